What follows belongs to an exercise in optimizing a design on an open flow for small area, a short achievable clock period and few clock cycles; a production flow would make more cautious choices.
In this exercise RTL edits were held to simulation tests only and were not proved equivalent to the original.
The runs stand in the order in which they began. Some may have run side by side, so a run need not build on the results above it, and the first need not be the original design.
Not every run is shown, and edits may drop behaviour that the tests do not exercise.
Power and IR drop assume default switching activity.

==> flow/design.v <==
module ecu_classify (
    input  wire [127:0] win,      
    input  wire [7:0]   len,      
    input  wire [1:0]   sel,      
    output reg  [1:0]   cls,      
    output reg          cls_var   
);
    localparam [127:0] HS_LEG = 128'h31_38_37_38_38_36_39_32_3D_53_53_41_50_2B_54_41;  
    localparam [79:0]  HS_MOD = 80'h4E_4F_49_53_52_45_56_2B_54_41;                    
    wire [7:0] b0 = win[7:0];
    wire [7:0] b1 = win[15:8];
    reg [15:0] eq_leg;
    reg [9:0]  eq_mod;
    integer i, j;
    always @* begin
        for (i = 0; i < 16; i = i + 1)
            eq_leg[i] = (win[8*i +: 8] == HS_LEG[8*i +: 8]);
        for (i = 0; i < 10; i = i + 1)
            eq_mod[i] = (win[8*i +: 8] == HS_MOD[8*i +: 8]);
    end
    reg hs_leg_pre, hs_mod_pre;
    always @* begin
        hs_leg_pre = 1'b1;
        for (i = 0; i < 16; i = i + 1)
            if (i < len && !eq_leg[i]) hs_leg_pre = 1'b0;
        hs_mod_pre = 1'b1;
        for (i = 0; i < 10; i = i + 1)
            if (i < len && !eq_mod[i]) hs_mod_pre = 1'b0;
    end
    wire hs_leg_match = (len >= 8'd16) && (&eq_leg);
    wire hs_mod_match = (len >= 8'd10) && (&eq_mod);
    wire hs_leg_pend  = (len != 8'd0) && (len < 8'd16) && hs_leg_pre;
    wire hs_mod_pend  = (len != 8'd0) && (len < 8'd10) && hs_mod_pre;
    reg [15:0] sum_leg;
    reg [15:0] crc_mod;
    always @* begin
        sum_leg = 16'd0;
        for (i = 0; i < 14; i = i + 1)
            sum_leg = sum_leg + {8'd0, win[8*i +: 8]};
        crc_mod = 16'h7F3C;
        for (i = 0; i < 14; i = i + 1) begin
            crc_mod = crc_mod ^ {8'd0, win[8*i +: 8]};
            for (j = 0; j < 8; j = j + 1)
                if (crc_mod[0]) crc_mod = (crc_mod >> 1) ^ 16'hA001;
                else            crc_mod = crc_mod >> 1;
        end
    end
    wire ck_leg = (sum_leg == {win[119:112], win[127:120]});  
    wire ck_mod = (crc_mod == {win[127:120], win[119:112]});  
    wire fr_leg_match = (len >= 8'd16) && (b0 == 8'hAA) && !b1[7] && ck_leg;
    wire fr_mod_match = (len >= 8'd16) && (b0 == 8'hAA) &&  b1[7] && ck_mod;
    wire fr_leg_pend  = (len != 8'd0) && (len < 8'd16) && (b0 == 8'hAA) && ((len < 8'd2) || !b1[7]);
    wire fr_mod_pend  = (len != 8'd0) && (len < 8'd16) && (b0 == 8'hAA) && ((len < 8'd2) ||  b1[7]);
    wire cand_leg = (sel == 2'd0) || (sel == 2'd1);
    wire cand_mod = (sel == 2'd0) || (sel == 2'd2);
    always @* begin
        cls     = 2'd0;
        cls_var = 1'b0;
        if (cand_leg && hs_leg_match) begin
            cls = 2'd2; cls_var = 1'b0;
        end else if (cand_leg && fr_leg_match) begin
            cls = 2'd3; cls_var = 1'b0;
        end else if (cand_mod && hs_mod_match) begin
            cls = 2'd2; cls_var = 1'b1;
        end else if (cand_mod && fr_mod_match) begin
            cls = 2'd3; cls_var = 1'b1;
        end else if ((cand_leg && (hs_leg_pend || fr_leg_pend)) ||
                     (cand_mod && (hs_mod_pend || fr_mod_pend))) begin
            cls = 2'd1;
        end
    end
endmodule
module ecu_linkbuf (
    input  wire         clk,
    input  wire         rst,
    input  wire         app,       
    input  wire         app_clr,   
    input  wire [7:0]   app_byte,
    input  wire         clr,       
    input  wire         shift,     
    output wire [127:0] win,       
    output reg  [7:0]   len
);
    localparam CAP = 128;
    reg [8*CAP-1:0] data;
    wire [7:0] wr_pos = app_clr ? 8'd0 : len;
    wire       room   = app_clr || (len < CAP);
    integer i;
    always @(posedge clk) begin
        for (i = 0; i < CAP; i = i + 1) begin
            if (app && room && wr_pos == i)
                data[8*i +: 8] <= app_byte;
            else if (shift && i < CAP - 1)
                data[8*i +: 8] <= data[8*(i+1) +: 8];
        end
    end
    always @(posedge clk) begin
        if (rst)
            len <= 8'd0;
        else if (clr)
            len <= 8'd0;
        else if (app && room)
            len <= wr_pos + 8'd1;
        else if (shift && len != 8'd0)
            len <= len - 8'd1;
    end
    assign win = data[127:0];
endmodule
module ecu_proto (
    input  wire         clk,
    input  wire         rst,
    input  wire [31:0]  now,         
    input  wire         op_valid,
    input  wire         op_proc,     
    input  wire         op_link,     
    input  wire [7:0]   op_byte,     
    output wire         op_ready,
    output reg          frm_valid,
    output reg          frm_link,
    output reg          frm_var,     
    output reg  [127:0] frm_data,    
    output reg          err_valid,
    output reg          err_link,
    output reg  [2:0]   err_kind,    
    output reg          tx_valid,
    output reg          tx_link,
    output reg  [7:0]   tx_byte,
    output wire [5:0]   st_cs,       
    output wire [3:0]   st_sel,      
    output wire [15:0]  st_len,      
    output wire [15:0]  st_dcc,      
    output wire [31:0]  st_pkt       
);
    localparam [2:0] CS_DISC = 3'd0, CS_PAIR = 3'd1, CS_PARSE = 3'd2, CS_PER = 3'd3, CS_ERR = 3'd4;
    localparam [2:0] EK_OVF = 3'd2, EK_LOST = 3'd3, EK_MISMATCH = 3'd4;
    localparam [31:0] T_PAIR = 32'd3000, T_STREAM = 32'd550, T_UNACTIVE = 32'd500, T_IDLE = 32'd20;
    localparam [7:0]  DISCONNECT_LIMIT = 8'd30;
    localparam [7:0]  BUF_CAP = 8'd128;
    localparam [2:0] S_IDLE = 3'd0, S_PA = 3'd1, S_PB = 3'd2, S_TX = 3'd3, S_CONS = 3'd4, S_PC = 3'd5;
    localparam [1:0] LIT_HSRSP_LEG = 2'd0, LIT_HSRSP_MOD = 2'd1, LIT_PERREQ_LEG = 2'd2;
    reg [2:0]  state;
    reg        cur;             
    reg [31:0] now_q;           
    reg        started_disc;
    reg        discarded;
    reg [4:0]  cons_cnt;        
    reg [1:0]  tx_lit;
    reg [3:0]  tx_idx;
    reg [5:0]  cs_q;
    reg [3:0]  sel_q;
    reg [15:0] dcc_q;
    reg [31:0] pkt_q;
    reg [63:0] t_last_q;
    reg [63:0] t_entry_q;
    wire [127:0] win0, win1;
    wire [7:0]   len0, len1;
    wire accept_ingest = (state == S_IDLE) && op_valid && !op_proc;
    wire [7:0]  in_len    = op_link ? len1 : len0;
    wire [31:0] in_t_last = op_link ? t_last_q[63:32] : t_last_q[31:0];
    wire        in_idle   = (in_len != 8'd0) && (now - in_t_last > T_IDLE);
    wire        in_room   = in_idle || (in_len < BUF_CAP);
    wire [7:0]   len_c    = cur ? len1 : len0;
    wire [127:0] win_c    = cur ? win1 : win0;
    wire [2:0]   cs_c     = cs_q[3*cur +: 3];
    wire [1:0]   sel_c    = sel_q[2*cur +: 2];
    wire [7:0]   dcc_c    = dcc_q[8*cur +: 8];
    wire [15:0]  pkt_c    = pkt_q[16*cur +: 16];
    wire [31:0]  t_last_c = t_last_q[32*cur +: 32];
    wire [31:0]  t_entry_c = t_entry_q[32*cur +: 32];
    wire idle_clear = (len_c != 8'd0) && (now_q - t_last_c > T_IDLE);
    ecu_linkbuf u_buf0 (
        .clk(clk), .rst(rst),
        .app(accept_ingest && !op_link), .app_clr(in_idle), .app_byte(op_byte),
        .clr(state == S_PC && !cur && idle_clear),
        .shift(state == S_CONS && !cur),
        .win(win0), .len(len0)
    );
    ecu_linkbuf u_buf1 (
        .clk(clk), .rst(rst),
        .app(accept_ingest && op_link), .app_clr(in_idle), .app_byte(op_byte),
        .clr(state == S_PC && cur && idle_clear),
        .shift(state == S_CONS && cur),
        .win(win1), .len(len1)
    );
    wire [1:0] cls;
    wire       cls_var;
    ecu_classify u_cls (.win(win_c), .len(len_c), .sel(sel_c), .cls(cls), .cls_var(cls_var));
    reg [7:0] lit_byte;
    reg [3:0] lit_last;
    always @* begin
        lit_byte = 8'h00;
        case (tx_lit)
            LIT_HSRSP_LEG: begin    
                lit_last = 4'd13;
                case (tx_idx)
                    4'd0: lit_byte = 8'h2B;  4'd1: lit_byte = 8'h50;  4'd2: lit_byte = 8'h41;
                    4'd3: lit_byte = 8'h53;  4'd4: lit_byte = 8'h53;  4'd5: lit_byte = 8'h3D;
                    4'd6: lit_byte = 8'h4F;  4'd7: lit_byte = 8'h4E;  4'd8: lit_byte = 8'h4E;
                    4'd9: lit_byte = 8'h44;  4'd10: lit_byte = 8'h4F; 4'd11: lit_byte = 8'h4E;
                    4'd12: lit_byte = 8'h4B; 4'd13: lit_byte = 8'h45;
                    default: lit_byte = 8'h00;
                endcase
            end
            LIT_HSRSP_MOD: begin
                lit_last = 4'd7;
                case (tx_idx)
                    4'd0: lit_byte = 8'hAA; 4'd1: lit_byte = 8'h13; 4'd2: lit_byte = 8'hEC;
                    4'd3: lit_byte = 8'h07; 4'd4: lit_byte = 8'h01; 4'd5: lit_byte = 8'hF1;
                    4'd6: lit_byte = 8'hA2; 4'd7: lit_byte = 8'h5D;
                    default: lit_byte = 8'h00;
                endcase
            end
            default: begin          
                lit_last = 4'd7;
                case (tx_idx)
                    4'd0: lit_byte = 8'hAA; 4'd1: lit_byte = 8'h13; 4'd2: lit_byte = 8'hEC;
                    4'd3: lit_byte = 8'h07; 4'd4: lit_byte = 8'h09; 4'd5: lit_byte = 8'h6F;
                    4'd6: lit_byte = 8'h28; 4'd7: lit_byte = 8'hD7;
                    default: lit_byte = 8'h00;
                endcase
            end
        endcase
    end
    wire [7:0] dcc_inc = (dcc_c == 8'hFF) ? 8'hFF : dcc_c + 8'd1;
    wire [15:0] pkt_inc = (pkt_c == 16'hFFFF) ? 16'hFFFF : pkt_c + 16'd1;
    assign op_ready = (state == S_IDLE);
    always @(posedge clk) begin
        if (rst) begin
            state        <= S_IDLE;
            cur          <= 1'b0;
            now_q        <= 32'd0;
            started_disc <= 1'b0;
            discarded    <= 1'b0;
            cons_cnt     <= 5'd0;
            tx_lit       <= 2'd0;
            tx_idx       <= 4'd0;
            cs_q         <= 6'd0;
            sel_q        <= 4'd0;
            dcc_q        <= 16'd0;
            pkt_q        <= 32'd0;
            t_last_q     <= 64'd0;
            t_entry_q    <= 64'd0;
            frm_valid    <= 1'b0;
            err_valid    <= 1'b0;
            tx_valid     <= 1'b0;
        end else begin
            frm_valid <= 1'b0;
            err_valid <= 1'b0;
            tx_valid  <= 1'b0;
            case (state)
            S_IDLE: begin
                if (op_valid) begin
                    if (op_proc) begin
                        now_q <= now;
                        cur   <= 1'b0;
                        state <= S_PA;
                    end else begin
                        if (in_room) begin
                            t_last_q[32*op_link +: 32] <= now;
                        end else begin
                            err_valid <= 1'b1;
                            err_link  <= op_link;
                            err_kind  <= EK_OVF;
                        end
                    end
                end
            end
            S_PA: begin
                discarded <= 1'b0;
                state     <= S_PB;
                case (cs_c)
                    CS_ERR: begin                                         
                        dcc_q[8*cur +: 8]       <= 8'd0;
                        cs_q[3*cur +: 3]        <= CS_DISC;
                        t_entry_q[32*cur +: 32] <= now_q;
                        sel_q[2*cur +: 2]       <= 2'd0;
                        started_disc            <= 1'b1;
                    end
                    CS_PER: begin                                         
                        cs_q[3*cur +: 3]        <= CS_PARSE;
                        t_entry_q[32*cur +: 32] <= now_q;
                        pkt_q[16*cur +: 16]     <= 16'd0;
                        started_disc            <= 1'b0;
                    end
                    CS_DISC: begin
                        started_disc <= 1'b1;
                        if (dcc_c > DISCONNECT_LIMIT) begin               
                            cs_q[3*cur +: 3]        <= CS_ERR;
                            t_entry_q[32*cur +: 32] <= now_q;
                            err_valid <= 1'b1;
                            err_link  <= cur;
                            err_kind  <= EK_MISMATCH;
                            if (cur) state <= S_IDLE;
                            else begin cur <= 1'b1; state <= S_PA; end
                        end
                    end
                    CS_PAIR: begin
                        if (now_q - t_entry_c > T_PAIR) begin             
                            dcc_q[8*cur +: 8]       <= dcc_inc;
                            cs_q[3*cur +: 3]        <= CS_DISC;
                            t_entry_q[32*cur +: 32] <= now_q;
                            sel_q[2*cur +: 2]       <= 2'd0;
                            started_disc            <= 1'b1;
                        end else
                            started_disc <= 1'b0;
                    end
                    default: begin                                        
                        if (now_q - t_last_c > T_UNACTIVE) begin          
                            err_valid <= 1'b1;
                            err_link  <= cur;
                            err_kind  <= EK_LOST;
                            dcc_q[8*cur +: 8]       <= dcc_inc;
                            cs_q[3*cur +: 3]        <= CS_DISC;
                            t_entry_q[32*cur +: 32] <= now_q;
                            sel_q[2*cur +: 2]       <= 2'd0;
                            started_disc            <= 1'b1;
                        end else begin
                            started_disc <= 1'b0;
                            if (now_q - t_entry_c >= T_STREAM) begin      
                                cs_q[3*cur +: 3]        <= CS_PER;
                                t_entry_q[32*cur +: 32] <= now_q;
                                if (sel_c == 2'd1) begin
                                    tx_lit   <= LIT_PERREQ_LEG;
                                    tx_idx   <= 4'd0;
                                    cons_cnt <= 5'd0;
                                    state    <= S_TX;
                                end
                            end
                        end
                    end
                endcase
            end
            S_PB: begin
                if (len_c == 8'd0 || cls == 2'd1) begin
                    state <= S_PC;
                end else if (cls == 2'd2) begin                           
                    case (cs_c)
                        CS_DISC: begin                                    
                            sel_q[2*cur +: 2]       <= cls_var ? 2'd2 : 2'd1;
                            cs_q[3*cur +: 3]        <= CS_PAIR;
                            t_entry_q[32*cur +: 32] <= now_q;
                            cons_cnt <= cls_var ? 5'd10 : 5'd16;
                            tx_lit   <= cls_var ? LIT_HSRSP_MOD : LIT_HSRSP_LEG;
                            tx_idx   <= 4'd0;
                            state    <= S_TX;
                        end
                        CS_PAIR: begin                                    
                            cons_cnt <= cls_var ? 5'd10 : 5'd16;
                            state    <= S_CONS;
                        end
                        default: begin                                    
                            dcc_q[8*cur +: 8]       <= dcc_inc;
                            cs_q[3*cur +: 3]        <= CS_DISC;
                            t_entry_q[32*cur +: 32] <= now_q;
                            sel_q[2*cur +: 2]       <= 2'd0;
                        end
                    endcase
                end else if (cls == 2'd3) begin                           
                    if (cs_c == CS_DISC || cs_c == CS_PAIR) begin         
                        sel_q[2*cur +: 2]       <= cls_var ? 2'd2 : 2'd1;
                        cs_q[3*cur +: 3]        <= CS_PARSE;
                        t_entry_q[32*cur +: 32] <= now_q;
                        pkt_q[16*cur +: 16]     <= 16'd1;
                    end else begin
                        pkt_q[16*cur +: 16]     <= pkt_inc;
                    end
                    dcc_q[8*cur +: 8] <= 8'd0;
                    frm_valid <= 1'b1;
                    frm_link  <= cur;
                    frm_var   <= cls_var;
                    frm_data  <= win_c;
                    cons_cnt  <= 5'd16;
                    state     <= S_CONS;
                end else begin                                            
                    if (cs_c == CS_DISC) begin                            
                        discarded <= 1'b1;
                        cons_cnt  <= 5'd1;
                        state     <= S_CONS;
                    end else begin                                        
                        dcc_q[8*cur +: 8]       <= dcc_inc;
                        cs_q[3*cur +: 3]        <= CS_DISC;
                        t_entry_q[32*cur +: 32] <= now_q;
                        sel_q[2*cur +: 2]       <= 2'd0;
                    end
                end
            end
            S_TX: begin
                tx_valid <= 1'b1;
                tx_link  <= cur;
                tx_byte  <= lit_byte;
                tx_idx   <= tx_idx + 4'd1;
                if (tx_idx == lit_last)
                    state <= (cons_cnt != 5'd0) ? S_CONS : S_PB;
            end
            S_CONS: begin
                cons_cnt <= cons_cnt - 5'd1;
                if (cons_cnt == 5'd1)
                    state <= S_PB;
            end
            S_PC: begin
                if (started_disc && cs_c == CS_DISC && discarded)
                    dcc_q[8*cur +: 8] <= dcc_inc;
                if (cur) state <= S_IDLE;
                else begin cur <= 1'b1; state <= S_PA; end
            end
            default: state <= S_IDLE;
            endcase
        end
    end
    assign st_cs  = cs_q;
    assign st_sel = sel_q;
    assign st_len = {len1, len0};
    assign st_dcc = dcc_q;
    assign st_pkt = pkt_q;
endmodule
==> flow/run.sh <==
#!/bin/bash
# synth_recipe.tcl (not shown) runs the flow's synth.tcl, then flattens the netlist and writes it again
# the make line also repeats each setting of config.mk as NAME=value (left out here)
make -C /OpenROAD-flow-scripts/flow DESIGN_CONFIG=/design/flow/config.mk WORK_HOME=/design/flow/orfs CLKGATE_MAP_FILE= SYNTH_SCRIPT=/design/flow/synth_recipe.tcl finish
==> flow/config.mk <==
export PLATFORM = sky130hd
export DESIGN_NAME = ecu_proto
export DESIGN_NICKNAME = ecu_proto
export VERILOG_FILES = /design/flow/design.v
export SDC_FILE = /design/flow/constraint.sdc
export NUM_CORES = 4
export LEC_CHECK = 0
export CAP_MARGIN = 20
export CORE_MARGIN = 2
export CORE_UTILIZATION = 40
export SLEW_MARGIN = 20
==> flow/constraint.sdc <==
create_clock -name core_clock -period 12.0 [get_ports {clk}]
set_input_delay 2.4000 -clock core_clock [delete_from_list [all_inputs] [get_ports {clk}]]
set_output_delay 2.4000 -clock core_clock [all_outputs]
set_load 0.01 [all_outputs]
==> out/qor.csv, run 1 <==
stage;metric;value;unit
die;dieArea;312000;um2
timing;hold_slack;0.470;ns
detailed_routing;drc;0;
timing;finClkSkew;0.0797;ns
global_routing;grt_pass1_wl;490000;um
timing;maxSlewViolCount;0;
pwr;leakagePower;47.8;nW
die;start_util;40.2;%
cts;cts_sinks;2463;
placement;place_inst;12700;
cells_and_area;fill_cells;26900;
setup_path;worstRegToRegCells;29;
timing;rsz0062_at_grt;no;
timing;fin_ws;1.57;ns
hold_path;hp-class;reg -> reg;
synth;ys_types;105;
synth;syn_area_per_cell;14.1;um2
global_routing;grt_pass1_vias;75400;
detailed_routing;drt_first_pass_iters;6;
setup_path;r2r_slack;1.57;ns
setup_path;critPathLaunchType;register;
setup_path;path_common_cell;fa_1;
cts;clock-root-buffer;clkbuf_16;
outcome;run_status;no timing/DRC/antenna violations;
placement;place_hpwl;222000;um
timing;post-route-period-util;86.9;%
detailed_routing;wirelength;332000;um
cts;cts_resized;0;
cells_and_area;utilization;45.4;%
die;die_h;559;um
global_routing;grt_start_max_net_pins;167;
global_routing;antenna_found_initial;2;
detailed_routing;drtIter0Drc;6263;
hold_path;worstHoldStart;sel_q[1]$_SDFFE_PP0P_;
cells_and_area;area_growth_syn_to_layout;12.9;%
cells_and_area;final_cells;13200;
setup_path;worstPathMaxFanout;55;
cts;cts_tree;built;
setup_path;slowest_delay;0.91;ns
cts;clkSlewWorstSetupHoldPaths;0.06;ns
cts;htree_levels;5;
setup_path;critPathKind;reg -> reg;
flow_run;max_cap_viol_count;0;
timing;hold_viol;0;
cts;post_cts_buffers;0;
cts;ctsHoldBuffers;0;
synth;ys_warn_count;4;
die;io-pin-count;266;
setup_path;end_kind;register;
synth;async_reset_ff_share;0;%
timing;relSlewSlack;16.4;%
setup_path;r2r_start;cur$_SDFFE_PP0P_;
detailed_routing;post_drt_wl_per_cell;25.2;um
detailed_routing;num_vias;73400;
synth;synthCells;8723;
placement;gp_congestion;0.910;
pwr;vdd_drop_max;757;uV
timing;worstMarginPinSlew;1.22;ns
die;num_rows;203;
cells_and_area;drive_gt1_share;31.2;%
synth;synthesis.area;123000;um2
placement;port-buffer-count;265;
cts;cts_buffer_depth;4;
die;die_w;559;um
global_routing;grt_usage;20.8;%
timing;fin_crit;10.43;ns
synth;ys_ff_latch;2463;
detailed_routing;viasPerCell;5.57;
synth;synth_edf_count;2191;
timing;setup_violations;0;
synth;ys.flop_type;edfxtp_1;
cts;clk_latency;0.87;ns
setup_path;critical_path_required;12.72;ns
timing;max_freq;0.0959;GHz
placement;dp_slack;1.14;ns
hold_path;hold_path_depth;2;
pwr;powerDensity;228;nW/um2
hold_path;hold_path_end;sel_q[1]$_SDFFE_PP0P_;
setup_path;cp.arrival;11.15;ns
setup_path;slowest_stage;dfxtp_4;
synth;ys_seq_area_share;57.9;%
detailed_routing;drtAntennaViolNets;0;
die;core_area;306000;um2
cells_and_area;final_nets;9159;
global_routing;overflow;0;
cts;cts-buffers-inserted;278;
[area by class of cell]
| type | count | area, um2 | area share (%) |
|---|---|---|---|
| sequential | 2463 | 71200 | 51.3 |
| multi-input combinational | 5522 | 49200 | 35.4 |
| clock buffer | 344 | 7460 | 5.38 |
| tap | 4100 | 5130 | 3.70 |
| timing repair buffer | 374 | 3570 | 2.57 |
| clock inverter | 142 | 1350 | 0.970 |
| inverter | 230 | 866 | 0.624 |
| antenna | 3 | 7.51 | 0.00541 |
[cell families (layout without fill, tap and decap cells)]
| kind of cell | Yosys count | count (layout) | synth area share, % |
|---|---|---|---|
| AO/OA/AOI/OAI | 722 | 722 | 3.77 |
| AND/OR/NAND/NOR | 1703 | 1703 | 7.11 |
| XOR/XNOR | 393 | 393 | 3.55 |
| adder cells (fa/ha/maj) | 245 | 245 | 3.04 |
| flip-flops | 2463 | 2463 | 57.9 |
| multiplexers | 2459 | 2459 | 22.2 |
| other | 0 | 3 | 0 |
| buffers and inverters | 738 | 1090 | 2.41 |
[Yosys cell counts (48+ instances only)]
library cell	instances	area [um2]
edfxtp_1	2191	65800
mux2_2	2114	23800
nand2_1	582	2180
clkbuf_1	399	1500
mux2i_1	339	3390
nor2_1	305	1140
dfxtp_1	272	5450
a21oi_1	231	1160
inv_1	226	848
xnor2_1	218	1910
nand2b_1	170	1060
nand3_1	159	796
o21ai_0	156	781
ha_1	155	1940
xor2_1	103	902
nor3_1	95	475
fa_1	90	1800
xnor3_1	52	1170
buf_1	49	184
nor3_2	48	480
[layer usage]
layer  wire, um  track usage, %
met4      10300            6.86
met1     144000            27.9
met3      22300            3.59
met5          0               0
met2     155000            34.0
[critical path: cells and delay by family, from the launching register on]
kind                     cells  cell delay (ns)
adder cells (fa/ha/maj)      7             3.24
multiplexers                 1             0.52
buffers and inverters        6             1.51
XOR/XNOR                     2             0.27
AND/OR/NAND/NOR              9             2.61
flip-flops                   1             0.91
AO/OA/AOI/OAI                4             1.11
[report_power, final]
part | total (mW) | switching [mW] | internal (mW)
clock | 8.35 | 3.47 | 4.88
sequential | 10.3 | 0.263 | 10.0
combinational | 13.1 | 6.83 | 6.24
[state kept, by name, indices dropped and copies added, names as in the netlist, 2 cells and up, named ones only]
register and cells:
cons_cnt 5, dcc_q 16, err_kind 3, frm_data 128
now_q 32, sel_q 4, state 3, tx_byte 8
tx_idx 4, tx_lit 2, u_buf0.data 1024, u_buf0.len 8
u_buf1.data 1024, u_buf1.len 8
[per-stage QoR]
step | TNS [ns] | area (um2) | total power, mW
floorplan | -39.16 | 123000 | 20.9
global placement | 0 | 130000 | 23.2
detailed placement | 0 | 130000 | 23.4
CTS | 0 | 139000 | 31.8
global route | 0 | 139000 | 33.2
finish | 0 | 139000 | 31.7
[how the worst max path moves through the flow]
stage | slack [ns] | startpoint | endpoint
after floorplan | -0.30 | cur$_SDFFE_PP0P_ | frm_data[0]$_DFFE_PP_
after global placement | 1.01 | op_link | u_buf1.data[826]$_DFFE_PP_
after detailed placement | 1.14 | now[0] | u_buf1.data[892]$_DFFE_PP_
after CTS | 1.68 | cur$_SDFFE_PP0P_ | register
after global routing | 1.00 | cur$_SDFFE_PP0P_ | register
final | 1.57 | cur$_SDFFE_PP0P_ | register
[layout by cell type (no fill, tap or decap), types with 18 or more instances in the layout]
master and n:
buf_4 103, a21o_1 40, a31oi_1 27, nor2_1 301
ha_1 151, xnor3_1 52, edfxtp_1 2191, mux2i_1 336
nor3_1 80, clkbuf_1 48, nand2_1 577, clkinv_1 51
and3_1 32, nand3_1 157, and4_1 18, nand4_1 45
o21ai_0 155, bufinv_16 21, fa_1 85, or3_1 27
and2_1 30, nor4_1 41, o21a_1 27, nor3_2 62
or4_1 18, clkdlybuf4s50_1 255, a211oi_1 24, clkinv_2 37
nor2b_1 31, nand2b_1 169, dfxtp_1 271, xnor2_1 217
a21oi_1 226, nor4_2 37, clkbuf_16 285, mux2_2 2114
inv_1 225, xor2_1 102
Testbench counts, summed over its fixed seeds: cycles 324,833.
==> run 2, diff against run 1 <==
==> flow/design.v (replaced) <==
module ecu_classify (
    input  wire [127:0] win,       
    input  wire [7:0]   len,       
    output wire         hs_leg,    
    output wire         hs_mod,    
    output wire         fr_leg,    
    output wire         fr_mod,    
    output wire         pend_leg,  
    output wire         pend_mod   
);
    localparam [127:0] HS_LEG = 128'h31_38_37_38_38_36_39_32_3D_53_53_41_50_2B_54_41;  
    localparam [79:0]  HS_MOD = 80'h4E_4F_49_53_52_45_56_2B_54_41;                    
    wire [7:0] b0 = win[7:0];
    wire [7:0] b1 = win[15:8];
    reg [15:0] eq_leg;
    reg [9:0]  eq_mod;
    integer i;
    always @* begin
        for (i = 0; i < 16; i = i + 1)
            eq_leg[i] = (win[8*i +: 8] == HS_LEG[8*i +: 8]);
        for (i = 0; i < 10; i = i + 1)
            eq_mod[i] = (win[8*i +: 8] == HS_MOD[8*i +: 8]);
    end
    wire        big  = (len[7:4] != 4'd0);   
    wire [15:0] lt;
    genvar g;
    generate for (g = 0; g < 16; g = g + 1) begin : g_lt
        assign lt[g] = !big && (len[3:0] <= g);
    end endgenerate
    wire hs_leg_pre = &(eq_leg | lt);
    wire hs_mod_pre = &(eq_mod | lt[9:0]);
    wire len0  = (len == 8'd0);
    wire ge10  = big || (len[3:0] >= 4'd10);
    assign hs_leg = big && (&eq_leg);
    assign hs_mod = ge10 && (&eq_mod);
    wire hs_leg_pend = !len0 && !big && hs_leg_pre;
    wire hs_mod_pend = !len0 && !ge10 && hs_mod_pre;
    wire [15:0] tgt_leg = {win[119:112], win[127:120]};
    reg  [15:0] sum_leg;
    always @* begin
        sum_leg = ~tgt_leg + 16'd1;
        for (i = 0; i < 14; i = i + 1)
            sum_leg = sum_leg + {8'd0, win[8*i +: 8]};
    end
    wire ck_leg = (sum_leg == 16'd0);
    localparam [111:0] M0  = 112'hfffbffe7ffaffe1ffbbfe67faafe;
    localparam [111:0] M1  = 112'h000c002800f002200cc02a80ff02;
    localparam [111:0] M2  = 112'h0018005001e0044019805501fe04;
    localparam [111:0] M3  = 112'h003000a003c008803300aa03fc08;
    localparam [111:0] M4  = 112'h006001400780110066015407f810;
    localparam [111:0] M5  = 112'h00c002800f002200cc02a80ff020;
    localparam [111:0] M6  = 112'h018005001e0044019805501fe040;
    localparam [111:0] M7  = 112'h03000a003c008803300aa03fc080;
    localparam [111:0] M8  = 112'h06001400780110066015407f8101;
    localparam [111:0] M9  = 112'h0c002800f002200cc02a80ff0202;
    localparam [111:0] M10 = 112'h18005001e0044019805501fe0404;
    localparam [111:0] M11 = 112'h3000a003c008803300aa03fc0808;
    localparam [111:0] M12 = 112'h6001400780110066015407f81010;
    localparam [111:0] M13 = 112'hc002800f002200cc02a80ff02020;
    localparam [111:0] M14 = 112'h7ffefff9ffebff87feeff99feabf;
    localparam [111:0] M15 = 112'hfffdfff3ffd7ff0ffddff33fd57f;
    localparam [15:0]  CRC0 = 16'h0397;
    wire [111:0] d = win[111:0];
    wire [15:0] crc_mod = CRC0 ^ {
        ^(d & M15), ^(d & M14), ^(d & M13), ^(d & M12),
        ^(d & M11), ^(d & M10), ^(d & M9),  ^(d & M8),
        ^(d & M7),  ^(d & M6),  ^(d & M5),  ^(d & M4),
        ^(d & M3),  ^(d & M2),  ^(d & M1),  ^(d & M0)};
    wire ck_mod = (crc_mod == {win[127:120], win[119:112]});
    wire aa = (b0 == 8'hAA);
    assign fr_leg = big && aa && !b1[7] && ck_leg;
    assign fr_mod = big && aa &&  b1[7] && ck_mod;
    wire short1 = (len[7:1] == 7'd0);      
    wire fr_leg_pend = !len0 && !big && aa && (short1 || !b1[7]);
    wire fr_mod_pend = !len0 && !big && aa && (short1 ||  b1[7]);
    assign pend_leg = hs_leg_pend || fr_leg_pend;
    assign pend_mod = hs_mod_pend || fr_mod_pend;
endmodule
module ecu_linkbuf (
    input  wire         clk,
    input  wire         wr,
    input  wire [6:0]   wr_pos,
    input  wire [7:0]   wr_byte,
    input  wire         shift1,
    input  wire         shift16,
    output wire [127:0] win        
);
    localparam CAP = 128;
    reg [8*CAP-1:0] data;
    integer i;
    always @(posedge clk) begin
        for (i = 0; i < CAP; i = i + 1) begin
            if (wr && wr_pos == i)
                data[8*i +: 8] <= wr_byte;
            else if (shift16 && i < CAP - 16)
                data[8*i +: 8] <= data[8*(i+16) +: 8];
            else if (shift1 && i < CAP - 1)
                data[8*i +: 8] <= data[8*(i+1) +: 8];
        end
    end
    assign win = data[127:0];
endmodule
module ecu_link (
    input  wire         clk,
    input  wire         rst,
    input  wire [31:0]  now,        
    input  wire [31:0]  now_q,      
    input  wire         ing,        
    input  wire [7:0]   ing_byte,
    output wire         ovf,        
    input  wire         start,      
    input  wire         blk_frm,    
    input  wire         blk_err,    
    input  wire         blk_tx,     
    output wire         busy,
    output reg          frm_go,
    output wire         frm_var,
    output wire [127:0] win,
    output reg          err_go,
    output reg  [2:0]   err_kind,
    output wire         tx_go,
    output reg  [7:0]   tx_byte,
    output wire [2:0]   st_cs,
    output wire [1:0]   st_sel,
    output wire [7:0]   st_len,
    output wire [7:0]   st_dcc,
    output wire [15:0]  st_pkt
);
    localparam [2:0] CS_DISC = 3'd0, CS_PAIR = 3'd1, CS_PARSE = 3'd2, CS_PER = 3'd3, CS_ERR = 3'd4;
    localparam [2:0] EK_LOST = 3'd3, EK_MISMATCH = 3'd4;
    localparam [31:0] T_PAIR = 32'd3000, T_STREAM = 32'd550, T_UNACTIVE = 32'd500, T_IDLE = 32'd20;
    localparam [7:0]  DISCONNECT_LIMIT = 8'd30;
    localparam [1:0] LIT_HSRSP_LEG = 2'd0, LIT_HSRSP_MOD = 2'd1, LIT_PERREQ_LEG = 2'd2;
    reg [2:0]  cs;
    reg [1:0]  sel;
    reg [7:0]  dcc;
    reg [15:0] pkt;
    reg [31:0] t_last;
    reg [31:0] t_entry;
    reg [7:0]  blen;           
    reg [7:0]  len;            
    reg        pre;            
    reg        act;            
    reg        first;          
    reg        started_disc;
    reg        discarded;
    reg        txm;            
    reg [1:0]  tx_lit;
    reg [3:0]  tx_idx;
    reg [3:0]  cons;           
    assign busy = act || txm || (cons != 4'd0);
    wire hs_leg, hs_mod, fr_leg, fr_mod, pend_leg, pend_mod;
    ecu_classify u_cls (.win(win), .len(blen),
        .hs_leg(hs_leg), .hs_mod(hs_mod), .fr_leg(fr_leg), .fr_mod(fr_mod),
        .pend_leg(pend_leg), .pend_mod(pend_mod));
    wire any_match = hs_leg || hs_mod || fr_leg || fr_mod || pend_leg || pend_mod;
    wire bempty = (blen == 8'd0);
    wire lost_to   = (now_q - t_last  > T_UNACTIVE);
    wire idle_q    = (now_q - t_last  > T_IDLE);
    wire pair_to   = (now_q - t_entry > T_PAIR);
    wire stream_to = (now_q - t_entry >= T_STREAM);
    wire in_idle   = (len != 8'd0) && (now - t_last > T_IDLE);
    wire in_room   = in_idle || !len[7];
    assign ovf = ing && !in_room;
    wire [7:0] dcc_inc = (dcc == 8'hFF) ? 8'hFF : dcc + 8'd1;
    reg        stall;
    reg [2:0]  n_cs;
    reg [1:0]  n_sel;
    reg [7:0]  n_dcc;
    reg [15:0] n_pkt;
    reg        n_te;           
    reg        n_sd, n_disc;
    reg        n_done;         
    reg        n_clear;        
    reg        n_tx;
    reg [1:0]  n_lit;
    reg        sh1, sh16;
    reg [3:0]  n_cons;
    reg        a_err;
    reg        a_end;
    reg [2:0]  a_kind;
    reg        b_var;
    reg        frm_want;
    reg        use_pre;
    wire cand_leg_s = (sel != 2'd2);
    wire cand_mod_s = (sel != 2'd1);
    always @* begin
        n_cs = cs; n_sel = sel; n_dcc = dcc; n_pkt = pkt; n_te = 1'b0;
        n_sd = started_disc; n_disc = first ? 1'b0 : discarded;
        n_done = 1'b0; n_clear = 1'b0; n_tx = 1'b0; n_lit = LIT_PERREQ_LEG;
        sh1 = 1'b0; sh16 = 1'b0; n_cons = 4'd0;
        a_err = 1'b0; a_end = 1'b0; a_kind = EK_LOST; b_var = 1'b0;
        frm_want = 1'b0; use_pre = 1'b0; stall = 1'b0;
        if (first) begin
            case (cs)
                CS_ERR: begin
                    n_dcc = 8'd0; n_cs = CS_DISC; n_te = 1'b1; n_sel = 2'd0; n_sd = 1'b1;
                end
                CS_PER: begin
                    n_cs = CS_PARSE; n_te = 1'b1; n_pkt = 16'd0; n_sd = 1'b0;
                end
                CS_DISC: begin
                    n_sd = 1'b1;
                    if (dcc > DISCONNECT_LIMIT) begin
                        n_cs = CS_ERR; n_te = 1'b1; a_err = 1'b1; a_kind = EK_MISMATCH; a_end = 1'b1;
                    end
                end
                CS_PAIR: begin
                    if (pair_to) begin
                        n_dcc = dcc_inc; n_cs = CS_DISC; n_te = 1'b1; n_sel = 2'd0; n_sd = 1'b1;
                    end else
                        n_sd = 1'b0;
                end
                default: begin
                    if (lost_to) begin
                        a_err = 1'b1; a_kind = EK_LOST;
                        n_dcc = dcc_inc; n_cs = CS_DISC; n_te = 1'b1; n_sel = 2'd0; n_sd = 1'b1;
                    end else begin
                        n_sd = 1'b0;
                        if (stream_to) begin
                            n_cs = CS_PER; n_te = 1'b1;
                            if (sel == 2'd1) begin n_tx = 1'b1; n_lit = LIT_PERREQ_LEG; end
                        end
                    end
                end
            endcase
        end
        if (a_end) begin
            n_done = 1'b1;
        end else begin
            if (first && pre) begin
                n_disc = 1'b1;              
                use_pre = 1'b1;
            end
            if (bempty || ((n_sel != 2'd2) && pend_leg) || ((n_sel != 2'd1) && pend_mod)) begin
                n_done = 1'b1;
                if (n_sd && n_cs == CS_DISC && n_disc) begin
                    n_dcc = (n_dcc == 8'hFF) ? 8'hFF : n_dcc + 8'd1;
                end
                n_clear = !bempty && idle_q;
            end else if (((n_sel != 2'd2) && hs_leg) || ((n_sel != 2'd1) && hs_mod)) begin
                b_var = hs_mod;
                case (n_cs)
                    CS_DISC: begin
                        if (txm) stall = 1'b1;
                        n_sel = hs_mod ? 2'd2 : 2'd1; n_cs = CS_PAIR; n_te = 1'b1;
                        n_tx = 1'b1; n_lit = hs_mod ? LIT_HSRSP_MOD : LIT_HSRSP_LEG;
                        sh16 = !hs_mod; n_cons = hs_mod ? 4'd10 : 4'd0;
                    end
                    CS_PAIR: begin
                        sh16 = !hs_mod; n_cons = hs_mod ? 4'd10 : 4'd0;
                    end
                    default: begin
                        n_dcc = (n_dcc == 8'hFF) ? 8'hFF : n_dcc + 8'd1;
                        n_cs = CS_DISC; n_te = 1'b1; n_sel = 2'd0;
                    end
                endcase
            end else if (((n_sel != 2'd2) && fr_leg) || ((n_sel != 2'd1) && fr_mod)) begin
                b_var = fr_mod;
                if (n_cs == CS_DISC || n_cs == CS_PAIR) begin
                    n_sel = fr_mod ? 2'd2 : 2'd1; n_cs = CS_PARSE; n_te = 1'b1; n_pkt = 16'd1;
                end else begin
                    n_pkt = (n_pkt == 16'hFFFF) ? 16'hFFFF : n_pkt + 16'd1;
                end
                n_dcc = 8'd0;
                frm_want = 1'b1;
                if (blk_frm) stall = 1'b1;
                sh16 = 1'b1;
            end else begin
                if (n_cs == CS_DISC) begin
                    n_disc = 1'b1; sh1 = 1'b1;
                end else begin
                    n_dcc = (n_dcc == 8'hFF) ? 8'hFF : n_dcc + 8'd1;
                    n_cs = CS_DISC; n_te = 1'b1; n_sel = 2'd0;
                end
            end
        end
        if (a_err && blk_err) stall = 1'b1;
    end
    wire step = act && (cons == 4'd0) && !stall;
    wire do_sh1  = step ? sh1  : (cons != 4'd0);
    wire do_sh16 = step && sh16;
    wire pd = !act && cs == CS_DISC && dcc <= DISCONNECT_LIMIT && !bempty && !any_match
              && (cons == 4'd0);
    reg [7:0] lit_byte;
    reg [3:0] lit_last;
    always @* begin
        lit_byte = 8'h00;
        case (tx_lit)
            LIT_HSRSP_LEG: begin    
                lit_last = 4'd13;
                case (tx_idx)
                    4'd0: lit_byte = 8'h2B;  4'd1: lit_byte = 8'h50;  4'd2: lit_byte = 8'h41;
                    4'd3: lit_byte = 8'h53;  4'd4: lit_byte = 8'h53;  4'd5: lit_byte = 8'h3D;
                    4'd6: lit_byte = 8'h4F;  4'd7: lit_byte = 8'h4E;  4'd8: lit_byte = 8'h4E;
                    4'd9: lit_byte = 8'h44;  4'd10: lit_byte = 8'h4F; 4'd11: lit_byte = 8'h4E;
                    4'd12: lit_byte = 8'h4B; 4'd13: lit_byte = 8'h45;
                    default: lit_byte = 8'h00;
                endcase
            end
            LIT_HSRSP_MOD: begin
                lit_last = 4'd7;
                case (tx_idx)
                    4'd0: lit_byte = 8'hAA; 4'd1: lit_byte = 8'h13; 4'd2: lit_byte = 8'hEC;
                    4'd3: lit_byte = 8'h07; 4'd4: lit_byte = 8'h01; 4'd5: lit_byte = 8'hF1;
                    4'd6: lit_byte = 8'hA2; 4'd7: lit_byte = 8'h5D;
                    default: lit_byte = 8'h00;
                endcase
            end
            default: begin          
                lit_last = 4'd7;
                case (tx_idx)
                    4'd0: lit_byte = 8'hAA; 4'd1: lit_byte = 8'h13; 4'd2: lit_byte = 8'hEC;
                    4'd3: lit_byte = 8'h07; 4'd4: lit_byte = 8'h09; 4'd5: lit_byte = 8'h6F;
                    4'd6: lit_byte = 8'h28; 4'd7: lit_byte = 8'hD7;
                    default: lit_byte = 8'h00;
                endcase
            end
        endcase
    end
    assign tx_go = txm && !blk_tx;
    always @* tx_byte = lit_byte;
    wire [7:0] blen_sh = blen - {7'd0, do_sh1 | pd} - {3'd0, do_sh16, 4'd0};
    wire       wr      = ing && in_room;
    wire [6:0] wr_pos  = in_idle ? 7'd0 : blen_sh[6:0];
    ecu_linkbuf u_buf (
        .clk(clk), .wr(wr), .wr_pos(wr_pos), .wr_byte(ing_byte),
        .shift1(do_sh1 | pd), .shift16(do_sh16), .win(win)
    );
    assign frm_var = b_var;
    always @* begin
        frm_go   = step && frm_want;
        err_go   = act && (cons == 4'd0) && !stall && a_err;
        err_kind = a_kind;
    end
    always @(posedge clk) begin
        if (rst) begin
            cs <= CS_DISC; sel <= 2'd0; dcc <= 8'd0; pkt <= 16'd0;
            t_last <= 32'd0; t_entry <= 32'd0;
            blen <= 8'd0; len <= 8'd0; pre <= 1'b0;
            act <= 1'b0; first <= 1'b0; started_disc <= 1'b0; discarded <= 1'b0;
            txm <= 1'b0; tx_lit <= 2'd0; tx_idx <= 4'd0; cons <= 4'd0;
        end else begin
            if (ing) begin
                if (in_room) begin
                    t_last <= now;
                    if (in_idle) begin
                        blen <= 8'd1; len <= 8'd1; pre <= 1'b0;
                    end else begin
                        blen <= blen_sh + 8'd1; len <= len + 8'd1;
                        if (pd) pre <= 1'b1;
                    end
                end else begin
                    blen <= blen_sh;
                    if (pd) pre <= 1'b1;
                end
            end else begin
                if (pd) begin
                    blen <= blen_sh; pre <= 1'b1;
                end
            end
            if (start) begin
                act <= 1'b1; first <= 1'b1;
            end
            if (cons != 4'd0) begin
                cons <= cons - 4'd1;
                blen <= blen_sh; len <= len - 8'd1;
            end
            if (txm && !blk_tx) begin
                tx_idx <= tx_idx + 4'd1;
                if (tx_idx == lit_last) txm <= 1'b0;
            end
            if (step) begin
                first <= 1'b0;
                cs <= n_cs; sel <= n_sel; dcc <= n_dcc; pkt <= n_pkt;
                if (n_te) t_entry <= now_q;
                started_disc <= n_sd; discarded <= n_disc;
                if (use_pre) pre <= 1'b0;
                if (n_done) act <= 1'b0;
                if (n_tx) begin
                    txm <= 1'b1; tx_lit <= n_lit; tx_idx <= 4'd0;
                end
                if (n_cons != 4'd0) cons <= n_cons;
                if (n_clear) begin
                    blen <= 8'd0; len <= 8'd0;
                end else begin
                    if (sh1 || sh16) blen <= blen_sh;
                    if (use_pre || sh1 || sh16)
                        len <= blen_sh;
                end
            end
        end
    end
    assign st_cs  = cs;
    assign st_sel = sel;
    assign st_len = len;
    assign st_dcc = dcc;
    assign st_pkt = pkt;
endmodule
module ecu_proto (
    input  wire         clk,
    input  wire         rst,
    input  wire [31:0]  now,         
    input  wire         op_valid,
    input  wire         op_proc,     
    input  wire         op_link,     
    input  wire [7:0]   op_byte,     
    output wire         op_ready,
    output reg          frm_valid,
    output reg          frm_link,
    output reg          frm_var,     
    output reg  [127:0] frm_data,    
    output reg          err_valid,
    output reg          err_link,
    output reg  [2:0]   err_kind,    
    output reg          tx_valid,
    output reg          tx_link,
    output reg  [7:0]   tx_byte,
    output wire [5:0]   st_cs,       
    output wire [3:0]   st_sel,      
    output wire [15:0]  st_len,      
    output wire [15:0]  st_dcc,      
    output wire [31:0]  st_pkt       
);
    localparam [2:0] EK_OVF = 3'd2;
    reg [31:0] now_q;
    wire busy0, busy1;
    assign op_ready = !(busy0 || busy1);
    wire acc   = op_valid && op_ready;
    wire start = acc && op_proc;
    wire ing0  = acc && !op_proc && !op_link;
    wire ing1  = acc && !op_proc &&  op_link;
    wire         ovf0, ovf1;
    wire         fg0, fg1, fv0, fv1, eg0, eg1, tg0, tg1;
    wire [127:0] win0, win1;
    wire [2:0]   ek0, ek1;
    wire [7:0]   tb0, tb1;
    ecu_link u_l0 (
        .clk(clk), .rst(rst), .now(now), .now_q(now_q),
        .ing(ing0), .ing_byte(op_byte), .ovf(ovf0), .start(start),
        .blk_frm(1'b0), .blk_err(1'b0), .blk_tx(1'b0),
        .busy(busy0), .frm_go(fg0), .frm_var(fv0), .win(win0),
        .err_go(eg0), .err_kind(ek0), .tx_go(tg0), .tx_byte(tb0),
        .st_cs(st_cs[2:0]), .st_sel(st_sel[1:0]), .st_len(st_len[7:0]),
        .st_dcc(st_dcc[7:0]), .st_pkt(st_pkt[15:0])
    );
    ecu_link u_l1 (
        .clk(clk), .rst(rst), .now(now), .now_q(now_q),
        .ing(ing1), .ing_byte(op_byte), .ovf(ovf1), .start(start),
        .blk_frm(fg0), .blk_err(eg0), .blk_tx(tg0),
        .busy(busy1), .frm_go(fg1), .frm_var(fv1), .win(win1),
        .err_go(eg1), .err_kind(ek1), .tx_go(tg1), .tx_byte(tb1),
        .st_cs(st_cs[5:3]), .st_sel(st_sel[3:2]), .st_len(st_len[15:8]),
        .st_dcc(st_dcc[15:8]), .st_pkt(st_pkt[31:16])
    );
    always @(posedge clk) begin
        if (start) now_q <= now;
        if (fg0 || fg1) begin
            frm_link <= !fg0;
            frm_var  <= fg0 ? fv0 : fv1;
            frm_data <= fg0 ? win0 : win1;
        end
        if (ovf0 || ovf1) begin
            err_link <= ovf1;
            err_kind <= EK_OVF;
        end else if (eg0 || eg1) begin
            err_link <= !eg0;
            err_kind <= eg0 ? ek0 : ek1;
        end
        if (tg0 || tg1) begin
            tx_link <= !tg0;
            tx_byte <= tg0 ? tb0 : tb1;
        end
    end
    always @(posedge clk) begin
        if (rst) begin
            frm_valid <= 1'b0;
            err_valid <= 1'b0;
            tx_valid  <= 1'b0;
        end else begin
            frm_valid <= fg0 || fg1;
            err_valid <= ovf0 || ovf1 || eg0 || eg1;
            tx_valid  <= tg0 || tg1;
        end
    end
endmodule
==> run 2 against run 1 <==
First-iteration DRC count grew to 2.8 times the previous value. Critical path depth grew 2. Worst hold slack lost 0.020 ns. Area after synthesis grew 27%. Final area grew 26%. Register-to-register slack lost 1.2 ns. Fmax shrank 10%. Wire length grew 94%.
==> out/qor.csv, run 2 <==
stage;metric;value;unit
synth;synth_largest_area_cell;edfxtp_1;
timing;relSlewSlack;7.25;%
flow_run;max_cap_viol_count;0;
cts;cts_buffer_depth;4;
setup_path;slowest_delay;0.80;ns
setup_path;r2r-end;u_l0.u_buf.data[737]$_DFFE_PP_;
detailed_routing;viasPerCell;5.94;
detailed_routing;drtIter0Drc;17700;
timing;max_freq;0.0861;GHz
setup_path;cp.arrival;12.22;ns
cts;clkSlewWorstSetupHoldPaths;0.06;ns
die;start_util;40.2;%
synth;synthesis.area;156000;um2
synth;synth_area_leaders;edfxtp_1 43%, nand2_1 10%, mux2_2 5.9%;
placement;place_hpwl;482000;um
synth;synth_commonest_cells;4266 x nand2_1, 2220 x edfxtp_1, 1598 x nor2_1, 1060 x a31oi_1, 817 x mux2_2;
cells_and_area;area.sequential;72500;um2
cts;cts-buffers-inserted;296;
global_routing;grt_pass1_vias;122000;
die;die_w;629;um
synth;synth_edf_count;2220;
die;core_area;389000;um2
detailed_routing;drc;0;
placement;port-buffer-count;265;
synth;synthCells;16800;
cells_and_area;fill_cells;37500;
synth;async_reset_ff_share;0;%
outcome;run_status;no timing/DRC/antenna violations;
setup_path;worstPathMaxFanout;17;
timing;fin_crit;11.62;ns
synth;ys_ff_latch;2512;
global_routing;overflow;0;
cts;clk_latency;0.96;ns
global_routing;grt_start_max_net_pins;233;
placement;gp_congestion;1.06;
cts;cts_tree;built;
timing;post-route-period-util;96.8;%
cells_and_area;mostFrequentLayoutCells;4263 x nand2_1, 2220 x edfxtp_1, 1594 x nor2_1;
cells_and_area;multi_input_area;77000;um2
setup_path;worstRegToRegCells;31;
setup_path;crit_start;u_l0.u_buf.data[26]$_DFFE_PP_;
setup_path;r2r_start;u_l0.u_buf.data[26]$_DFFE_PP_;
die;dieArea;396000;um2
setup_path;slowest_stage;nor2_1;
timing;setup_violations;0;
global_routing;grt_usage;31.3;%
setup_path;critPathKind;reg -> reg;
setup_path;r2r_slack;0.38;ns
setup_path;critical_path_required;12.60;ns
cells_and_area;area_growth_syn_to_layout;11.6;%
cts;ctsHoldBuffers;0;
cells_and_area;final_nets;17500;
timing;worstMarginPinSlew;1.38;ns
setup_path;critPathLaunchType;register;
cells_and_area;mostFrequentLayoutCell;nand2_1;
synth;ys_seq_area_share;46.4;%
global_routing;antenna_found_initial;21;
detailed_routing;post_drt_wl_per_cell;29.1;um
timing;fin_setup_tns;0;ns
synth;ys_warn_count;21;
setup_path;path_common_cell;fa_1;
cts;clock-root-buffer;clkbuf_16;
die;io-pin-count;266;
die;num_rows;229;
timing;rsz0062_at_grt;no;
synth;ys_types;108;
hold_path;hp-class;reg -> reg;
timing;maxSlewViolCount;0;
cts;cts_sinks;2512;
synth;synth_most_common_cell;nand2_1;
synth;ys.flop_type;edfxtp_1;
setup_path;crit_end;u_l0.u_buf.data[737]$_DFFE_PP_;
detailed_routing;drtAntennaViolNets;0;
cells_and_area;drive_gt1_share;11.2;%
cts;post_cts_buffers;0;
die;die_h;629;um
synth;syn_area_per_cell;9.33;um2
detailed_routing;drt_first_pass_iters;9;
global_routing;grt_pass1_wl;905000;um
detailed_routing;wirelength;645000;um
cts;htree_levels;5;
detailed_routing;num_vias;132000;
synth;yosys.area.top_type_share;42.7;%
timing;finClkSkew;0.0690;ns
cells_and_area;largestRegisters;u_l0.u_buf.data: 1024 flops, u_l1.u_buf.data: 1024 flops, frm_data: 128 flops;
timing;hold_viol;0;
cts;cts_resized;0;
setup_path;end_kind;register;
[run 2: cell count changes after synthesis, sizes merged, moves of 118 or more]
cell,previous run,this run
a21oi,231,519
a31oi,27,1060
buf,108,302
clkbuf,400,755
fa,90,208
ha,155,450
inv,230,626
mux2,2115,859
nand2,582,4298
nor2,307,1607
o21ai,170,798
xnor2,228,493
[run 2: how the worst min path moves through the flow]
| stage | from | end | cells after the start |
|---|---|---|---|
| 2_1_floorplan | u_l0.t_last[10]$_SDFFE_PP0P_ | u_l0.t_last[10]$_SDFFE_PP0P_ | 2 |
| 3_3_place_gp | err_kind[2]$_SDFFE_PP0P_ | err_kind[2]$_SDFFE_PP0P_ | 2 |
| 3_5_place_dp | err_kind[1]$_SDFFE_PP1P_ | err_kind[1]$_SDFFE_PP1P_ | 1 |
| 4_1_cts | u_l0.t_last[4]$_SDFFE_PP0P_ | u_l0.t_last[4]$_SDFFE_PP0P_ | 2 |
| 5_1_grt | u_l0.t_last[16]$_SDFFE_PP0P_ | u_l0.t_last[16]$_SDFFE_PP0P_ | 2 |
| 6_report | u_l0.t_last[5]$_SDFFE_PP0P_ | u_l0.t_last[5]$_SDFFE_PP0P_ | 2 |
[run 2: cell type report]
cell class / instances / area share, %
Multi-Input combinational cell: 12600 / 44.2
Sequential cell: 2512 / 41.6
Clock buffer: 383 / 4.63
Timing Repair Buffer: 761 / 3.87
Tap cell: 5197 / 3.73
Inverter: 629 / 1.36
Clock inverter: 142 / 0.652
Antenna cell: 12 / 0.0172
[run 2: logic make-up after synthesis]
group	count (synthesis)	share of synthesized area [%]
buffers and inverters	1686	4.43
xor gates and xnor gates	664	4.00
muxes	1198	8.36
and+or+nand+nor	7010	18.7
DFF	2512	46.4
adders and majority gates	659	6.28
AOI/OAI and AO/OA	3022	11.8
[run 2: routing by layer]
layer	routed length [um]	track usage [%]	vias up
li1	-	-	59000
met1	271000	44.2	64100
met2	274000	46.5	7433
met3	63700	5.70	1145
met4	35400	14.4	13
met5	371	0.543	-
[run 2: through the flow]
stage               util (%)  hold slack, ns  instances  worst slack [ns]  instance area, um2
floorplan                  -           0.432      16800              1.22              156000
CTS                     44.8           0.451      22200             0.403              174000
finish                  44.9           0.450      22200             0.384              174000
detailed placement      42.5           0.440      21700             0.455              165000
global placement        42.4           0.437      21600             0.468              165000
global route            44.8           0.466      22200            0.0138              174000
[run 2: critical path, delay by kind of cell (launching register included)]
family | cells | cell delay (ns)
and+or+nand+nor | 12 | 4.50
adders and majority gates | 10 | 4.46
AOI/OAI and AO/OA | 5 | 1.41
DFF | 1 | 0.52
xor gates and xnor gates | 1 | 0.19
buffers and inverters | 3 | 0.17
Testbench counts for the RTL of run 2, summed over its fixed seeds: cycles 154,424.
Power of run 2 is left out: the tool's default activity adds up to more than one toggle a clock period on the data nets, which glitch-free logic cannot reach.
==> run 3, diff against run 2 <==
--- a/flow/design.v
+++ b/flow/design.v
@@ -4,6 +4,9 @@
     output wire         hs_leg,    
     output wire         hs_mod,    
-    output wire         fr_leg,    
-    output wire         fr_mod,    
+    output wire         big,       
+    output wire         aa,        
+    output wire         b1_7,      
+    output wire         ck_leg,    
+    output wire         ck_mod,    
     output wire         pend_leg,  
     output wire         pend_mod   
@@ -22,5 +25,5 @@
             eq_mod[i] = (win[8*i +: 8] == HS_MOD[8*i +: 8]);
     end
-    wire        big  = (len[7:4] != 4'd0);   
+    assign      big  = (len[7:4] != 4'd0);
     wire [15:0] lt;
     genvar g;
@@ -36,12 +39,45 @@
     wire hs_leg_pend = !len0 && !big && hs_leg_pre;
     wire hs_mod_pend = !len0 && !ge10 && hs_mod_pre;
+    wire [15:0] cs_s0 = {8'd0, win[0 +: 8]} ^ {8'd0, win[8 +: 8]} ^ {8'd0, win[16 +: 8]};
+    wire [15:0] cs_c0_m = ({8'd0, win[0 +: 8]} & {8'd0, win[8 +: 8]}) | ({8'd0, win[0 +: 8]} & {8'd0, win[16 +: 8]}) | ({8'd0, win[8 +: 8]} & {8'd0, win[16 +: 8]});
+    wire [15:0] cs_c0 = {cs_c0_m[14:0], 1'b0};
+    wire [15:0] cs_s1 = {8'd0, win[24 +: 8]} ^ {8'd0, win[32 +: 8]} ^ {8'd0, win[40 +: 8]};
+    wire [15:0] cs_c1_m = ({8'd0, win[24 +: 8]} & {8'd0, win[32 +: 8]}) | ({8'd0, win[24 +: 8]} & {8'd0, win[40 +: 8]}) | ({8'd0, win[32 +: 8]} & {8'd0, win[40 +: 8]});
+    wire [15:0] cs_c1 = {cs_c1_m[14:0], 1'b0};
+    wire [15:0] cs_s2 = {8'd0, win[48 +: 8]} ^ {8'd0, win[56 +: 8]} ^ {8'd0, win[64 +: 8]};
+    wire [15:0] cs_c2_m = ({8'd0, win[48 +: 8]} & {8'd0, win[56 +: 8]}) | ({8'd0, win[48 +: 8]} & {8'd0, win[64 +: 8]}) | ({8'd0, win[56 +: 8]} & {8'd0, win[64 +: 8]});
+    wire [15:0] cs_c2 = {cs_c2_m[14:0], 1'b0};
+    wire [15:0] cs_s3 = {8'd0, win[72 +: 8]} ^ {8'd0, win[80 +: 8]} ^ {8'd0, win[88 +: 8]};
+    wire [15:0] cs_c3_m = ({8'd0, win[72 +: 8]} & {8'd0, win[80 +: 8]}) | ({8'd0, win[72 +: 8]} & {8'd0, win[88 +: 8]}) | ({8'd0, win[80 +: 8]} & {8'd0, win[88 +: 8]});
+    wire [15:0] cs_c3 = {cs_c3_m[14:0], 1'b0};
+    wire [15:0] cs_s4 = cs_s0 ^ cs_c0 ^ cs_s1;
+    wire [15:0] cs_c4_m = (cs_s0 & cs_c0) | (cs_s0 & cs_s1) | (cs_c0 & cs_s1);
+    wire [15:0] cs_c4 = {cs_c4_m[14:0], 1'b0};
+    wire [15:0] cs_s5 = cs_c1 ^ cs_s2 ^ cs_c2;
+    wire [15:0] cs_c5_m = (cs_c1 & cs_s2) | (cs_c1 & cs_c2) | (cs_s2 & cs_c2);
+    wire [15:0] cs_c5 = {cs_c5_m[14:0], 1'b0};
+    wire [15:0] cs_s6 = cs_s3 ^ cs_c3 ^ {8'd0, win[96 +: 8]};
+    wire [15:0] cs_c6_m = (cs_s3 & cs_c3) | (cs_s3 & {8'd0, win[96 +: 8]}) | (cs_c3 & {8'd0, win[96 +: 8]});
+    wire [15:0] cs_c6 = {cs_c6_m[14:0], 1'b0};
+    wire [15:0] cs_s7 = cs_s4 ^ cs_c4 ^ cs_s5;
+    wire [15:0] cs_c7_m = (cs_s4 & cs_c4) | (cs_s4 & cs_s5) | (cs_c4 & cs_s5);
+    wire [15:0] cs_c7 = {cs_c7_m[14:0], 1'b0};
+    wire [15:0] cs_s8 = cs_c5 ^ cs_s6 ^ cs_c6;
+    wire [15:0] cs_c8_m = (cs_c5 & cs_s6) | (cs_c5 & cs_c6) | (cs_s6 & cs_c6);
+    wire [15:0] cs_c8 = {cs_c8_m[14:0], 1'b0};
+    wire [15:0] cs_s9 = cs_s7 ^ cs_c7 ^ cs_s8;
+    wire [15:0] cs_c9_m = (cs_s7 & cs_c7) | (cs_s7 & cs_s8) | (cs_c7 & cs_s8);
+    wire [15:0] cs_c9 = {cs_c9_m[14:0], 1'b0};
+    wire [15:0] cs_s10 = cs_s9 ^ cs_c9 ^ cs_c8;
+    wire [15:0] cs_c10_m = (cs_s9 & cs_c9) | (cs_s9 & cs_c8) | (cs_c9 & cs_c8);
+    wire [15:0] cs_c10 = {cs_c10_m[14:0], 1'b0};
+    wire [15:0] cs_s11 = cs_s10 ^ cs_c10 ^ {8'd0, win[104 +: 8]};
+    wire [15:0] cs_c11_m = (cs_s10 & cs_c10) | (cs_s10 & {8'd0, win[104 +: 8]}) | (cs_c10 & {8'd0, win[104 +: 8]});
+    wire [15:0] cs_c11 = {cs_c11_m[14:0], 1'b0};
+    wire [15:0] cs_a = cs_s11;
+    wire [15:0] cs_b = cs_c11;
     wire [15:0] tgt_leg = {win[119:112], win[127:120]};
-    reg  [15:0] sum_leg;
-    always @* begin
-        sum_leg = ~tgt_leg + 16'd1;
-        for (i = 0; i < 14; i = i + 1)
-            sum_leg = sum_leg + {8'd0, win[8*i +: 8]};
-    end
-    wire ck_leg = (sum_leg == 16'd0);
+    wire [15:0] ck_c = (cs_a & cs_b) | ((cs_a | cs_b) & ~tgt_leg);
+    assign ck_leg = ((cs_a ^ cs_b ^ tgt_leg) == {ck_c[14:0], 1'b0});
     localparam [111:0] M0  = 112'hfffbffe7ffaffe1ffbbfe67faafe;
     localparam [111:0] M1  = 112'h000c002800f002200cc02a80ff02;
@@ -67,8 +103,7 @@
         ^(d & M7),  ^(d & M6),  ^(d & M5),  ^(d & M4),
         ^(d & M3),  ^(d & M2),  ^(d & M1),  ^(d & M0)};
-    wire ck_mod = (crc_mod == {win[127:120], win[119:112]});
-    wire aa = (b0 == 8'hAA);
-    assign fr_leg = big && aa && !b1[7] && ck_leg;
-    assign fr_mod = big && aa &&  b1[7] && ck_mod;
+    assign ck_mod = (crc_mod == {win[127:120], win[119:112]});
+    assign aa   = (b0 == 8'hAA);
+    assign b1_7 = b1[7];
     wire short1 = (len[7:1] == 7'd0);      
     wire fr_leg_pend = !len0 && !big && aa && (short1 || !b1[7]);
@@ -80,4 +115,5 @@
     input  wire         clk,
     input  wire         wr,
+    input  wire         wr0,
     input  wire [6:0]   wr_pos,
     input  wire [7:0]   wr_byte,
@@ -91,5 +127,5 @@
     always @(posedge clk) begin
         for (i = 0; i < CAP; i = i + 1) begin
-            if (wr && wr_pos == i)
+            if ((wr && wr_pos == i) || (wr0 && i == 0))
                 data[8*i +: 8] <= wr_byte;
             else if (shift16 && i < CAP - 16)
@@ -114,4 +150,6 @@
     input  wire         blk_tx,     
     output wire         busy,
+    output wire         may_frm,    
+    output wire         may_err,    
     output reg          frm_go,
     output wire         frm_var,
@@ -150,8 +188,12 @@
     reg [3:0]  cons;           
     assign busy = act || txm || (cons != 4'd0);
-    wire hs_leg, hs_mod, fr_leg, fr_mod, pend_leg, pend_mod;
+    wire hs_leg, hs_mod, big, aa, b1_7, ck_leg, ck_mod, pend_leg, pend_mod;
     ecu_classify u_cls (.win(win), .len(blen),
-        .hs_leg(hs_leg), .hs_mod(hs_mod), .fr_leg(fr_leg), .fr_mod(fr_mod),
-        .pend_leg(pend_leg), .pend_mod(pend_mod));
+        .hs_leg(hs_leg), .hs_mod(hs_mod), .big(big), .aa(aa), .b1_7(b1_7),
+        .ck_leg(ck_leg), .ck_mod(ck_mod), .pend_leg(pend_leg), .pend_mod(pend_mod));
+    reg  ck_leg_q, ck_mod_q, ckv;
+    wire fr_leg  = big && aa && !b1_7 && ck_leg_q;
+    wire fr_mod  = big && aa &&  b1_7 && ck_mod_q;
+    wire wait_ck = big && aa && !ckv;
     wire any_match = hs_leg || hs_mod || fr_leg || fr_mod || pend_leg || pend_mod;
     wire bempty = (blen == 8'd0);
@@ -277,4 +319,5 @@
         end
         if (a_err && blk_err) stall = 1'b1;
+        if (wait_ck) stall = 1'b1;
     end
     wire step = act && (cons == 4'd0) && !stall;
@@ -282,5 +325,5 @@
     wire do_sh16 = step && sh16;
     wire pd = !act && cs == CS_DISC && dcc <= DISCONNECT_LIMIT && !bempty && !any_match
-              && (cons == 4'd0);
+              && !wait_ck && (cons == 4'd0);
     reg [7:0] lit_byte;
     reg [3:0] lit_last;
@@ -322,11 +365,16 @@
     always @* tx_byte = lit_byte;
     wire [7:0] blen_sh = blen - {7'd0, do_sh1 | pd} - {3'd0, do_sh16, 4'd0};
-    wire       wr      = ing && in_room;
-    wire [6:0] wr_pos  = in_idle ? 7'd0 : blen_sh[6:0];
+    wire       wr      = ing && !len[7];
+    wire       wr0     = ing && in_idle;
     ecu_linkbuf u_buf (
-        .clk(clk), .wr(wr), .wr_pos(wr_pos), .wr_byte(ing_byte),
+        .clk(clk), .wr(wr), .wr0(wr0), .wr_pos(blen_sh[6:0]), .wr_byte(ing_byte),
         .shift1(do_sh1 | pd), .shift16(do_sh16), .win(win)
     );
     assign frm_var = b_var;
+    assign may_frm = act && big && aa;
+    assign may_err = act && first && ((cs == CS_DISC && dcc > DISCONNECT_LIMIT) || cs == CS_PARSE
+                                      || cs > CS_ERR);
+    wire   front_chg = do_sh1 || do_sh16 || pd || (step && n_clear)
+                       || (ing && (in_idle || blen_sh < 8'd16));
     always @* begin
         frm_go   = step && frm_want;
@@ -335,4 +383,9 @@
     end
     always @(posedge clk) begin
+        ck_leg_q <= ck_leg;
+        ck_mod_q <= ck_mod;
+        ckv      <= !rst && !front_chg;
+    end
+    always @(posedge clk) begin
         if (rst) begin
             cs <= CS_DISC; sel <= 2'd0; dcc <= 8'd0; pkt <= 16'd0;
@@ -432,4 +485,5 @@
     wire ing1  = acc && !op_proc &&  op_link;
     wire         ovf0, ovf1;
+    wire         mf0, mf1, me0, me1;
     wire         fg0, fg1, fv0, fv1, eg0, eg1, tg0, tg1;
     wire [127:0] win0, win1;
@@ -440,5 +494,5 @@
         .ing(ing0), .ing_byte(op_byte), .ovf(ovf0), .start(start),
         .blk_frm(1'b0), .blk_err(1'b0), .blk_tx(1'b0),
-        .busy(busy0), .frm_go(fg0), .frm_var(fv0), .win(win0),
+        .busy(busy0), .may_frm(mf0), .may_err(me0), .frm_go(fg0), .frm_var(fv0), .win(win0),
         .err_go(eg0), .err_kind(ek0), .tx_go(tg0), .tx_byte(tb0),
         .st_cs(st_cs[2:0]), .st_sel(st_sel[1:0]), .st_len(st_len[7:0]),
@@ -448,6 +502,6 @@
         .clk(clk), .rst(rst), .now(now), .now_q(now_q),
         .ing(ing1), .ing_byte(op_byte), .ovf(ovf1), .start(start),
-        .blk_frm(fg0), .blk_err(eg0), .blk_tx(tg0),
-        .busy(busy1), .frm_go(fg1), .frm_var(fv1), .win(win1),
+        .blk_frm(mf0), .blk_err(me0), .blk_tx(tg0),
+        .busy(busy1), .may_frm(mf1), .may_err(me1), .frm_go(fg1), .frm_var(fv1), .win(win1),
         .err_go(eg1), .err_kind(ek1), .tx_go(tg1), .tx_byte(tb1),
         .st_cs(st_cs[5:3]), .st_sel(st_sel[3:2]), .st_len(st_len[15:8]),
==> run 3 against run 2 <==
Register-to-register slack better by 0.71 ns. Worst setup slack improved by 0.71 ns. Area after synthesis rose by 0.52%. Utilization down 0.47 points. Worst hold slack improved by 0.00081 ns. Non-clock buffer count shrank 205. Fmax rose by 6.5%. First-iteration DRC count is 1.9% lower. Clock-buffer cell count is 16 lower. Synthesized cell count shrank 7.8%. Sequential share of layout area rose by 0.21 points. Highest routed layer unchanged.
==> out/qor.csv, run 3 <==
stage;metric;value;unit
placement;place_hpwl;460000;um
timing;max_freq;0.0917;GHz
global_routing;met2_usage;45.9;%
outcome;run_status;no timing/DRC/antenna violations;
global_routing;grt_pass1_vias;116000;
die;start_util;40.1;%
synth;synth-xor-area-share;3.95;%
setup_path;slowest_delay;0.97;ns
synth;ys.flop_type;edfxtp_1;
timing;rsz0062_at_grt;no;
cts;htree_levels;5;
synth;synthCells;15500;
timing;fin_ws;1.09;ns
timing;relSlewSlack;24.4;%
detailed_routing;post_drt_wl_per_cell;30.0;um
synth;synth_commonest_cells;2220 x edfxtp_1, 1635 x mux2i_1, 1600 x a21oi_1, 1439 x nor2_1, 1346 x nand2_1;
placement;gp_congestion;1.05;
synth;async_reset_ff_share;0;%
synth;ys_types;121;
detailed_routing;drtAntennaViolNets;0;
cts;cts_buffer_depth;4;
synth;synth_edf_count;2220;
cells_and_area;final_cells;20700;
global_routing;grt_pass1_wl;868000;um
synth;ys_seq_area_share;46.3;%
timing;worstMarginPinSlew;1.13;ns
synth;syn_area_per_cell;10.2;um2
die;core_area;392000;um2
setup_path;critPathLaunchType;register;
global_routing;grt_usage;30.1;%
cells_and_area;largestRegisters;u_l0.u_buf.data: 1024 flops, u_l1.u_buf.data: 1024 flops, frm_data: 128 flops;
detailed_routing;drc;0;
synth;yosys.area.top_type_share;42.5;%
hold_path;hp-class;reg -> reg;
detailed_routing;num_vias;125000;
placement;dp_slack;1.34;ns
die;num_rows;230;
timing;hold_slack;0.451;ns
global_routing;grt.met1_usage;41.2;%
synth;synth_area_leaders;edfxtp_1 42%, mux2i_1 10%, a21oi_1 5.1%;
detailed_routing;wirelength;622000;um
setup_path;end_kind;register;
synth;yosys.area_share.simple;12.7;%
synth;synth_most_common_cell;edfxtp_1;
setup_path;r2r_slack;1.09;ns
detailed_routing;drtIter0Drc;17400;
cts;cts_tree;built;
timing;maxSlewViolCount;0;
global_routing;overflow;0;
setup_path;path_common_cell;nand2_1;
global_routing;grt_start_max_net_pins;167;
flow_run;max_cap_viol_count;0;
setup_path;critPathTopFamily;simple AND/OR/NAND/NOR gates;
cells_and_area;area_growth_syn_to_layout;10.7;%
timing;fin_setup_tns;0;ns
cts;clkSlewWorstSetupHoldPaths;0.06;ns
cts;ctsHoldBuffers;0;
synth;synth_largest_area_cell;edfxtp_1;
cts;clock-root-buffer;clkbuf_16;
setup_path;cp.arrival;11.51;ns
detailed_routing;viasPerCell;6.03;
die;die_w;631;um
cells_and_area;final_nets;16000;
synth;synth_compound_area_share;12.7;%
die;die_h;631;um
cts;cts_resized;0;
setup_path;worstPathMaxFanout;16;
cells_and_area;mostFrequentLayoutCell;edfxtp_1;
global_routing;grt.busiest_layer;met2;
cells_and_area;mostFrequentLayoutCells;2220 x edfxtp_1, 1634 x mux2i_1, 1597 x a21oi_1;
synth;synthMuxAreaShare;14.2;%
die;dieArea;398000;um2
global_routing;antenna_found_initial;27;
cells_and_area;drive_gt1_share;9.22;%
synth;ys_ff_latch;2518;
setup_path;critical_path_required;12.60;ns
timing;fin_crit;10.91;ns
timing;post-route-period-util;90.9;%
cts;cts-buffers-inserted;285;
setup_path;slowest_stage;or4_1;
timing;finClkSkew;0.0618;ns
cts;cts_sinks;2518;
placement;port-buffer-count;265;
setup_path;critPathKind;reg -> reg;
detailed_routing;drt_first_pass_iters;8;
timing;setup_violations;0;
global_routing;use_met3;5.31;%
timing;hold_viol;0;
die;io-pin-count;266;
synth;synthesis.area;157000;um2
synth;synth_comb_area_leader;multiplexers;
setup_path;path_buf_inv;5;
cts;clk_latency;0.95;ns
synth;ys_warn_count;21;
cts;post_cts_buffers;0;
synth;synth_fa_ha_area_share;6.04;%
placement;place_inst;20200;
==> run 3: cell count changes after synthesis, moves of 159 or more <==
cell / before / now
nor2_1: 1598 / 1439
a31oi_1: 1060 / 48
mux2i_1: 339 / 1635
nand2_1: 4266 / 1346
a21oi_1: 514 / 1600
o21ai_1: 11 / 407
mux2_2: 817 / 518
nor3_1: 168 / 535
==> run 3: final timing paths <==
path	start	endpoint	cells after the start
max	now_q[17]$_DFFE_PP_	u_l1.u_buf.data[935]$_DFFE_PP_	32
min	err_kind[1]$_SDFFE_PP1P_	err_kind[1]$_SDFFE_PP1P_	1
max reg2reg	now_q[17]$_DFFE_PP_	u_l1.u_buf.data[935]$_DFFE_PP_	32
min reg2reg	err_kind[1]$_SDFFE_PP1P_	err_kind[1]$_SDFFE_PP1P_	1
==> run 3: layout make-up <==
class                           count  area, um2
Fill cell                       36900     218000
Multi-Input combinational cell  11300      78200
Sequential cell                  2518      72600
Clock buffer                      367       7650
Tap cell                         5220       6530
Timing Repair Buffer              556       5070
Inverter                          636       2390
Clock inverter                    147       1310
Antenna cell                       13       32.5
==> run 3: worst reg2reg max path, delay by kind of cell, from the launching register on <==
kind | cells | cell delay, ns
AND/OR/NAND/NOR | 16 | 5.83
AO/OA/AOI/OAI | 7 | 1.60
buffers and inverters | 5 | 1.28
adder cells (fa/ha/maj) | 3 | 1.13
flip-flops | 1 | 0.61
XOR/XNOR | 1 | 0.14
==> run 3: routing by layer <==
layer	wire length (um)	part of all wire [%]
met1	253000	41
met2	271000	43
met3	62900	10
met4	35900	5.8
met5	100	0.016
==> run 3: kinds of logic (layout without fill, tap and decap cells) <==
group	Yosys count	after routing
flip-flops	2518	2518
other	0	13
buffers and inverters	1653	1706
AND/OR/NAND/NOR	4371	4371
multiplexers	2164	2164
AO/OA/AOI/OAI	3421	3421
adder cells (fa/ha/maj)	634	634
XOR/XNOR	691	691
==> run 3: metrics by stage <==
| stage | cell area [um2] | util (%) |
|---|---|---|
| floorplan | 157000 | - |
| global placement | 165000 | 42.1 |
| detailed placement | 165000 | 42.1 |
| CTS | 174000 | 44.3 |
| global route | 174000 | 44.4 |
| finish | 174000 | 44.4 |
Testbench counts for the RTL of run 3, summed over its fixed seeds: cycles 155,721.
Power of run 3 is left out for the same reason.
==> run 4, diff against run 3 <==
--- a/flow/design.v
+++ b/flow/design.v
@@ -1,3 +1,136 @@
-module ecu_classify (
+module ecu_check (
+    input  wire [127:0] win,       
+    output wire         ck_leg,
+    output wire         ck_mod
+);
+    wire [15:0] cs_in0 = {8'd0, win[0 +: 8]};
+    wire [15:0] cs_in1 = {8'd0, win[8 +: 8]};
+    wire [15:0] cs_in2 = {8'd0, win[16 +: 8]};
+    wire [15:0] cs_in3 = {8'd0, win[24 +: 8]};
+    wire [15:0] cs_in4 = {8'd0, win[32 +: 8]};
+    wire [15:0] cs_in5 = {8'd0, win[40 +: 8]};
+    wire [15:0] cs_in6 = {8'd0, win[48 +: 8]};
+    wire [15:0] cs_in7 = {8'd0, win[56 +: 8]};
+    wire [15:0] cs_in8 = {8'd0, win[64 +: 8]};
+    wire [15:0] cs_in9 = {8'd0, win[72 +: 8]};
+    wire [15:0] cs_in10 = {8'd0, win[80 +: 8]};
+    wire [15:0] cs_in11 = {8'd0, win[88 +: 8]};
+    wire [15:0] cs_in12 = {8'd0, win[96 +: 8]};
+    wire [15:0] cs_in13 = {8'd0, win[104 +: 8]};
+    wire [15:0] cs_s0, cs_c0;
+    wire [7:0] cs_s0_x, cs_c0_m;
+    ecu_xor2 #(.W(8)) u_x0a (.a(cs_in0[7:0]), .b(cs_in1[7:0]), .y(cs_s0_x));
+    ecu_xor2 #(.W(8)) u_x0b (.a(cs_s0_x), .b(cs_in2[7:0]), .y(cs_s0[7:0]));
+    assign cs_s0[15:8] = 8'd0;
+    ecu_maj  #(.W(8)) u_m0  (.a(cs_in0[7:0]), .b(cs_in1[7:0]), .c(cs_in2[7:0]), .y(cs_c0_m));
+    assign cs_c0 = {7'd0, cs_c0_m, 1'b0};
+    wire [15:0] cs_s1, cs_c1;
+    wire [7:0] cs_s1_x, cs_c1_m;
+    ecu_xor2 #(.W(8)) u_x1a (.a(cs_in3[7:0]), .b(cs_in4[7:0]), .y(cs_s1_x));
+    ecu_xor2 #(.W(8)) u_x1b (.a(cs_s1_x), .b(cs_in5[7:0]), .y(cs_s1[7:0]));
+    assign cs_s1[15:8] = 8'd0;
+    ecu_maj  #(.W(8)) u_m1  (.a(cs_in3[7:0]), .b(cs_in4[7:0]), .c(cs_in5[7:0]), .y(cs_c1_m));
+    assign cs_c1 = {7'd0, cs_c1_m, 1'b0};
+    wire [15:0] cs_s2, cs_c2;
+    wire [7:0] cs_s2_x, cs_c2_m;
+    ecu_xor2 #(.W(8)) u_x2a (.a(cs_in6[7:0]), .b(cs_in7[7:0]), .y(cs_s2_x));
+    ecu_xor2 #(.W(8)) u_x2b (.a(cs_s2_x), .b(cs_in8[7:0]), .y(cs_s2[7:0]));
+    assign cs_s2[15:8] = 8'd0;
+    ecu_maj  #(.W(8)) u_m2  (.a(cs_in6[7:0]), .b(cs_in7[7:0]), .c(cs_in8[7:0]), .y(cs_c2_m));
+    assign cs_c2 = {7'd0, cs_c2_m, 1'b0};
+    wire [15:0] cs_s3, cs_c3;
+    wire [7:0] cs_s3_x, cs_c3_m;
+    ecu_xor2 #(.W(8)) u_x3a (.a(cs_in9[7:0]), .b(cs_in10[7:0]), .y(cs_s3_x));
+    ecu_xor2 #(.W(8)) u_x3b (.a(cs_s3_x), .b(cs_in11[7:0]), .y(cs_s3[7:0]));
+    assign cs_s3[15:8] = 8'd0;
+    ecu_maj  #(.W(8)) u_m3  (.a(cs_in9[7:0]), .b(cs_in10[7:0]), .c(cs_in11[7:0]), .y(cs_c3_m));
+    assign cs_c3 = {7'd0, cs_c3_m, 1'b0};
+    wire [15:0] cs_s4, cs_c4;
+    wire [8:0] cs_s4_x, cs_c4_m;
+    ecu_xor2 #(.W(9)) u_x4a (.a(cs_s0[8:0]), .b(cs_c0[8:0]), .y(cs_s4_x));
+    ecu_xor2 #(.W(9)) u_x4b (.a(cs_s4_x), .b(cs_s1[8:0]), .y(cs_s4[8:0]));
+    assign cs_s4[15:9] = 7'd0;
+    ecu_maj  #(.W(9)) u_m4  (.a(cs_s0[8:0]), .b(cs_c0[8:0]), .c(cs_s1[8:0]), .y(cs_c4_m));
+    assign cs_c4 = {6'd0, cs_c4_m, 1'b0};
+    wire [15:0] cs_s5, cs_c5;
+    wire [8:0] cs_s5_x, cs_c5_m;
+    ecu_xor2 #(.W(9)) u_x5a (.a(cs_c1[8:0]), .b(cs_s2[8:0]), .y(cs_s5_x));
+    ecu_xor2 #(.W(9)) u_x5b (.a(cs_s5_x), .b(cs_c2[8:0]), .y(cs_s5[8:0]));
+    assign cs_s5[15:9] = 7'd0;
+    ecu_maj  #(.W(9)) u_m5  (.a(cs_c1[8:0]), .b(cs_s2[8:0]), .c(cs_c2[8:0]), .y(cs_c5_m));
+    assign cs_c5 = {6'd0, cs_c5_m, 1'b0};
+    wire [15:0] cs_s6, cs_c6;
+    wire [8:0] cs_s6_x, cs_c6_m;
+    ecu_xor2 #(.W(9)) u_x6a (.a(cs_s3[8:0]), .b(cs_c3[8:0]), .y(cs_s6_x));
+    ecu_xor2 #(.W(9)) u_x6b (.a(cs_s6_x), .b(cs_in12[8:0]), .y(cs_s6[8:0]));
+    assign cs_s6[15:9] = 7'd0;
+    ecu_maj  #(.W(9)) u_m6  (.a(cs_s3[8:0]), .b(cs_c3[8:0]), .c(cs_in12[8:0]), .y(cs_c6_m));
+    assign cs_c6 = {6'd0, cs_c6_m, 1'b0};
+    wire [15:0] cs_s7, cs_c7;
+    wire [9:0] cs_s7_x, cs_c7_m;
+    ecu_xor2 #(.W(10)) u_x7a (.a(cs_s4[9:0]), .b(cs_c4[9:0]), .y(cs_s7_x));
+    ecu_xor2 #(.W(10)) u_x7b (.a(cs_s7_x), .b(cs_s5[9:0]), .y(cs_s7[9:0]));
+    assign cs_s7[15:10] = 6'd0;
+    ecu_maj  #(.W(10)) u_m7  (.a(cs_s4[9:0]), .b(cs_c4[9:0]), .c(cs_s5[9:0]), .y(cs_c7_m));
+    assign cs_c7 = {5'd0, cs_c7_m, 1'b0};
+    wire [15:0] cs_s8, cs_c8;
+    wire [9:0] cs_s8_x, cs_c8_m;
+    ecu_xor2 #(.W(10)) u_x8a (.a(cs_c5[9:0]), .b(cs_s6[9:0]), .y(cs_s8_x));
+    ecu_xor2 #(.W(10)) u_x8b (.a(cs_s8_x), .b(cs_c6[9:0]), .y(cs_s8[9:0]));
+    assign cs_s8[15:10] = 6'd0;
+    ecu_maj  #(.W(10)) u_m8  (.a(cs_c5[9:0]), .b(cs_s6[9:0]), .c(cs_c6[9:0]), .y(cs_c8_m));
+    assign cs_c8 = {5'd0, cs_c8_m, 1'b0};
+    wire [15:0] cs_s9, cs_c9;
+    wire [10:0] cs_s9_x, cs_c9_m;
+    ecu_xor2 #(.W(11)) u_x9a (.a(cs_s7[10:0]), .b(cs_c7[10:0]), .y(cs_s9_x));
+    ecu_xor2 #(.W(11)) u_x9b (.a(cs_s9_x), .b(cs_s8[10:0]), .y(cs_s9[10:0]));
+    assign cs_s9[15:11] = 5'd0;
+    ecu_maj  #(.W(11)) u_m9  (.a(cs_s7[10:0]), .b(cs_c7[10:0]), .c(cs_s8[10:0]), .y(cs_c9_m));
+    assign cs_c9 = {4'd0, cs_c9_m, 1'b0};
+    wire [15:0] cs_s10, cs_c10;
+    wire [11:0] cs_s10_x, cs_c10_m;
+    ecu_xor2 #(.W(12)) u_x10a (.a(cs_s9[11:0]), .b(cs_c9[11:0]), .y(cs_s10_x));
+    ecu_xor2 #(.W(12)) u_x10b (.a(cs_s10_x), .b(cs_c8[11:0]), .y(cs_s10[11:0]));
+    assign cs_s10[15:12] = 4'd0;
+    ecu_maj  #(.W(12)) u_m10  (.a(cs_s9[11:0]), .b(cs_c9[11:0]), .c(cs_c8[11:0]), .y(cs_c10_m));
+    assign cs_c10 = {3'd0, cs_c10_m, 1'b0};
+    wire [15:0] cs_s11, cs_c11;
+    wire [12:0] cs_s11_x, cs_c11_m;
+    ecu_xor2 #(.W(13)) u_x11a (.a(cs_s10[12:0]), .b(cs_c10[12:0]), .y(cs_s11_x));
+    ecu_xor2 #(.W(13)) u_x11b (.a(cs_s11_x), .b(cs_in13[12:0]), .y(cs_s11[12:0]));
+    assign cs_s11[15:13] = 3'd0;
+    ecu_maj  #(.W(13)) u_m11  (.a(cs_s10[12:0]), .b(cs_c10[12:0]), .c(cs_in13[12:0]), .y(cs_c11_m));
+    assign cs_c11 = {2'd0, cs_c11_m, 1'b0};
+    wire [15:0] cs_a = cs_s11;
+    wire [15:0] cs_b = cs_c11;
+    wire [15:0] tgt_leg = {win[119:112], win[127:120]};
+    wire [15:0] ck_c = (cs_a & cs_b) | ((cs_a | cs_b) & ~tgt_leg);
+    assign ck_leg = ((cs_a ^ cs_b ^ tgt_leg) == {ck_c[14:0], 1'b0});
+    localparam [111:0] M0  = 112'hfffbffe7ffaffe1ffbbfe67faafe;
+    localparam [111:0] M1  = 112'h000c002800f002200cc02a80ff02;
+    localparam [111:0] M2  = 112'h0018005001e0044019805501fe04;
+    localparam [111:0] M3  = 112'h003000a003c008803300aa03fc08;
+    localparam [111:0] M4  = 112'h006001400780110066015407f810;
+    localparam [111:0] M5  = 112'h00c002800f002200cc02a80ff020;
+    localparam [111:0] M6  = 112'h018005001e0044019805501fe040;
+    localparam [111:0] M7  = 112'h03000a003c008803300aa03fc080;
+    localparam [111:0] M8  = 112'h06001400780110066015407f8101;
+    localparam [111:0] M9  = 112'h0c002800f002200cc02a80ff0202;
+    localparam [111:0] M10 = 112'h18005001e0044019805501fe0404;
+    localparam [111:0] M11 = 112'h3000a003c008803300aa03fc0808;
+    localparam [111:0] M12 = 112'h6001400780110066015407f81010;
+    localparam [111:0] M13 = 112'hc002800f002200cc02a80ff02020;
+    localparam [111:0] M14 = 112'h7ffefff9ffebff87feeff99feabf;
+    localparam [111:0] M15 = 112'hfffdfff3ffd7ff0ffddff33fd57f;
+    localparam [15:0]  CRC0 = 16'h0397;
+    wire [111:0] d = win[111:0];
+    wire [15:0] crc_mod = CRC0 ^ {
+        ^(d & M15), ^(d & M14), ^(d & M13), ^(d & M12),
+        ^(d & M11), ^(d & M10), ^(d & M9),  ^(d & M8),
+        ^(d & M7),  ^(d & M6),  ^(d & M5),  ^(d & M4),
+        ^(d & M3),  ^(d & M2),  ^(d & M1),  ^(d & M0)};
+    assign ck_mod = (crc_mod == {win[127:120], win[119:112]});
+endmodule
+module ecu_match (
     input  wire [127:0] win,       
     input  wire [7:0]   len,       
@@ -7,6 +140,4 @@
     output wire         aa,        
     output wire         b1_7,      
-    output wire         ck_leg,    
-    output wire         ck_mod,    
     output wire         pend_leg,  
     output wire         pend_mod   
@@ -39,69 +170,4 @@
     wire hs_leg_pend = !len0 && !big && hs_leg_pre;
     wire hs_mod_pend = !len0 && !ge10 && hs_mod_pre;
-    wire [15:0] cs_s0 = {8'd0, win[0 +: 8]} ^ {8'd0, win[8 +: 8]} ^ {8'd0, win[16 +: 8]};
-    wire [15:0] cs_c0_m = ({8'd0, win[0 +: 8]} & {8'd0, win[8 +: 8]}) | ({8'd0, win[0 +: 8]} & {8'd0, win[16 +: 8]}) | ({8'd0, win[8 +: 8]} & {8'd0, win[16 +: 8]});
-    wire [15:0] cs_c0 = {cs_c0_m[14:0], 1'b0};
-    wire [15:0] cs_s1 = {8'd0, win[24 +: 8]} ^ {8'd0, win[32 +: 8]} ^ {8'd0, win[40 +: 8]};
-    wire [15:0] cs_c1_m = ({8'd0, win[24 +: 8]} & {8'd0, win[32 +: 8]}) | ({8'd0, win[24 +: 8]} & {8'd0, win[40 +: 8]}) | ({8'd0, win[32 +: 8]} & {8'd0, win[40 +: 8]});
-    wire [15:0] cs_c1 = {cs_c1_m[14:0], 1'b0};
-    wire [15:0] cs_s2 = {8'd0, win[48 +: 8]} ^ {8'd0, win[56 +: 8]} ^ {8'd0, win[64 +: 8]};
-    wire [15:0] cs_c2_m = ({8'd0, win[48 +: 8]} & {8'd0, win[56 +: 8]}) | ({8'd0, win[48 +: 8]} & {8'd0, win[64 +: 8]}) | ({8'd0, win[56 +: 8]} & {8'd0, win[64 +: 8]});
-    wire [15:0] cs_c2 = {cs_c2_m[14:0], 1'b0};
-    wire [15:0] cs_s3 = {8'd0, win[72 +: 8]} ^ {8'd0, win[80 +: 8]} ^ {8'd0, win[88 +: 8]};
-    wire [15:0] cs_c3_m = ({8'd0, win[72 +: 8]} & {8'd0, win[80 +: 8]}) | ({8'd0, win[72 +: 8]} & {8'd0, win[88 +: 8]}) | ({8'd0, win[80 +: 8]} & {8'd0, win[88 +: 8]});
-    wire [15:0] cs_c3 = {cs_c3_m[14:0], 1'b0};
-    wire [15:0] cs_s4 = cs_s0 ^ cs_c0 ^ cs_s1;
-    wire [15:0] cs_c4_m = (cs_s0 & cs_c0) | (cs_s0 & cs_s1) | (cs_c0 & cs_s1);
-    wire [15:0] cs_c4 = {cs_c4_m[14:0], 1'b0};
-    wire [15:0] cs_s5 = cs_c1 ^ cs_s2 ^ cs_c2;
-    wire [15:0] cs_c5_m = (cs_c1 & cs_s2) | (cs_c1 & cs_c2) | (cs_s2 & cs_c2);
-    wire [15:0] cs_c5 = {cs_c5_m[14:0], 1'b0};
-    wire [15:0] cs_s6 = cs_s3 ^ cs_c3 ^ {8'd0, win[96 +: 8]};
-    wire [15:0] cs_c6_m = (cs_s3 & cs_c3) | (cs_s3 & {8'd0, win[96 +: 8]}) | (cs_c3 & {8'd0, win[96 +: 8]});
-    wire [15:0] cs_c6 = {cs_c6_m[14:0], 1'b0};
-    wire [15:0] cs_s7 = cs_s4 ^ cs_c4 ^ cs_s5;
-    wire [15:0] cs_c7_m = (cs_s4 & cs_c4) | (cs_s4 & cs_s5) | (cs_c4 & cs_s5);
-    wire [15:0] cs_c7 = {cs_c7_m[14:0], 1'b0};
-    wire [15:0] cs_s8 = cs_c5 ^ cs_s6 ^ cs_c6;
-    wire [15:0] cs_c8_m = (cs_c5 & cs_s6) | (cs_c5 & cs_c6) | (cs_s6 & cs_c6);
-    wire [15:0] cs_c8 = {cs_c8_m[14:0], 1'b0};
-    wire [15:0] cs_s9 = cs_s7 ^ cs_c7 ^ cs_s8;
-    wire [15:0] cs_c9_m = (cs_s7 & cs_c7) | (cs_s7 & cs_s8) | (cs_c7 & cs_s8);
-    wire [15:0] cs_c9 = {cs_c9_m[14:0], 1'b0};
-    wire [15:0] cs_s10 = cs_s9 ^ cs_c9 ^ cs_c8;
-    wire [15:0] cs_c10_m = (cs_s9 & cs_c9) | (cs_s9 & cs_c8) | (cs_c9 & cs_c8);
-    wire [15:0] cs_c10 = {cs_c10_m[14:0], 1'b0};
-    wire [15:0] cs_s11 = cs_s10 ^ cs_c10 ^ {8'd0, win[104 +: 8]};
-    wire [15:0] cs_c11_m = (cs_s10 & cs_c10) | (cs_s10 & {8'd0, win[104 +: 8]}) | (cs_c10 & {8'd0, win[104 +: 8]});
-    wire [15:0] cs_c11 = {cs_c11_m[14:0], 1'b0};
-    wire [15:0] cs_a = cs_s11;
-    wire [15:0] cs_b = cs_c11;
-    wire [15:0] tgt_leg = {win[119:112], win[127:120]};
-    wire [15:0] ck_c = (cs_a & cs_b) | ((cs_a | cs_b) & ~tgt_leg);
-    assign ck_leg = ((cs_a ^ cs_b ^ tgt_leg) == {ck_c[14:0], 1'b0});
-    localparam [111:0] M0  = 112'hfffbffe7ffaffe1ffbbfe67faafe;
-    localparam [111:0] M1  = 112'h000c002800f002200cc02a80ff02;
-    localparam [111:0] M2  = 112'h0018005001e0044019805501fe04;
-    localparam [111:0] M3  = 112'h003000a003c008803300aa03fc08;
-    localparam [111:0] M4  = 112'h006001400780110066015407f810;
-    localparam [111:0] M5  = 112'h00c002800f002200cc02a80ff020;
-    localparam [111:0] M6  = 112'h018005001e0044019805501fe040;
-    localparam [111:0] M7  = 112'h03000a003c008803300aa03fc080;
-    localparam [111:0] M8  = 112'h06001400780110066015407f8101;
-    localparam [111:0] M9  = 112'h0c002800f002200cc02a80ff0202;
-    localparam [111:0] M10 = 112'h18005001e0044019805501fe0404;
-    localparam [111:0] M11 = 112'h3000a003c008803300aa03fc0808;
-    localparam [111:0] M12 = 112'h6001400780110066015407f81010;
-    localparam [111:0] M13 = 112'hc002800f002200cc02a80ff02020;
-    localparam [111:0] M14 = 112'h7ffefff9ffebff87feeff99feabf;
-    localparam [111:0] M15 = 112'hfffdfff3ffd7ff0ffddff33fd57f;
-    localparam [15:0]  CRC0 = 16'h0397;
-    wire [111:0] d = win[111:0];
-    wire [15:0] crc_mod = CRC0 ^ {
-        ^(d & M15), ^(d & M14), ^(d & M13), ^(d & M12),
-        ^(d & M11), ^(d & M10), ^(d & M9),  ^(d & M8),
-        ^(d & M7),  ^(d & M6),  ^(d & M5),  ^(d & M4),
-        ^(d & M3),  ^(d & M2),  ^(d & M1),  ^(d & M0)};
-    assign ck_mod = (crc_mod == {win[127:120], win[119:112]});
     assign aa   = (b0 == 8'hAA);
     assign b1_7 = b1[7];
@@ -112,4 +178,23 @@
     assign pend_mod = hs_mod_pend || fr_mod_pend;
 endmodule
+module ecu_xor2 #(
+    parameter W = 16
+) (
+    input  wire [W-1:0] a,
+    input  wire [W-1:0] b,
+    output wire [W-1:0] y
+);
+    assign y = a ^ b;
+endmodule
+module ecu_maj #(
+    parameter W = 16
+) (
+    input  wire [W-1:0] a,
+    input  wire [W-1:0] b,
+    input  wire [W-1:0] c,
+    output wire [W-1:0] y
+);
+    assign y = (a & b) | (a & c) | (b & c);
+endmodule
 module ecu_linkbuf (
     input  wire         clk,
@@ -120,20 +205,60 @@
     input  wire         shift1,
     input  wire         shift16,
-    output wire [127:0] win        
+    input  wire         wr_sh1,    
+    input  wire         wr_sh16,   
+    input  wire         wr_shall,
+    output wire [127:0] win,       
+    output wire [127:0] win16      
 );
     localparam CAP = 128;
     reg [8*CAP-1:0] data;
+    reg [8*CAP-1:0] nx;
+    reg w, s1, s16, h;
     integer i;
-    always @(posedge clk) begin
+    always @* begin
         for (i = 0; i < CAP; i = i + 1) begin
-            if ((wr && wr_pos == i) || (wr0 && i == 0))
-                data[8*i +: 8] <= wr_byte;
-            else if (shift16 && i < CAP - 16)
-                data[8*i +: 8] <= data[8*(i+16) +: 8];
-            else if (shift1 && i < CAP - 1)
-                data[8*i +: 8] <= data[8*(i+1) +: 8];
+            w   = (wr && (wr_shall ? (i == 0) :
+                        wr_sh16  ? ({1'b0, wr_pos} == i + 16) :
+                        wr_sh1   ? ({1'b0, wr_pos} == i + 1) : (wr_pos == i))) || (wr0 && i == 0);
+            s16 = !w && shift16 && i < 16;
+            s1  = !w && shift1 && !shift16;
+            h   = !w && !shift1 && !(shift16 && i < 16);
+            nx[8*i +: 8] = ({8{w}} & wr_byte)
+                         | ({8{s1}}  & (i < CAP - 1 ? data[8*(i+1) +: 8] : 8'd0))
+                         | ({8{s16}} & (i < 16 ? data[8*(i+16) +: 8] : 8'd0))
+                         | ({8{h}}   & data[8*i +: 8]);
         end
     end
-    assign win = data[127:0];
+    always @(posedge clk) data <= nx;
+    assign win   = data[127:0];
+    assign win16 = data[255:128];
+endmodule
+module ecu_elapsed #(
+    parameter K  = 9,
+    parameter C1 = 20,
+    parameter C2 = 500
+) (
+    input  wire [31:0] now,
+    input  wire [31:0] t,
+    output wire        gt1,
+    output wire        gt2
+);
+    wire [K:0]      lo  = {1'b0, now[K-1:0]} - {1'b0, t[K-1:0]};
+    wire [31-K:0]   th1 = t[31:K] + 1'b1;
+    wire            eq0, eq1;
+    ecu_eq #(.W(32-K)) u_eq0 (.a(now[31:K]), .b(t[31:K]), .eq(eq0));
+    ecu_eq #(.W(32-K)) u_eq1 (.a(now[31:K]), .b(th1),     .eq(eq1));
+    wire            hz  = lo[K] ? eq1 : eq0;
+    assign gt1 = !(hz && (lo[K-1:0] <= C1));
+    assign gt2 = !(hz && (lo[K-1:0] <= C2));
+endmodule
+module ecu_eq #(
+    parameter W = 23
+) (
+    input  wire [W-1:0] a,
+    input  wire [W-1:0] b,
+    output wire         eq
+);
+    assign eq = (a == b);
 endmodule
 module ecu_link (
@@ -150,4 +275,8 @@
     input  wire         blk_tx,     
     output wire         busy,
+    output wire         ck_need,    
+    input  wire         ck_load,    
+    input  wire         ck_leg,
+    input  wire         ck_mod,
     output wire         may_frm,    
     output wire         may_err,    
@@ -179,4 +308,5 @@
     reg [7:0]  len;            
     reg        pre;            
+    reg        dfr;            
     reg        act;            
     reg        first;          
@@ -186,21 +316,49 @@
     reg [1:0]  tx_lit;
     reg [3:0]  tx_idx;
-    reg [3:0]  cons;           
-    assign busy = act || txm || (cons != 4'd0);
-    wire hs_leg, hs_mod, big, aa, b1_7, ck_leg, ck_mod, pend_leg, pend_mod;
-    ecu_classify u_cls (.win(win), .len(blen),
+    reg [4:0]  cons;           
+    assign busy = act || txm || (cons != 5'd0);
+    wire hs_leg, hs_mod, big, aa, b1_7, pend_leg, pend_mod;
+    ecu_match u_cls (.win(win), .len(blen),
         .hs_leg(hs_leg), .hs_mod(hs_mod), .big(big), .aa(aa), .b1_7(b1_7),
-        .ck_leg(ck_leg), .ck_mod(ck_mod), .pend_leg(pend_leg), .pend_mod(pend_mod));
+        .pend_leg(pend_leg), .pend_mod(pend_mod));
     reg  ck_leg_q, ck_mod_q, ckv;
     wire fr_leg  = big && aa && !b1_7 && ck_leg_q;
     wire fr_mod  = big && aa &&  b1_7 && ck_mod_q;
     wire wait_ck = big && aa && !ckv;
+    assign ck_need = wait_ck;
     wire any_match = hs_leg || hs_mod || fr_leg || fr_mod || pend_leg || pend_mod;
+    reg [15:1] nc;
+    integer j;
+    always @* begin
+        for (j = 1; j < 15; j = j + 1)
+            nc[j] = (win[8*j +: 8] != 8'hAA &&
+                     (win[8*j +: 8] != 8'h41 || (win[8*(j+1) +: 8] != 8'h54 && (big || blen[3:0] > j + 1))))
+                    || (!big && blen[3:0] <= j);
+        nc[15] = (win[127:120] != 8'h41 && win[127:120] != 8'hAA) || (!big && blen[3:0] <= 15);
+    end
+    wire fit16  = (blen <= 8'd32);
+    wire skip16 = &nc && fit16;
+    wire [127:0] win16;
+    wire [7:0]   blen_m1  = blen - 8'd1;
+    wire [7:0]   blen_m16 = big ? blen - 8'd16 : 8'd0;
+    wire [7:0]   blen16 = blen_m16;
+    wire hs_leg16, hs_mod16, big16, aa16, b1_716, pend_leg16, pend_mod16;
+    ecu_match u_m16 (.win(win16), .len(blen16),
+        .hs_leg(hs_leg16), .hs_mod(hs_mod16), .big(big16), .aa(aa16), .b1_7(b1_716),
+        .pend_leg(pend_leg16), .pend_mod(pend_mod16));
+    wire empty16 = (blen16 == 8'd0);
     wire bempty = (blen == 8'd0);
-    wire lost_to   = (now_q - t_last  > T_UNACTIVE);
-    wire idle_q    = (now_q - t_last  > T_IDLE);
-    wire pair_to   = (now_q - t_entry > T_PAIR);
-    wire stream_to = (now_q - t_entry >= T_STREAM);
-    wire in_idle   = (len != 8'd0) && (now - t_last > T_IDLE);
+    wire gt_idle, gt_lost, gt_pair, gt_stream;
+    ecu_elapsed #(.K(9),  .C1(20),  .C2(500))  u_e_last  (.now(now), .t(t_last),
+        .gt1(gt_idle), .gt2(gt_lost));
+    ecu_elapsed #(.K(12), .C1(549), .C2(3000)) u_e_entry (.now(now), .t(t_entry),
+        .gt1(gt_stream), .gt2(gt_pair));
+    reg lost_to, idle_q, pair_to, stream_to;
+    always @(posedge clk) begin
+        if (start) begin
+            lost_to <= gt_lost; idle_q <= gt_idle; pair_to <= gt_pair; stream_to <= gt_stream;
+        end
+    end
+    wire in_idle   = (len != 8'd0) && gt_idle;
     wire in_room   = in_idle || !len[7];
     assign ovf = ing && !in_room;
@@ -218,5 +376,5 @@
     reg [1:0]  n_lit;
     reg        sh1, sh16;
-    reg [3:0]  n_cons;
+    reg [4:0]  n_cons;
     reg        a_err;
     reg        a_end;
@@ -225,4 +383,5 @@
     reg        frm_want;
     reg        use_pre;
+    reg        n_dfr;
     wire cand_leg_s = (sel != 2'd2);
     wire cand_mod_s = (sel != 2'd1);
@@ -231,7 +390,7 @@
         n_sd = started_disc; n_disc = first ? 1'b0 : discarded;
         n_done = 1'b0; n_clear = 1'b0; n_tx = 1'b0; n_lit = LIT_PERREQ_LEG;
-        sh1 = 1'b0; sh16 = 1'b0; n_cons = 4'd0;
+        sh1 = 1'b0; sh16 = 1'b0; n_cons = 5'd0;
         a_err = 1'b0; a_end = 1'b0; a_kind = EK_LOST; b_var = 1'b0;
-        frm_want = 1'b0; use_pre = 1'b0; stall = 1'b0;
+        frm_want = 1'b0; use_pre = 1'b0; stall = 1'b0; n_dfr = 1'b0;
         if (first) begin
             case (cs)
@@ -288,8 +447,10 @@
                         n_sel = hs_mod ? 2'd2 : 2'd1; n_cs = CS_PAIR; n_te = 1'b1;
                         n_tx = 1'b1; n_lit = hs_mod ? LIT_HSRSP_MOD : LIT_HSRSP_LEG;
-                        sh16 = !hs_mod; n_cons = hs_mod ? 4'd10 : 4'd0;
+                        sh16 = !hs_mod && fit16;
+                        n_cons = hs_mod ? 5'd10 : fit16 ? 5'd0 : 5'd16;
                     end
                     CS_PAIR: begin
-                        sh16 = !hs_mod; n_cons = hs_mod ? 4'd10 : 4'd0;
+                        sh16 = !hs_mod && fit16;
+                        n_cons = hs_mod ? 5'd10 : fit16 ? 5'd0 : 5'd16;
                     end
                     default: begin
@@ -308,8 +469,8 @@
                 frm_want = 1'b1;
                 if (blk_frm) stall = 1'b1;
-                sh16 = 1'b1;
+                n_dfr = fit16; n_cons = fit16 ? 5'd0 : 5'd16;
             end else begin
                 if (n_cs == CS_DISC) begin
-                    n_disc = 1'b1; sh1 = 1'b1;
+                    n_disc = 1'b1; sh1 = !skip16; sh16 = skip16;
                 end else begin
                     n_dcc = (n_dcc == 8'hFF) ? 8'hFF : n_dcc + 8'd1;
@@ -318,12 +479,21 @@
             end
         end
+        if ((sh16 || n_dfr) && !n_done &&
+            (empty16 || ((n_sel != 2'd2) && pend_leg16) || ((n_sel != 2'd1) && pend_mod16))) begin
+            n_done = 1'b1;
+            if (n_sd && n_cs == CS_DISC && n_disc)
+                n_dcc = (n_dcc == 8'hFF) ? 8'hFF : n_dcc + 8'd1;
+            n_clear = !empty16 && idle_q;
+        end
         if (a_err && blk_err) stall = 1'b1;
-        if (wait_ck) stall = 1'b1;
+        if (wait_ck || dfr) stall = 1'b1;
     end
-    wire step = act && (cons == 4'd0) && !stall;
-    wire do_sh1  = step ? sh1  : (cons != 4'd0);
+    wire step = act && (cons == 5'd0) && !stall;
+    wire do_sh1  = step ? sh1  : (cons != 5'd0);
     wire do_sh16 = step && sh16;
-    wire pd = !act && cs == CS_DISC && dcc <= DISCONNECT_LIMIT && !bempty && !any_match
-              && !wait_ck && (cons == 4'd0);
+    wire pd = !act && !dfr && cs == CS_DISC && dcc <= DISCONNECT_LIMIT && !bempty && !any_match
+              && !wait_ck && (cons == 5'd0);
+    wire pd1  = pd && !skip16;
+    wire pd16 = pd && skip16;
     reg [7:0] lit_byte;
     reg [3:0] lit_last;
@@ -364,10 +534,16 @@
     assign tx_go = txm && !blk_tx;
     always @* tx_byte = lit_byte;
-    wire [7:0] blen_sh = blen - {7'd0, do_sh1 | pd} - {3'd0, do_sh16, 4'd0};
+    wire       sh_1    = do_sh1 | pd1;
+    wire       sh_16   = do_sh16 | pd16 | dfr;
+    wire [7:0] blen_sh  = sh_16 ? blen_m16 : sh_1 ? blen_m1 : blen;
+    wire [7:0] blen_p1  = blen + 8'd1;
+    wire [7:0] blen_m15 = big ? blen - 8'd15 : 8'd1;
+    wire [7:0] blen_app = (pd16 || dfr) ? blen_m15 : pd1 ? blen : blen_p1;
     wire       wr      = ing && !len[7];
     wire       wr0     = ing && in_idle;
     ecu_linkbuf u_buf (
-        .clk(clk), .wr(wr), .wr0(wr0), .wr_pos(blen_sh[6:0]), .wr_byte(ing_byte),
-        .shift1(do_sh1 | pd), .shift16(do_sh16), .win(win)
+        .clk(clk), .wr(wr), .wr0(wr0), .wr_pos(blen[6:0]), .wr_byte(ing_byte),
+        .shift1(sh_1), .shift16(sh_16),
+        .wr_sh1(pd1), .wr_sh16(pd16 || dfr), .wr_shall(pd16 && !big), .win(win), .win16(win16)
     );
     assign frm_var = b_var;
@@ -375,15 +551,17 @@
     assign may_err = act && first && ((cs == CS_DISC && dcc > DISCONNECT_LIMIT) || cs == CS_PARSE
                                       || cs > CS_ERR);
-    wire   front_chg = do_sh1 || do_sh16 || pd || (step && n_clear)
+    wire   front_chg = do_sh1 || do_sh16 || pd || dfr || (step && n_clear)
                        || (ing && (in_idle || blen_sh < 8'd16));
     always @* begin
         frm_go   = step && frm_want;
-        err_go   = act && (cons == 4'd0) && !stall && a_err;
+        err_go   = act && (cons == 5'd0) && !stall && a_err;
         err_kind = a_kind;
     end
     always @(posedge clk) begin
-        ck_leg_q <= ck_leg;
-        ck_mod_q <= ck_mod;
-        ckv      <= !rst && !front_chg;
+        if (ck_load) begin
+            ck_leg_q <= ck_leg;
+            ck_mod_q <= ck_mod;
+        end
+        ckv      <= !rst && !front_chg && (ck_load || ckv);
     end
     always @(posedge clk) begin
@@ -391,7 +569,7 @@
             cs <= CS_DISC; sel <= 2'd0; dcc <= 8'd0; pkt <= 16'd0;
             t_last <= 32'd0; t_entry <= 32'd0;
-            blen <= 8'd0; len <= 8'd0; pre <= 1'b0;
+            blen <= 8'd0; len <= 8'd0; pre <= 1'b0; dfr <= 1'b0;
             act <= 1'b0; first <= 1'b0; started_disc <= 1'b0; discarded <= 1'b0;
-            txm <= 1'b0; tx_lit <= 2'd0; tx_idx <= 4'd0; cons <= 4'd0;
+            txm <= 1'b0; tx_lit <= 2'd0; tx_idx <= 4'd0; cons <= 5'd0;
         end else begin
             if (ing) begin
@@ -401,5 +579,5 @@
                         blen <= 8'd1; len <= 8'd1; pre <= 1'b0;
                     end else begin
-                        blen <= blen_sh + 8'd1; len <= len + 8'd1;
+                        blen <= blen_app; len <= len + 8'd1;
                         if (pd) pre <= 1'b1;
                     end
@@ -412,10 +590,12 @@
                     blen <= blen_sh; pre <= 1'b1;
                 end
+                if (dfr) blen <= blen_m16;
             end
+            dfr <= 1'b0;
             if (start) begin
                 act <= 1'b1; first <= 1'b1;
             end
-            if (cons != 4'd0) begin
-                cons <= cons - 4'd1;
+            if (cons != 5'd0) begin
+                cons <= cons - 5'd1;
                 blen <= blen_sh; len <= len - 8'd1;
             end
@@ -434,11 +614,14 @@
                     txm <= 1'b1; tx_lit <= n_lit; tx_idx <= 4'd0;
                 end
-                if (n_cons != 4'd0) cons <= n_cons;
+                if (n_cons != 5'd0) cons <= n_cons;
                 if (n_clear) begin
                     blen <= 8'd0; len <= 8'd0;
                 end else begin
                     if (sh1 || sh16) blen <= blen_sh;
-                    if (use_pre || sh1 || sh16)
+                    if (n_dfr)
+                        len <= blen_m16;
+                    else if (use_pre || sh1 || sh16)
                         len <= blen_sh;
+                    dfr <= n_dfr;
                 end
             end
@@ -463,5 +646,5 @@
     output reg          frm_link,
     output reg          frm_var,     
-    output reg  [127:0] frm_data,    
+    output wire [127:0] frm_data,    
     output reg          err_valid,
     output reg          err_link,
@@ -486,4 +669,14 @@
     wire         ovf0, ovf1;
     wire         mf0, mf1, me0, me1;
+    wire         cn0, cn1, ck_leg, ck_mod;
+    reg [3:0] ck1s;
+    always @(posedge clk) ck1s <= rst ? 4'd0 : ~ck1s;
+    wire ck1 = ck1s[0];
+    wire [127:0] ck_win;
+    genvar q;
+    generate for (q = 0; q < 4; q = q + 1) begin : g_ckw
+        assign ck_win[32*q +: 32] = ck1s[q] ? win1[32*q +: 32] : win0[32*q +: 32];
+    end endgenerate
+    ecu_check u_ck (.win(ck_win), .ck_leg(ck_leg), .ck_mod(ck_mod));
     wire         fg0, fg1, fv0, fv1, eg0, eg1, tg0, tg1;
     wire [127:0] win0, win1;
@@ -494,5 +687,6 @@
         .ing(ing0), .ing_byte(op_byte), .ovf(ovf0), .start(start),
         .blk_frm(1'b0), .blk_err(1'b0), .blk_tx(1'b0),
-        .busy(busy0), .may_frm(mf0), .may_err(me0), .frm_go(fg0), .frm_var(fv0), .win(win0),
+        .busy(busy0), .may_frm(mf0), .may_err(me0),
+        .ck_need(cn0), .ck_load(!ck1), .ck_leg(ck_leg), .ck_mod(ck_mod), .frm_go(fg0), .frm_var(fv0), .win(win0),
         .err_go(eg0), .err_kind(ek0), .tx_go(tg0), .tx_byte(tb0),
         .st_cs(st_cs[2:0]), .st_sel(st_sel[1:0]), .st_len(st_len[7:0]),
@@ -503,9 +697,11 @@
         .ing(ing1), .ing_byte(op_byte), .ovf(ovf1), .start(start),
         .blk_frm(mf0), .blk_err(me0), .blk_tx(tg0),
-        .busy(busy1), .may_frm(mf1), .may_err(me1), .frm_go(fg1), .frm_var(fv1), .win(win1),
+        .busy(busy1), .may_frm(mf1), .may_err(me1),
+        .ck_need(cn1), .ck_load(ck1), .ck_leg(ck_leg), .ck_mod(ck_mod), .frm_go(fg1), .frm_var(fv1), .win(win1),
         .err_go(eg1), .err_kind(ek1), .tx_go(tg1), .tx_byte(tb1),
         .st_cs(st_cs[5:3]), .st_sel(st_sel[3:2]), .st_len(st_len[15:8]),
         .st_dcc(st_dcc[15:8]), .st_pkt(st_pkt[31:16])
     );
+    assign frm_data = frm_link ? win1 : win0;
     always @(posedge clk) begin
         if (start) now_q <= now;
@@ -513,5 +709,4 @@
             frm_link <= !fg0;
             frm_var  <= fg0 ? fv0 : fv1;
-            frm_data <= fg0 ? win0 : win1;
         end
         if (ovf0 || ovf1) begin
--- a/flow/config.mk
+++ b/flow/config.mk
@@ -8,4 +8,6 @@
 export CAP_MARGIN = 20
 export CORE_MARGIN = 2
-export CORE_UTILIZATION = 40
+export CORE_UTILIZATION = 50
+export SETUP_SLACK_MARGIN = 5
 export SLEW_MARGIN = 20
+export SYNTH_HIERARCHICAL = 1
==> run 4 against run 3 <==
Highest routed layer unchanged. Critical path type unchanged. Synthesized cell count increased by 4.8%. Final area decreased by 17%. Still clean. Flip-flop and latch count is 112 lower. Worst hold slack better by 0.0033 ns.
==> out/qor.csv, run 4 <==
stage;metric;value;unit
placement;place_inst;18600;
cells_and_area;final_nets;15500;
hold_path;hp-class;reg -> reg;
detailed_routing;num_vias;122000;
global_routing;grt_pass1_wl;741000;um
setup_path;crit_chain;buf_4, nor4_4, inv_2, inv_1, a211oi_1, o221ai_1, nand4_1, nor4b_4, a31oi_2, inv_1, buf_4, nand2_1, o22ai_2, nor2_1, nor2b_2, mux2_2;
synth;synthesis.area;133000;um2
detailed_routing;drt_first_pass_iters;11;
detailed_routing;drtAntennaViolNets;0;
placement;gp_congestion;1.07;
pwr;clockPowerShare;28.5;%
pwr;power_switching;13.4;mW
timing;relSlewSlack;7.89;%
pwr;powerDensity;211;nW/um2
timing;rsz0062_at_grt;no;
setup_path;critPathTopFamily;simple AND/OR/NAND/NOR gates;
cts;clkSlewWorstSetupHoldPaths;0.06;ns
detailed_routing;wirelength;506000;um
pwr;leakagePower;51.9;nW
placement;place_hpwl;351000;um
die;dieArea;271000;um2
detailed_routing;post_drt_wl_per_cell;26.5;um
cts;cts_sinks;2406;
placement;port-buffer-count;265;
outcome;run_status;no timing/DRC/antenna violations;
pwr;p_comb_share;41.7;%
die;start_util;50.3;%
timing;fin_setup_tns;0;ns
die;num_rows;189;
pwr;power.internal;17.1;mW
timing;fin_ws;5.18;ns
pwr;vdd_drop_max;743;uV
cts;cts_tree;built;
detailed_routing;drc;0;
detailed_routing;viasPerCell;6.37;
cells_and_area;fill_cells;24900;
timing;max_freq;0.147;GHz
synth;syn_area_per_cell;8.24;um2
synth;synthCells;16200;
setup_path;path_buf_inv;5;
setup_path;worstPathMaxFanout;35;
global_routing;grt_usage;35.4;%
timing;hold_viol;0;
cells_and_area;mostFrequentLayoutCells;2339 x dfxtp_1, 1794 x a22oi_1, 1726 x nor2_1;
placement;dp_slack;4.38;ns
global_routing;overflow;0;
setup_path;slowest_stage;nor4b_4;
global_routing;grt_start_max_net_pins;224;
setup_path;end_kind;register;
cells_and_area;final_cells;19100;
setup_path;critical_path_required;12.79;ns
die;core_area;265000;um2
cts;ctsHoldBuffers;0;
cells_and_area;area_growth_syn_to_layout;8.27;%
synth;ys_warn_count;10;
timing;maxSlewViolCount;0;
flow_run;max_cap_viol_count;0;
global_routing;grt_pass1_vias;109000;
timing;finClkSkew;0.0766;ns
die;die_w;521;um
cells_and_area;mostFrequentLayoutCell;dfxtp_1;
detailed_routing;drtIter0Drc;16400;
cts;cts_buffer_depth;4;
pwr;p_sw_share;44.0;%
cts;clk_latency;0.92;ns
setup_path;critPathKind;reg -> reg;
timing;fin_crit;6.82;ns
setup_path;cp.arrival;7.61;ns
global_routing;antenna_found_initial;22;
timing;setup_violations;0;
pwr;pwr-share-seq;29.8;%
setup_path;slowest_delay;0.66;ns
setup_path;critPathLaunchType;register;
pwr;p_total;30.5;mW
cells_and_area;drive_gt1_share;10.0;%
cts;cts-buffers-inserted;276;
timing;post-route-period-util;56.9;%
timing;worstMarginPinSlew;1.38;ns
die;io-pin-count;266;
cts;clock-root-buffer;clkbuf_16;
die;die_h;521;um
cts;htree_levels;5;
cells_and_area;utilization;54.5;%
cells_and_area;largestRegisters;u_l0.u_buf.data: 1024 flops, u_l1.u_buf.data: 1024 flops;
[run 4: repair_timing]
action	in CTS	in global routing
pin swaps	3	3
endpoints found under the setup margin	651	1644
gates resized for setup	17	40
gates cloned	3	0
hold endpoints to repair	0	0
setup buffers	8	4
[run 4: final timing paths]
kind / start / end / cells after the start / slack, ns
setup / recovery: u_l1.blen[6]$_SDFF_PP0_ / u_l1.u_buf.data[127]$_DFF_P_ / 16 / 5.18
hold reg to reg: u_l0.t_last[6]$_SDFFE_PP0P_ / u_l0.t_last[6]$_SDFFE_PP0P_ / 2 / 0.45
setup reg to reg: u_l1.blen[6]$_SDFF_PP0_ / u_l1.u_buf.data[127]$_DFF_P_ / 16 / 5.18
hold / removal: u_l0.t_last[6]$_SDFFE_PP0P_ / u_l0.t_last[6]$_SDFFE_PP0P_ / 2 / 0.45
[run 4: tightest hold or removal path: stages, from the launching register on]
cell and delay (ns):
dfxtp_1 0.31, nand2_1 0.05, a21oi_1 0.05
[run 4: area by class of cell]
| class | instances | area, um2 | area share [%] |
|---|---|---|---|
| clock buffer | 402 | 8230 | 5.70 |
| inverter | 190 | 815 | 0.564 |
| sequential | 2406 | 48700 | 33.7 |
| multi-input combinational | 11900 | 75600 | 52.3 |
| antenna | 14 | 35.0 | 0.0242 |
| clock inverter | 86 | 1030 | 0.712 |
| tap | 3533 | 4420 | 3.06 |
| timing repair buffer | 601 | 5590 | 3.87 |
[run 4: metal layers]
metal  GRT usage, %  wire (um)
met1           50.7     223000
met2           52.1     213000
met3           6.16      44800
met4           15.1      24600
met5              0         83
[run 4: through the flow]
stage          area (um2)  hold WS, ns
2_1_floorplan      134000        0.432
3_3_place_gp       135000        0.439
3_5_place_dp       135000        0.445
4_1_cts            144000        0.453
5_1_grt            144000        0.478
6_report           144000        0.454
[run 4: power groups by stage]
stage                     Sequential, mW  Clock, mW  Combinational [mW]
final                               9.09       8.68                12.7
after global routing                9.09       9.11                13.5
after CTS                           9.04       8.82                12.3
after detailed placement            9.21          0                12.1
after global placement              9.21          0                12.1
after floorplan                     8.83          0                9.30
Testbench counts for the RTL of run 4, summed over its fixed seeds: cycles 146,721.
==> run 5, diff against run 4 <==
==> flow/flow/run.sh (new file) <==
#!/bin/bash
set -euo pipefail
bash standard.sh SETUP_SLACK_MARGIN=6.5 finish > standard.log 2>&1
==> flow/standard.sh (new file) <==
#!/bin/bash
# synth_recipe.tcl (not shown) runs the flow's synth.tcl, then flattens the netlist and writes it again
# the make line also repeats each setting of config.mk as NAME=value (left out here)
make -C /OpenROAD-flow-scripts/flow DESIGN_CONFIG=/design/flow/config.mk WORK_HOME=/design/flow/orfs CLKGATE_MAP_FILE= SYNTH_SCRIPT=/design/flow/synth_recipe.tcl "${@:-finish}"
--- a/flow/config.mk
+++ b/flow/config.mk
@@ -9,5 +9,4 @@
 export CORE_MARGIN = 2
 export CORE_UTILIZATION = 50
-export SETUP_SLACK_MARGIN = 5
 export SLEW_MARGIN = 20
 export SYNTH_HIERARCHICAL = 1
removed: flow/run.sh
==> run 5 against run 4 <==
Still clean. Clock skew increased by 0.0066 ns. Critical endpoint is now u_l0.ck_leg_q$_DFFE_PP_. Utilization increased by 1.7 points. Largest cell class unchanged. Global-route usage increased by 2.3 points. Register-to-register slack improved by 1.3 ns.
==> out/qor.csv, run 5 <==
stage;metric;value;unit
detailed_routing;post_drt_wl_per_cell;28.2;um
hold_path;hold_path_end;u_l0.t_last[6]$_SDFFE_PP0P_;
detailed_routing;drt_first_pass_iters;10;
detailed_routing;drtAntennaViolNets;0;
detailed_routing;wirelength;542000;um
cells_and_area;largestRegisters;u_l0.u_buf.data: 1024 flops, u_l1.u_buf.data: 1024 flops;
cells_and_area;drive_gt1_share;12.6;%
timing;max_freq;0.181;GHz
pwr;powerDensity;219;nW/um2
timing;relSlewSlack;14.4;%
pwr;vdd_drop_max;294;uV
cts;clock-root-buffer;clkbuf_16;
timing;worstMarginPinSlew;1.28;ns
synth;ys_warn_count;10;
die;die_w;521;um
global_routing;grt_pass1_wl;782000;um
die;core_area;265000;um2
cts;clkSlewWorstSetupHoldPaths;0.06;ns
cells_and_area;utilization;56.1;%
timing;hold_viol;0;
timing;maxSlewViolCount;0;
hold_path;hold_path_depth;2;
flow_run;max_cap_viol_count;0;
cts;cts_sinks;2406;
global_routing;grt_start_max_net_pins;150;
placement;place_inst;18600;
outcome;run_status;no timing/DRC/antenna violations;
global_routing;antenna_found_initial;34;
synth;synthesis.area;133000;um2
global_routing;grt_usage;37.7;%
die;io-pin-count;266;
pwr;leakagePower;53.3;nW
setup_path;r2r_slack;6.46;ns
cells_and_area;final_cells;19200;
cts;cts_tree;built;
cells_and_area;mostFrequentLayoutCells;2306 x dfxtp_1, 1788 x a22oi_1, 1676 x nor2_1;
setup_path;slowest_stage;dfxtp_1;
hold_path;hp-class;reg -> reg;
pwr;p_total;32.6;mW
setup_path;end_kind;register;
detailed_routing;viasPerCell;6.57;
cts;htree_levels;5;
placement;dp_slack;4.20;ns
hold_path;worstHoldStart;u_l0.t_last[6]$_SDFFE_PP0P_;
timing;fin_setup_tns;0;ns
timing;post-route-period-util;46.2;%
timing;rsz0062_at_grt;yes;
detailed_routing;drtIter0Drc;15900;
timing;fin_ws;6.46;ns
setup_path;critPathKind;reg -> reg;
setup_path;r2r_start;u_l1.u_buf.data[79]$_DFF_P_;
placement;place_hpwl;372000;um
die;num_rows;189;
die;dieArea;271000;um2
placement;gp_congestion;1.06;
die;start_util;50.3;%
timing;finClkSkew;0.0832;ns
setup_path;r2r-end;u_l0.ck_leg_q$_DFFE_PP_;
timing;setup_violations;0;
placement;port-buffer-count;265;
setup_path;worstRegToRegCells;17;
setup_path;slowest_delay;0.68;ns
global_routing;overflow;0;
cells_and_area;final_nets;15600;
timing;hold_slack;0.452;ns
timing;fin_crit;5.54;ns
synth;syn_area_per_cell;8.24;um2
cts;ctsHoldBuffers;0;
cts;cts-buffers-inserted;272;
cts;clk_latency;0.92;ns
synth;synthCells;16200;
detailed_routing;num_vias;126000;
setup_path;cp.arrival;6.23;ns
cells_and_area;final_cell_area;149000;um2
cells_and_area;mostFrequentLayoutCell;dfxtp_1;
setup_path;critical_path_required;12.69;ns
detailed_routing;drc;0;
cts;cts_buffer_depth;4;
setup_path;worstPathMaxFanout;8;
global_routing;grt_pass1_vias;115000;
die;die_h;521;um
cells_and_area;area_growth_syn_to_layout;11.6;%
setup_path;path_common_cell;xor2_1;
setup_path;critPathLaunchType;register;
placement;place_area;134000;um2
setup_path;crit_chain;mux2_2, xor2_1, xor2_1, xor2_1, xor2_1, xor2_1, xor2_2, maj3_2, xor2_1, xor2_1, maj3_2, fa_1, xnor2_1, nor4_2, nand4_1, nor3_2, buf_6;
-- run 5: where the power goes --
part | internal (mW) | total (mW) | switching, mW
Clock | 4.99 | 8.63 | 3.63
Combinational | 4.59 | 14.8 | 10.2
Sequential | 8.42 | 9.13 | 0.706
-- run 5: layer usage --
metal  share of wire [%]  GRT usage (%)
met2                  44           57.6
met1                  42           52.1
met3                 8.7           5.64
met4                 5.3           17.6
met5               0.013              0
-- run 5: how the worst max path moves through the flow --
stage | depth (start not counted) | slack [ns] | end | start
after floorplan | 17 | 6.55 | u_l0.u_buf.data[0]$_DFF_P_ | now[0]
final | 17 | 6.46 | u_l0.ck_leg_q$_DFFE_PP_ | u_l1.u_buf.data[79]$_DFF_P_
after global routing | 25 | 6.41 | u_l0.u_buf.data[510]$_DFF_P_ | u_l0.blen[5]$_SDFF_PP0_
after CTS | 17 | 6.46 | u_l1.u_buf.data[150]$_DFF_P_ | u_l1.blen[0]$_SDFF_PP0_
after detailed placement | 17 | 4.20 | u_l1.u_buf.data[696]$_DFF_P_ | u_l1.u_buf.data[32]$_DFF_P_
after global placement | 17 | 4.26 | u_l1.u_buf.data[700]$_DFF_P_ | u_l1.u_buf.data[32]$_DFF_P_
-- run 5: area by class of cell --
type	instances	area, um2
well taps	3533	4420
repair buffers	714	7770
fillers	23900	116000
diodes	14	35.0
clock buffers	391	7960
repair inverters	6	50.0
multi-input cells	11900	77800
inverters	190	861
clock inverters	98	1250
flip-flops and latches	2406	48800
-- run 5: what timing repair did --
item	4_1_cts	5_1_grt
setup endpoints to repair	2264	2122
pin swaps	44	83
cloned	33	8
setup buffers	58	75
gates resized for setup	373	266
-- run 5: worst max-delay path, delay by kind of cell, from the launching register on --
family | cells | cell delay, ns
adder cells (fa/ha/maj) | 3 | 1.17
XOR/XNOR | 9 | 2.15
AND/OR/NAND/NOR | 3 | 0.62
flip-flops | 1 | 0.68
multiplexers | 1 | 0.48
buffers and inverters | 1 | 0.20
==> run 6, diff against run 5 <==
==> flow/flow/run.sh (replaced) <==
#!/bin/bash
set -euo pipefail
bash standard.sh SETUP_SLACK_MARGIN=7.2 finish > standard.log 2>&1
==> run 6 against run 5 <==
Global-route usage rose by 1.8 points. Register-to-register slack improved by 0.14 ns. Clock power up 2.5%. Utilization increased by 6.3 points. Combinational power up 57%. Fmax rose by 2.7%. Final area grew 11%. Wire length grew 12%. Clock-buffer cell count decreased by 7. Critical endpoint unchanged.
==> out/qor.csv, run 6 <==
stage;metric;value;unit
setup_path;slowest_delay;0.47;ns
setup_path;critPathLaunchType;register;
global_routing;grt_pass1_vias;119000;
detailed_routing;drtAntennaViolNets;0;
detailed_routing;num_vias;134000;
detailed_routing;viasPerCell;6.75;
setup_path;slowest_stage;dfxtp_1;
hold_path;hp-class;reg -> reg;
global_routing;grt_start_max_net_pins;150;
cells_and_area;final_cells;19900;
cells_and_area;mostFrequentLayoutCell;dfxtp_1;
timing;finClkSkew;0.0489;ns
setup_path;critPathKind;reg -> reg;
timing;rsz0062_at_grt;yes;
cts;ctsHoldBuffers;0;
timing;hold_viol;0;
global_routing;grt_usage;39.5;%
timing;fin_setup_tns;0;ns
outcome;run_status;no timing/DRC/antenna violations;
global_routing;antenna_found_initial;36;
pwr;powerDensity;249;nW/um2
setup_path;path_buf_inv;2;
setup_path;worstPathMaxFanout;6;
cts;cts-buffers-inserted;273;
cts;clkSlewWorstSetupHoldPaths;0.06;ns
cells_and_area;multi_input_area;84400;um2
cts;clock-root-buffer;clkbuf_16;
cts;cts_tree;built;
cells_and_area;utilization;62.5;%
cells_and_area;area_growth_syn_to_layout;24.2;%
cells_and_area;final_nets;16300;
setup_path;crit_chain;buf_4, mux2_2, xor2_1, xor2_1, xor2_1, xor2_2, maj3_2, xor2_1, xor2_1, xor2_1, xor2_1, xor2_1, xor2_1, fa_1, xor2_1, nand4_1, nor3_4, buf_12;
pwr;p_total;41.3;mW
placement;place_area;135000;um2
cells_and_area;area.sequential;49000;um2
detailed_routing;drtIter0Drc;19100;
setup_path;critPathTopFamily;XOR/XNOR gates;
cts;htree_levels;5;
cts;clk_latency;0.94;ns
detailed_routing;post_drt_wl_per_cell;30.6;um
die;die_w;521;um
placement;place_hpwl;372000;um
die;die_h;521;um
timing;worstMarginPinSlew;1.41;ns
timing;setup_violations;0;
setup_path;cp.arrival;6.14;ns
cts;cts_buffer_depth;4;
global_routing;grt_pass1_wl;816000;um
setup_path;critical_path_required;12.74;ns
timing;fin_crit;5.40;ns
cells_and_area;mostFrequentLayoutCells;2230 x dfxtp_1, 1639 x nor2_1, 1445 x nand2_1;
setup_path;end_kind;register;
die;core_area;265000;um2
global_routing;overflow;0;
cells_and_area;largestRegisters;u_l0.u_buf.data: 1024 flops, u_l1.u_buf.data: 1024 flops;
placement;port-buffer-count;265;
die;io-pin-count;266;
cells_and_area;drive_gt1_share;23.7;%
timing;relSlewSlack;5.75;%
synth;synthesis.area;133000;um2
placement;place_inst;18600;
pwr;leakagePower;60.1;nW
cts;cts_sinks;2406;
pwr;vdd_drop_max;248;uV
synth;synthCells;16200;
setup_path;path_common_cell;xor2_1;
die;start_util;50.3;%
die;dieArea;271000;um2
timing;post-route-period-util;45.0;%
die;num_rows;189;
detailed_routing;drc;0;
synth;syn_area_per_cell;8.24;um2
timing;fin_ws;6.60;ns
placement;dp_slack;3.95;ns
timing;maxSlewViolCount;0;
cells_and_area;fill_cells;22100;
timing;max_freq;0.185;GHz
placement;gp_congestion;1.07;
timing;hold_slack;0.452;ns
detailed_routing;wirelength;609000;um
cells_and_area;final_cell_area;166000;um2
flow_run;max_cap_viol_count;0;
synth;ys_warn_count;10;
detailed_routing;drt_first_pass_iters;8;
run 6: power by group:
| part | total, mW | internal [mW] | switching [mW] |
|---|---|---|---|
| Sequential | 9.24 | 8.43 | 0.811 |
| Combinational | 23.2 | 9.21 | 14.0 |
| Clock | 8.85 | 5.16 | 3.68 |
run 6: final cells by class:
cell class / instances / area share, %
diodes: 20 / 0.0302
clock buffers: 384 / 4.77
clock inverters: 100 / 0.892
inverters: 190 / 0.567
multi-input cells: 11900 / 50.9
flip-flops and latches: 2406 / 29.5
well taps: 3533 / 2.67
repair buffers: 1366 / 10.5
repair inverters: 19 / 0.122
run 6: metal layers:
layer / global-route usage (%) / share of wire (%) / vias to the layer above
met2: 58.8 / 42 / 8963
met4: 20.0 / 6.5 / 24
li1: - / - / 58500
met5: 0 / 0.029 / -
met1: 53.8 / 40 / 65000
met3: 8.47 / 12 / 1933
run 6: timing repair:
action                      CTS  global route
pin swaps                   209           899
cloned                       85           173
setup endpoints to repair  2483          2303
resized for setup          1447          1822
setup buffers               265           272
hold endpoints to repair      0             0
run 6: worst min-delay path: stages (launching register included):
cell     delay (ns)
dfxtp_1        0.30
nand2_1        0.05
a21oi_1        0.05
run 6: path summary, 6_finish.rpt:
| path | from | end | slack, ns | depth (start not counted) |
|---|---|---|---|---|
| worst min register to register | u_l1.t_last[1]$_SDFFE_PP0P_ | u_l1.t_last[1]$_SDFFE_PP0P_ | 0.45 | 2 |
| worst max-delay path | u_l1.u_buf.data[62]$_DFF_P_ | u_l0.ck_leg_q$_DFFE_PP_ | 6.60 | 18 |
| worst min-delay path | u_l1.t_last[1]$_SDFFE_PP0P_ | u_l1.t_last[1]$_SDFFE_PP0P_ | 0.45 | 2 |
| worst max register to register | u_l1.u_buf.data[62]$_DFF_P_ | u_l0.ck_leg_q$_DFFE_PP_ | 6.60 | 18 |
==> run 7, diff against run 6 <==
==> flow/flow/run.sh (replaced) <==
#!/bin/bash
set -euo pipefail
bash standard.sh SETUP_SLACK_MARGIN=7 finish > standard.log 2>&1
--- a/flow/config.mk
+++ b/flow/config.mk
@@ -8,5 +8,5 @@
 export CAP_MARGIN = 20
 export CORE_MARGIN = 2
-export CORE_UTILIZATION = 50
+export CORE_UTILIZATION = 62
 export SLEW_MARGIN = 20
 export SYNTH_HIERARCHICAL = 1
==> run 7 against run 6 <==
Still clean on timing, DRC and antenna. Utilization rose by 8.4 points. Total power fell by 19%. Non-clock buffer count fell by 424. Wire length fell by 12%. Via count fell by 1.2%. Clock-buffer cell count fell by 39. Critical path type unchanged. Largest power group unchanged.
==> out/qor.csv, run 7 <==
stage;metric;value;unit
global_routing;grt_pass1_wl;767000;um
cts;cts_buffer_depth;3;
cts;cts_sinks;2406;
global_routing;grt_usage;45.4;%
timing;setup_violations;0;
global_routing;antenna_found_initial;26;
timing;hold_slack;0.453;ns
detailed_routing;post_drt_wl_per_cell;28.6;um
die;io-pin-count;266;
detailed_routing;wirelength;536000;um
pwr;vdd_drop_max;293;uV
placement;dp_slack;4.01;ns
cells_and_area;mostFrequentLayoutCell;dfxtp_1;
cells_and_area;final_nets;15800;
detailed_routing;drc;0;
timing;post-route-period-util;46.9;%
die;start_util;62.3;%
setup_path;crit_start;u_l1.u_buf.data[40]$_DFF_P_;
global_routing;grt_pass1_vias;121000;
synth;syn_area_per_cell;8.24;um2
setup_path;worstPathMaxFanout;11;
timing;hold_viol;0;
die;die_h;468;um
hold_path;worstHoldStart;u_l0.t_last[5]$_SDFFE_PP0P_;
cts;clkSlewWorstSetupHoldPaths;0.06;ns
detailed_routing;drt_first_pass_iters;17;
flow_run;max_cap_viol_count;0;
setup_path;critPathKind;reg -> reg;
pwr;p_total;33.5;mW
timing;fin_crit;5.62;ns
die;die_w;468;um
placement;place_hpwl;347000;um
cts;cts_tree;built;
setup_path;critPathLaunchType;register;
placement;gp_congestion;1.12;
cts;clk_latency;0.97;ns
synth;ys_warn_count;10;
cts;ctsHoldBuffers;0;
timing;fin_ws;6.38;ns
cts;htree_levels;4;
synth;synthesis.area;133000;um2
synth;synthCells;16200;
timing;fin_setup_tns;0;ns
setup_path;r2r_start;u_l1.u_buf.data[40]$_DFF_P_;
timing;worstMarginPinSlew;1.10;ns
setup_path;end_kind;register;
setup_path;critical_path_required;12.72;ns
detailed_routing;num_vias;133000;
cts;clock-root-buffer;clkbuf_16;
timing;rsz0062_at_grt;yes;
cells_and_area;largestRegisters;u_l0.u_buf.data: 1024 flops, u_l1.u_buf.data: 1024 flops;
detailed_routing;viasPerCell;7.09;
hold_path;hp-class;reg -> reg;
die;num_rows;170;
cells_and_area;drive_gt1_share;15.3;%
placement;port-buffer-count;265;
die;core_area;214000;um2
timing;maxSlewViolCount;0;
detailed_routing;drtIter0Drc;22300;
cells_and_area;mostFrequentLayoutCells;2280 x dfxtp_1, 1786 x a22oi_1, 1664 x nor2_1;
pwr;powerDensity;221;nW/um2
timing;max_freq;0.178;GHz
outcome;run_status;no timing/DRC/antenna violations;
pwr;leakagePower;55.7;nW
timing;finClkSkew;0.134;ns
die;dieArea;219000;um2
global_routing;overflow;0;
timing;relSlewSlack;26.2;%
global_routing;grt_start_max_net_pins;151;
cts;cts-buffers-inserted;241;
detailed_routing;drtAntennaViolNets;0;
setup_path;cp.arrival;6.34;ns
cells_and_area;area_growth_syn_to_layout;13.8;%
run 7: cell count changes in the layout (fill, tap and decap cells not counted), moves of 46 or more:
| cell | delta |
|---|---|
| buf_6 | -108 |
| buf_4 | -93 |
| buf_12 | -101 |
| dfxtp_1 | +50 |
| clkbuf_16 | -123 |
| nand2_1 | +46 |
| o21ai_0 | +319 |
| a22oi_1 | +573 |
| a21oi_1 | +127 |
| a22oi_2 | -574 |
| o21ai_1 | -307 |
| a21oi_2 | -122 |
run 7: repair_timing:
action,CTS,global route
setup buffers,190,130
pin swaps,128,127
resized for setup,921,496
endpoints found under the setup margin,2470,2282
cloned,53,30
run 7: final timing paths:
check                                     end  slack, ns  depth (start not counted)
setup / recovery      u_l0.ck_leg_q$_DFFE_PP_       6.38                         17
hold reg to reg   u_l0.t_last[5]$_SDFFE_PP0P_       0.45                          2
setup reg to reg      u_l0.ck_leg_q$_DFFE_PP_       6.38                         17
hold / removal    u_l0.t_last[5]$_SDFFE_PP0P_       0.45                          2
run 7: report_power, final:
part	leakage, nW	total, mW	internal, mW	switching, mW
combinational	32.1	16.6	5.63	11.0
clock	4.05	7.84	4.41	3.43
sequential	19.5	9.07	8.42	0.647
run 7: critical path, cell delays in order (launching register included):
cell and delay, ns:
dfxtp_1 0.91, mux2_2 0.45, maj3_2 0.32, xor2_1 0.19, xor2_1 0.25, maj3_2 0.27, xor2_1 0.18, xor2_1 0.27
xor2_1 0.21, xor2_1 0.13, buf_4 0.15, maj3_2 0.32, fa_1 0.50, xnor2_1 0.16, nor3b_2 0.35, nand4_1 0.23
nor3_4 0.28, buf_12 0.17
run 7: through the flow:
stage / utilization (%) / area (um2) / instances
CTS: 69.3 / 148000 / 18500
global placement: 62.3 / 133000 / 17800
floorplan: - / 134000 / 16300
finish: 70.9 / 152000 / 18700
global route: 70.9 / 152000 / 18700
detailed placement: 62.4 / 134000 / 17900
run 7: routing by layer:
layer / GRT usage, % / wire, um / share of wire, %
met2: 66.4 / 224000 / 42
met4: 28.4 / 39700 / 7.4
met1: 58.7 / 200000 / 37
met3: 13.3 / 72500 / 14
met5: 0.132 / 275 / 0.051
run 7: layout make-up:
class	count	area, um2
clock buffers	345	7020
fillers	16000	62300
repair buffers	942	10700
flip-flops and latches	2406	48800
diodes	9	22.5
clock inverters	97	1250
repair inverters	7	61.3
inverters	190	920
multi-input cells	11900	79500
well taps	2838	3550

-- separate check: timing with driven ports --
Ports are ideal in the flow. The routed layouts listed here were re-timed in OpenROAD.
Step 1, drivers: a clkbuf_16 drives clk and a buf_2 each remaining input, both assumed.
Step 2 also shifts input and output timing later by t, the mid clock arrival at the registers, as if the neighbouring blocks saw the same clock.
a / b / c = no drivers / after step 1 / after step 2; a / b = the first two.
run	t (ns)	setup WS [ns]	worst setup path at the end	pins driven straight from the clock port
run 1	0.918	1.570 / 1.570 / 0.898	input to register	1
run 2	1.028	0.384 / 0.384 / 0.384	register to register	1
run 3	1.044	1.090 / 1.090 / 1.090	register to register	1
run 4	0.980	5.176 / 5.176 / 4.464	input to register	1
run 5	0.978	6.460 / 6.453 / 5.683	input to register	1
run 6	1.008	6.603 / 6.603 / 5.762	input to register	1
run 7	0.993	6.378 / 6.378 / 5.949	input to register	1
After both steps every run listed still meets setup and hold. The setup slack of run 6, which loses most, moves by 0.000 ns with the drivers and by -0.841 ns with both steps.
